Context: an optimization exercise on an open-source flow, tuned for small area and a short achievable clock period. The choices shown serve that exercise and are no tape-out recipe.
Only simulation tests tie the RTL to the original design; equivalence was not proved.
The runs stand in the order in which they began. Some may have run side by side, so a run need not build on the results above it, and the first need not be the original design.
The series may have gaps, and a smaller design here may also do less where the tests do not look.
The clock port is modelled as an ideal driver; clocking choices that lean on that would not hold on a real chip.

===== flow/design.v =====
module glorb_fifo #(
    parameter WIDTH = 36,
    parameter DEPTH = 4,
    parameter AW    = 2
) (
    input  wire             clk,
    input  wire             rst_n,
    input  wire             push,
    input  wire [WIDTH-1:0] din,
    input  wire             pop,
    output wire [WIDTH-1:0] dout,
    output wire             empty,
    output wire             full
);
    reg [WIDTH-1:0] mem [0:DEPTH-1];
    reg [AW-1:0]    wr_ptr;
    reg [AW-1:0]    rd_ptr;
    reg [AW:0]      count;
    assign dout  = mem[rd_ptr];
    assign empty = (count == 0);
    assign full  = (count == DEPTH);
    always @(posedge clk) begin
        if (push)
            mem[wr_ptr] <= din;
    end
    always @(posedge clk or negedge rst_n) begin
        if (!rst_n) begin
            wr_ptr <= {AW{1'b0}};
            rd_ptr <= {AW{1'b0}};
            count  <= {(AW+1){1'b0}};
        end else begin
            if (push)
                wr_ptr <= (wr_ptr == DEPTH-1) ? {AW{1'b0}} : wr_ptr + 1'b1;
            if (pop)
                rd_ptr <= (rd_ptr == DEPTH-1) ? {AW{1'b0}} : rd_ptr + 1'b1;
            case ({push, pop})
                2'b10:   count <= count + 1'b1;
                2'b01:   count <= count - 1'b1;
                default: count <= count;
            endcase
        end
    end
endmodule
module glorb_frame_encoder #(
    parameter [7:0]  P_HEADER = 8'h0F,
    parameter [15:0] P_THR_HI = 16'd1807,
    parameter [15:0] P_THR_LO = 16'd240,
    parameter [15:0] P_AUX    = 16'd240,
    parameter [15:0] P_FILL   = 16'd0
) (
    input  wire [33:0]  cmd,       
    output reg  [199:0] frame
);
    reg [15:0]  ch [0:15];
    reg [175:0] stream;
    integer i, k;
    always @* begin
        for (i = 0; i < 16; i = i + 1)
            ch[i] = P_FILL;
        ch[0] = cmd[15:0];
        ch[2] = cmd[31:16];
        ch[4] = cmd[33] ? P_THR_HI : P_THR_LO;
        ch[5] = cmd[32] ? P_THR_HI : P_THR_LO;
        ch[6] = P_AUX;
        ch[7] = P_AUX;
        for (k = 0; k < 176; k = k + 1)
            stream[k] = ch[k / 11][k % 11];
        frame            = 200'd0;
        frame[7:0]       = P_HEADER;
        frame[183:8]     = stream;
        frame[199:184]   = 16'h0000;    
    end
endmodule
module glorb_core (
    input  wire        clk,
    input  wire        rst_n,
    input  wire        l_valid,
    input  wire [35:0] l_data,
    output wire        l_ready,
    input  wire        r_valid,
    input  wire [35:0] r_data,
    output wire        r_ready,
    output wire [7:0]  tx_data,
    output wire        tx_valid,
    input  wire        tx_ready,
    input  wire        tx_err,
    output wire        st_l_fwd,
    output wire        st_l_armed,
    output wire        st_r_fwd,
    output wire        st_r_armed,
    output wire        st_mix_armed,
    output wire        st_mix_fwd,
    output wire        st_tx_failed,
    output wire        st_idle
);
    localparam [7:0]  P_HEADER = 8'h0F;
    localparam [15:0] P_THR_HI = 16'd1807;
    localparam [15:0] P_THR_LO = 16'd240;
    localparam [15:0] P_AUX    = 16'd240;
    localparam [15:0] P_FILL   = 16'd0;
    localparam [1:0] S_IDLE   = 2'b00;
    localparam [1:0] S_SEND   = 2'b01;
    localparam [1:0] S_FAILED = 2'b10;
    reg         run;           
    reg         l_fwd, l_armed;
    reg         r_fwd, r_armed;
    reg         arb_last;      
    reg [1:0]   estate;
    reg [4:0]   idx;
    reg [199:0] frame_buf;
    wire failed = (estate == S_FAILED);
    wire [35:0] ql_head, qr_head;
    wire        ql_empty, ql_full, qr_empty, qr_full;
    wire        take_l, take_r;
    assign l_ready = run & ~ql_full;
    assign r_ready = run & ~qr_full;
    glorb_fifo #(.WIDTH(36), .DEPTH(4), .AW(2)) u_ql (
        .clk(clk), .rst_n(rst_n),
        .push(l_valid & l_ready), .din(l_data),
        .pop(take_l), .dout(ql_head),
        .empty(ql_empty), .full(ql_full)
    );
    glorb_fifo #(.WIDTH(36), .DEPTH(4), .AW(2)) u_qr (
        .clk(clk), .rst_n(rst_n),
        .push(r_valid & r_ready), .din(r_data),
        .pop(take_r), .dout(qr_head),
        .empty(qr_empty), .full(qr_full)
    );
    wire [33:0] qc_head;
    wire        qc_empty, qc_full;
    wire        qc_pop;
    wire stall = qc_full & ~failed;
    assign take_l = ~stall & ~ql_empty & (qr_empty | arb_last);
    assign take_r = ~stall & ~qr_empty & (ql_empty | ~arb_last);
    wire take = take_l | take_r;
    wire [35:0] w         = take_l ? ql_head : qr_head;
    wire        own_fwd   = take_l ? l_fwd   : r_fwd;
    wire        own_armed = take_l ? l_armed : r_armed;
    wire        oth_fwd   = take_l ? r_fwd   : l_fwd;
    wire        oth_armed = take_l ? r_armed : l_armed;
    wire new_armed = w[34] ? ~own_armed : own_armed;
    reg  new_fwd;
    always @* begin
        case (w[33:32])
            2'b00:   new_fwd = own_fwd;
            2'b01:   new_fwd = 1'b1;
            2'b10:   new_fwd = 1'b0;
            default: new_fwd = ~own_fwd;
        endcase
    end
    wire snap_l_fwd   = take_l ? new_fwd   : oth_fwd;
    wire snap_l_armed = take_l ? new_armed : oth_armed;
    wire snap_r_fwd   = take_l ? oth_fwd   : new_fwd;
    wire snap_r_armed = take_l ? oth_armed : new_armed;
    reg mix_armed, mix_fwd;
    always @* begin
        mix_armed = snap_l_armed | snap_r_armed;
        if (snap_l_armed & snap_r_armed)
            mix_fwd = (snap_l_fwd == snap_r_fwd) ? snap_l_fwd : 1'b1;
        else if (snap_l_armed)
            mix_fwd = snap_l_fwd;
        else if (snap_r_armed)
            mix_fwd = snap_r_fwd;
        else
            mix_fwd = 1'b1;
    end
    wire gate    = new_armed & ~oth_armed;
    wire is_err  = w[35];
    wire qc_push = take & ~is_err & gate & ~failed;
    wire [33:0] cmd_in = {mix_armed, mix_fwd, w[31:16], w[15:0]};
    always @(posedge clk or negedge rst_n) begin
        if (!rst_n) begin
            run      <= 1'b0;
            l_fwd    <= 1'b1;
            l_armed  <= 1'b0;
            r_fwd    <= 1'b1;
            r_armed  <= 1'b0;
            arb_last <= 1'b1;
        end else begin
            run <= 1'b1;
            if (take) begin
                arb_last <= take_r;
                if (!is_err) begin
                    if (take_l) begin
                        l_fwd   <= new_fwd;
                        l_armed <= new_armed;
                    end else begin
                        r_fwd   <= new_fwd;
                        r_armed <= new_armed;
                    end
                end
            end
        end
    end
    glorb_fifo #(.WIDTH(34), .DEPTH(4), .AW(2)) u_qc (
        .clk(clk), .rst_n(rst_n),
        .push(qc_push), .din(cmd_in),
        .pop(qc_pop), .dout(qc_head),
        .empty(qc_empty), .full(qc_full)
    );
    wire [199:0] frame_next;
    glorb_frame_encoder #(
        .P_HEADER(P_HEADER), .P_THR_HI(P_THR_HI), .P_THR_LO(P_THR_LO),
        .P_AUX(P_AUX), .P_FILL(P_FILL)
    ) u_enc (
        .cmd(qc_head),
        .frame(frame_next)
    );
    assign qc_pop = ~qc_empty & ((estate == S_IDLE) | failed);
    wire   load   = ~qc_empty & (estate == S_IDLE);
    always @(posedge clk) begin
        if (load)
            frame_buf <= frame_next;
    end
    always @(posedge clk or negedge rst_n) begin
        if (!rst_n) begin
            estate <= S_IDLE;
            idx    <= 5'd0;
        end else begin
            case (estate)
                S_IDLE: begin
                    if (load) begin
                        idx    <= 5'd0;
                        estate <= S_SEND;
                    end
                end
                S_SEND: begin
                    if (tx_err) begin
                        estate <= S_FAILED;
                    end else if (tx_ready) begin
                        if (idx == 5'd24) begin
                            estate <= S_IDLE;
                        end else begin
                            idx <= idx + 5'd1;
                        end
                    end
                end
                default: estate <= S_FAILED;
            endcase
        end
    end
    assign tx_valid = (estate == S_SEND);
    assign tx_data  = frame_buf[idx*8 +: 8];
    assign st_l_fwd     = l_fwd;
    assign st_l_armed   = l_armed;
    assign st_r_fwd     = r_fwd;
    assign st_r_armed   = r_armed;
    assign st_mix_armed = l_armed | r_armed;
    assign st_mix_fwd   = (l_armed & r_armed) ? (l_fwd | r_fwd) :
                          l_armed ? l_fwd :
                          r_armed ? r_fwd : 1'b1;
    assign st_tx_failed = failed;
    assign st_idle      = ql_empty & qr_empty & qc_empty & (estate != S_SEND);
endmodule

===== flow/run.sh =====
#!/bin/bash
# synth_recipe.tcl (not shown) runs the flow's synth.tcl, then flattens the netlist and writes it again
# the make line also repeats each setting of config.mk as NAME=value (left out here)
make -C /OpenROAD-flow-scripts/flow DESIGN_CONFIG=/design/flow/config.mk WORK_HOME=/design/flow/orfs CLKGATE_MAP_FILE= SYNTH_SCRIPT=/design/flow/synth_recipe.tcl finish

===== flow/config.mk =====
export PLATFORM = sky130hd
export DESIGN_NAME = glorb_core
export DESIGN_NICKNAME = glorb_core
export VERILOG_FILES = /design/flow/design.v
export SDC_FILE = /design/flow/constraint.sdc
export NUM_CORES = 4
export LEC_CHECK = 0
export CAP_MARGIN = 20
export CORE_MARGIN = 2
export CORE_UTILIZATION = 40
export PLACE_DENSITY = 0.6
export SLEW_MARGIN = 20

===== flow/constraint.sdc =====
create_clock -name core_clock -period 4.0 [get_ports {clk}]
set_input_delay 0.8000 -clock core_clock [delete_from_list [all_inputs] [get_ports {clk}]]
set_output_delay 0.8000 -clock core_clock [all_outputs]
set_load 0.01 [all_outputs]

==> results of run 1 <==
==> kinds of logic (layout without fill, tap and decap cells) <==
| family | after synthesis | count (layout) | synth area share [%] |
|---|---|---|---|
| AO/OA/AOI/OAI | 67 | 67 | 3.06 |
| XOR/XNOR | 16 | 16 | 1.01 |
| adder cells (fa/ha/maj) | 23 | 23 | 2.13 |
| buffers and inverters | 55 | 187 | 1.60 |
| flip-flops | 364 | 364 | 74.0 |
| multiplexers | 115 | 115 | 14.8 |
| other | 1 | 1 | 0.0258 |
| AND/OR/NAND/NOR | 97 | 97 | 3.40 |
==> flip-flops by register name, summed over array words and instances (netlist names), 2 cells and up <==
register / count
u_qc.mem: 96
estate: 2
u_ql.rd_ptr: 2
u_qc.wr_ptr: 2
frame_buf: 26
u_qr.count: 3
u_ql.count: 3
idx: 5
u_ql.wr_ptr: 2
u_qr.mem: 104
u_qc.rd_ptr: 2
u_qr.wr_ptr: 2
u_qc.count: 3
u_qr.rd_ptr: 2
u_ql.mem: 104
==> stage by stage <==
step | cells | hold slack, ns | cell area, µm² | setup WS, ns | util [%]
2_1_floorplan | 738 | 0.455 | 14600 | 0.836 | -
3_3_place_gp | 1264 | 0.482 | 15900 | 0.912 | 44.6
3_5_place_dp | 1264 | 0.491 | 15900 | 0.910 | 44.6
4_1_cts | 1331 | 0.402 | 17100 | 0.346 | 48.1
5_1_grt | 1331 | 0.423 | 17100 | 0.149 | 48.1
6_report | 1331 | 0.364 | 17100 | 0.411 | 48.1
==> synthesized netlist by cell type (4+ instances only) <==
master    instances  area share (%)
a21o_1            5            0.26
nor2b_1           7            0.30
a22oi_1           4            0.21
mux4_2           75              12
edfxtp_1        330              68
buf_2            12            0.41
and3_1            8            0.34
dfrtp_1          31             5.3
nand3_1           7            0.24
xor2_1            7            0.42
nor2_1           24            0.62
a21oi_1          10            0.34
o21ai_0          23            0.79
clkbuf_1         15            0.39
nand2_1          28            0.72
a211oi_1          5            0.26
mux2_2           28             2.2
nor3_1            6            0.21
xnor2_1           8            0.48
ha_1             20             1.7
inv_1            22            0.57
a31oi_1           4            0.17
mux2i_1           8            0.55
==> metal layers <==
layer  part of all wire, %  GRT usage, %  wire (µm)  vias up
met5                     0             0          0        -
met4                   2.0          4.25        538        0
met3                   4.0          2.45       1060       44
met1                    46          20.2      12300     3482
li1                      -             -          -     3165
met2                    48          22.6      12600      116
==> area by class of cell <==
| class | count | area [µm²] |
|---|---|---|
| sequential | 364 | 10800 |
| clock buffer | 53 | 1070 |
| clock inverter | 14 | 170 |
| tap | 461 | 577 |
| multi-input combinational | 319 | 3570 |
| fill | 2969 | 18500 |
| timing repair buffer | 96 | 906 |
| inverter | 24 | 90.1 |
==> final timing paths <==
check	start	endpoint	slack, ns	cells past startpoint
min in group core_clock	u_ql.count[2]	u_ql.count[2]	0.50	1
max reg2reg	u_qr.count[2]	u_qc.count[1]	0.99	8
max	idx[1]	tx_data[6]	0.41	5
min	rst_n	run	0.36	1
min reg2reg	u_ql.count[2]	u_ql.count[2]	0.50	1
max in group asynchronous	rst_n	u_ql.rd_ptr[0]	3.05	1
==> worst max-delay path, cell delays in order, from the launching register on <==
cell             delay (ns)
dfrtp_1                0.56
nor2_1                 0.52
a22oi_1                0.13
o221a_2                0.28
a211oi_1               0.21
clkdlybuf4s50_1        0.58
==> flow_metrics.tcl, run 1 <==
set metrics [dict create \
    gp_congestion 0.783 \
    die_width_um 195 \
    die_y_um 195 \
    post_cts_buffers 0 \
    finalHoldViolations 0 \
    critPathRequiredTime_ns 3.20 \
    cp_max_fo 15 \
    synthArstFlopShare_pct 9.34 \
    layout-drive-gt1-share_pct 22.6 \
    layout_common_cells "edfxtp_1, mux4_2, clkdlybuf4s50_1, clkbuf_16, dfrtp_1" \
    crit_type "reg2out" \
    cts-root-buf "clkbuf_16" \
    antenna_cells 0 \
    htreeDepth 2 \
    std_cell_rows 69 \
    layout-area-overhead-vs-synth_pct 17.8 \
    avgViaCountPerCell 5.11 \
    cts_tree "done" \
    ant_nets 0 \
    antenna_found_initial 0 \
    worstPathArrival_ns 2.79 \
    final_common_cell "edfxtp_1" \
    initial_utilization_pct 40.8 \
    synth_enable_flop_cells 330 \
    syn_area_um2 14600 \
    numCtsBuffers 38 \
    syn_nets 839 \
    avgRoutedWirePerCell_um 19.9 \
    dieArea_um2 37900 \
    setup_viol 0 \
    drc 0 \
    vias 6807 \
    relSlewSlack_pct 45.3 \
    core_area_um2 35700 \
    setup_tns_ns 0 \
    grt_max_degree 36 \
    ys_seq_elements 364 \
    min_period_ns 3.59 \
    clk_pin_slew_worst_paths_ns 0.06 \
    wl_mm 26.4 \
    cp-start-kind "register" \
    critPathCaptureType "primary output" \
    synth_cell_types 60 \
    syn_avg_cell_area_um2 19.7 \
    grt_overflow 0 \
    fmax_ghz 0.279 \
    status "complete, no violations" \
    tightest_slew_ns 0.820 \
    cts_resized 0 \
    yosysWarnings 5 \
    io_pins 97 \
    grt_pass1_vias 7044 \
    clockBufferDepth 3 \
    hp-class "in2async" \
    maxSlewViolCount 0 \
    fin_worst_skew_ns 0.0111 \
    hpwl_mm 17.0 \
    clock_latency_ns 0.51 \
    drv_cap 0 \
    rsz0062_at_grt "false" \
    post-route-period-util_pct 89.7 \
    grt_pass1_wl_mm 41.1 \
    clock-sinks 364 \
    drt-initial-drc-count 456 \
    grt_usage_pct 14.2 \
    ctsHoldBuffers 0 \
    synth_seq_area_share_pct 74.0 \
    dr.pass1.iters 4 \
    ys.flop_type "edfxtp_1" \
    io_buffers 76 \
    final_nets 944 \
    synthCells 738 \
]
Power of run 1 is not shown: the default activity estimate is doubtful for this run.
==> run 2: changes to the inputs <==
==> flow/design.v (replaced) <==
module glorb_fifo #(
    parameter WIDTH = 25
) (
    input  wire             clk,
    input  wire             rst_n,
    input  wire             push,
    input  wire [WIDTH-1:0] din,
    input  wire             pop,
    output wire [WIDTH-1:0] dout,
    output reg              empty,
    output reg              full
);
    reg [WIDTH-1:0] m0, m1, m2, m3;
    reg [3:0]       wr;    
    reg [3:0]       rd;    
    assign dout = ({WIDTH{rd[0]}} & m0) | ({WIDTH{rd[1]}} & m1) |
                  ({WIDTH{rd[2]}} & m2) | ({WIDTH{rd[3]}} & m3);
    always @(posedge clk) begin
        if (!full & wr[0]) m0 <= din;
        if (!full & wr[1]) m1 <= din;
        if (!full & wr[2]) m2 <= din;
        if (!full & wr[3]) m3 <= din;
    end
    wire [3:0] wr_n = {wr[2:0], wr[3]};
    wire [3:0] rd_n = {rd[2:0], rd[3]};
    always @(posedge clk or negedge rst_n) begin
        if (!rst_n) begin
            wr    <= 4'b0001;
            rd    <= 4'b0001;
            empty <= 1'b1;
            full  <= 1'b0;
        end else begin
            if (push)
                wr <= wr_n;
            if (pop)
                rd <= rd_n;
            if (push & !pop) begin
                empty <= 1'b0;
                full  <= (wr_n == rd);
            end else if (pop & !push) begin
                full  <= 1'b0;
                empty <= (rd_n == wr);
            end
        end
    end
endmodule
module glorb_frame_encoder #(
    parameter [7:0]  P_HEADER = 8'h0F,
    parameter [15:0] P_THR_HI = 16'd1807,
    parameter [15:0] P_THR_LO = 16'd240,
    parameter [15:0] P_AUX    = 16'd240,
    parameter [15:0] P_FILL   = 16'd0
) (
    input  wire [22:0] cmd,       
    input  wire [4:0]  sel,
    output reg  [7:0]  byte_out
);
    reg [15:0]  ch [0:15];
    reg [175:0] stream;
    reg [199:0] frame;
    integer i, k;
    always @* begin
        for (i = 0; i < 16; i = i + 1)
            ch[i] = P_FILL;
        ch[0] = {5'd0, cmd[10:0]};
        ch[2] = {5'd0, cmd[21:11]};
        ch[4] = P_THR_HI;                        
        ch[5] = cmd[22] ? P_THR_HI : P_THR_LO;
        ch[6] = P_AUX;
        ch[7] = P_AUX;
        for (k = 0; k < 176; k = k + 1)
            stream[k] = ch[k / 11][k % 11];
        frame          = 200'd0;
        frame[7:0]     = P_HEADER;
        frame[183:8]   = stream;
        frame[199:184] = 16'h0000;
        byte_out = 8'h00;
        for (i = 0; i < 24; i = i + 1)
            if (sel == i)
                byte_out = frame[8*(i+1) +: 8];
    end
endmodule
module glorb_core (
    input  wire        clk,
    input  wire        rst_n,
    input  wire        l_valid,
    input  wire [35:0] l_data,
    output wire        l_ready,
    input  wire        r_valid,
    input  wire [35:0] r_data,
    output wire        r_ready,
    output wire [7:0]  tx_data,
    output wire        tx_valid,
    input  wire        tx_ready,
    input  wire        tx_err,
    output wire        st_l_fwd,
    output wire        st_l_armed,
    output wire        st_r_fwd,
    output wire        st_r_armed,
    output wire        st_mix_armed,
    output wire        st_mix_fwd,
    output wire        st_tx_failed,
    output wire        st_idle
);
    localparam [7:0] P_HEADER = 8'h0F;
    reg        run;             
    reg        l_fwd, l_armed;  
    reg        r_fwd, r_armed;
    reg        lt_fwd, lt_armed;  
    reg        rt_fwd, rt_armed;
    reg        arb_last;        
    reg        send;            
    reg        failed;          
    reg [4:0]  idx;             
    reg [22:0] cur;             
    reg [7:0]  txb;             
    function [2:0] apply;
        input [35:0] d;
        input        f;
        input        a;
        reg          f2, a2;
        begin
            a2 = d[34] ? ~a : a;
            case (d[33:32])
                2'b00:   f2 = f;
                2'b01:   f2 = 1'b1;
                2'b10:   f2 = 1'b0;
                default: f2 = ~f;
            endcase
            if (d[35])
                apply = {1'b0, f, a};
            else
                apply = {a2, f2, a2};
        end
    endfunction
    wire [2:0] l_app = apply(l_data, lt_fwd, lt_armed);
    wire [2:0] r_app = apply(r_data, rt_fwd, rt_armed);
    wire [24:0] ql_head, qr_head;
    wire        ql_empty, ql_full, qr_empty, qr_full;
    wire        take_l, take_r;
    assign l_ready = run & ~ql_full;
    assign r_ready = run & ~qr_full;
    wire   l_push  = l_valid & l_ready;
    wire   r_push  = r_valid & r_ready;
    glorb_fifo #(.WIDTH(25)) u_ql (
        .clk(clk), .rst_n(rst_n),
        .push(l_push), .din({l_app, l_data[26:16], l_data[10:0]}),
        .pop(take_l), .dout(ql_head),
        .empty(ql_empty), .full(ql_full)
    );
    glorb_fifo #(.WIDTH(25)) u_qr (
        .clk(clk), .rst_n(rst_n),
        .push(r_push), .din({r_app, r_data[26:16], r_data[10:0]}),
        .pop(take_r), .dout(qr_head),
        .empty(qr_empty), .full(qr_full)
    );
    wire        qc_empty, qc_full;
    wire [22:0] qc_head;
    wire sel_l = ~ql_empty & (qr_empty | arb_last);
    wire sel_r = ~qr_empty & (ql_empty | ~arb_last);
    wire go    = ~qc_full | failed;           
    assign take_l = go & sel_l;
    assign take_r = go & sel_r;
    wire [24:0] w         = sel_l ? ql_head : qr_head;
    wire        oth_armed = sel_l ? r_armed : l_armed;
    wire        qc_push   = ~qc_full & ~failed & (sel_l | sel_r) & w[24] & ~oth_armed;
    always @(posedge clk or negedge rst_n) begin
        if (!rst_n) begin
            run      <= 1'b0;
            l_fwd    <= 1'b1;
            l_armed  <= 1'b0;
            r_fwd    <= 1'b1;
            r_armed  <= 1'b0;
            lt_fwd   <= 1'b1;
            lt_armed <= 1'b0;
            rt_fwd   <= 1'b1;
            rt_armed <= 1'b0;
            arb_last <= 1'b1;
        end else begin
            run <= 1'b1;
            if (l_push)
                {lt_fwd, lt_armed} <= l_app[1:0];
            if (r_push)
                {rt_fwd, rt_armed} <= r_app[1:0];
            if (take_l) begin
                {l_fwd, l_armed} <= ql_head[23:22];
                arb_last <= 1'b0;
            end
            if (take_r) begin
                {r_fwd, r_armed} <= qr_head[23:22];
                arb_last <= 1'b1;
            end
        end
    end
    wire qc_pop = ~qc_empty & ~send;    
    glorb_fifo #(.WIDTH(23)) u_qc (
        .clk(clk), .rst_n(rst_n),
        .push(qc_push), .din({w[23], w[21:0]}),
        .pop(qc_pop), .dout(qc_head),
        .empty(qc_empty), .full(qc_full)
    );
    wire [7:0] nxt_byte;
    glorb_frame_encoder u_enc (
        .cmd(cur), .sel(idx), .byte_out(nxt_byte)
    );
    wire load = ~qc_empty & ~send & ~failed;
    always @(posedge clk) begin
        if (!send) begin
            cur <= qc_head;
            idx <= 5'd0;
            txb <= P_HEADER;
        end else if (tx_ready) begin
            idx <= idx + 5'd1;
            txb <= nxt_byte;
        end
    end
    always @(posedge clk or negedge rst_n) begin
        if (!rst_n) begin
            send   <= 1'b0;
            failed <= 1'b0;
        end else if (send) begin
            if (tx_err) begin
                send   <= 1'b0;
                failed <= 1'b1;
            end else if (tx_ready && idx == 5'd24) begin
                send   <= 1'b0;
            end
        end else if (load) begin
            send <= 1'b1;
        end
    end
    assign tx_valid = send;
    assign tx_data  = txb;
    assign st_l_fwd     = l_fwd;
    assign st_l_armed   = l_armed;
    assign st_r_fwd     = r_fwd;
    assign st_r_armed   = r_armed;
    assign st_mix_armed = l_armed | r_armed;
    assign st_mix_fwd   = (l_armed & r_armed) ? (l_fwd | r_fwd) :
                          l_armed ? l_fwd :
                          r_armed ? r_fwd : 1'b1;
    assign st_tx_failed = failed;
    assign st_idle      = ql_empty & qr_empty & qc_empty & ~send;
endmodule
==> run 2 against run 1 <==
  * Utilization decreased by 0.48 points
  * First-iteration DRC count increased by 1.8%
  * Sequential share of layout area increased by 1.1 points
  * Routed wire length increased by 10%
  * Worst hold slack worse by 0.10 ns
  * Critical path depth decreased by 2
  * Maximum frequency up 30%
  * Clock skew is 0.016 ns higher
  * Count of clock-buffer cells in the layout shrank 2
==> flow_metrics.tcl, run 2 <==
set metrics [dict create \
    layout_common_cells "edfxtp_1, a22oi_1, clkdlybuf4s50_1, nand2_1, clkbuf_16" \
    synth_commonest_cells "edfxtp_1, a22oi_1, nand2_1, clkbuf_1" \
    wl_mm 29.1 \
    initial_utilization_pct 40.4 \
    maxSlewViolCount 0 \
    critPathCaptureType "primary output" \
    tightest_slew_ns 1.13 \
    die_y_um 193 \
    htreeDepth 2 \
    startpoint "r_armed" \
    io_pins 97 \
    grt_overflow 0 \
    post-route-period-util_pct 68.8 \
    min_period_ns 2.75 \
    r2r-start "u_ql.empty" \
    final_nets 1074 \
    clock-sinks 370 \
    ctsHoldBuffers 0 \
    std_cell_rows 69 \
    yosysWarnings 5 \
    hp-class "in2async" \
    grt_max_degree 43 \
    core_area_um2 35500 \
    dr.pass1.iters 5 \
    ys.flop_type "edfxtp_1" \
    seq_area_um2 10800 \
    setup_tns_ns 0 \
    avgRoutedWirePerCell_um 19.7 \
    post_cts_buffers 0 \
    grt_usage_pct 15.4 \
    worstPathArrival_ns 1.95 \
    synthArstFlopShare_pct 11.4 \
    hpwl_mm 17.7 \
    layout-area-overhead-vs-synth_pct 17.7 \
    clk_pin_slew_worst_paths_ns 0.06 \
    status "complete, no violations" \
    cts-root-buf "clkbuf_16" \
    rsz0062_at_grt "false" \
    ys_seq_elements 370 \
    fmax_ghz 0.364 \
    drv_cap 0 \
    syn_nets 992 \
    synth_cell_types 64 \
    die_width_um 193 \
    avgViaCountPerCell 5.36 \
    vias 7927 \
    drc 0 \
    antenna_found_initial 0 \
    yosys.area.top_type "edfxtp_1" \
    antenna_cells 0 \
    clock_latency_ns 0.54 \
    yosysTopAreaCellShare_pct 65.9 \
    clockBufferDepth 3 \
    cts_resized 0 \
    fin_worst_skew_ns 0.0272 \
    cts_tree "done" \
    crit_type "reg2out" \
    critPathRequiredTime_ns 3.20 \
    synthCells 906 \
    ant_nets 0 \
    syn_avg_cell_area_um2 15.8 \
    io_buffers 76 \
    finalHoldViolations 0 \
    cp-start-kind "register" \
    nFillCells 3028 \
    layout-drive-gt1-share_pct 13.4 \
    relSlewSlack_pct 24.7 \
    numCtsBuffers 40 \
    cp_max_fo 5 \
    drt-initial-drc-count 464 \
    multi_input_area_um2 3310 \
    dieArea_um2 37400 \
    final_common_cell "edfxtp_1" \
    syn_area_um2 14400 \
    synthTopCellsByArea "edfxtp_1, a22oi_1, dfrtp_1, dfstp_2, mux2_2" \
    grt_pass1_vias 7913 \
    setup_viol 0 \
    final_util_pct 47.6 \
    grt_pass1_wl_mm 45.5 \
    yosys.cell_count.top_type "edfxtp_1" \
    gp_congestion 0.820 \
    synth_enable_flop_cells 315 \
    synth_seq_area_share_pct 75.2 \
]
## run 2: worst paths after layout
path,end,cells after the start,slack [ns]
min,failed,1,0.26
max,st_mix_fwd,3,1.25
max in group asynchronous,u_qr.wr[0],1,3.35
min in group core_clock,txb[7],2,0.47
min reg2reg,txb[7],2,0.47
max reg2reg,u_qc.empty,6,1.29
## run 2: logic make-up after synthesis
family / Yosys count / share of synthesized area (%)
DFF: 370 / 75.2
AOI/OAI and AO/OA: 238 / 11.9
and+or+nand+nor: 160 / 5.81
buffers and inverters: 68 / 2.24
xor gates and xnor gates: 34 / 2.07
muxes: 27 / 2.11
adders and majority gates: 8 / 0.697
other: 1 / 0.0261
## run 2: layout make-up
cell class / instances / area share, %
Sequential cell: 370 / 63.9
Multi-Input combinational cell: 468 / 19.6
Clock buffer: 51 / 6.17
Timing Repair Buffer: 92 / 5.20
Tap cell: 461 / 3.41
Clock inverter: 20 / 1.41
Inverter: 16 / 0.356
## run 2: routing by layer
layer  vias up  GRT usage (%)  part of all wire [%]  wire (µm)
met3        48           2.41                   4.6       1330
met1      3940           22.1                    46      13500
met4         0           4.16                   1.9        544
met2       201           24.3                    47      13700
li1       3738              -                     -          -
met5         -              0                     0          0
## run 2: per-stage QoR
step	hold slack (ns)	worst slack [ns]	cells	cell area, µm²
after floorplan	0.453	1.87	906	14400
after global placement	0.452	1.28	1407	15600
after detailed placement	0.455	1.25	1407	15600
after CTS	0.460	1.22	1478	16900
after global routing	0.302	1.06	1478	16900
final	0.263	1.25	1478	16900
## run 2: worst max-delay path: stages (launching register included)
cell and delay [ns]:
dfrtp_1 0.47, or2_2 0.34, nand2_1 0.07, clkdlybuf4s50_1 0.53
Power of run 2 is not shown: the default activity estimate is doubtful for this run.
==> run 3: changes to the inputs <==
==> flow/design.v (replaced) <==
module glorb_fifo #(
    parameter WIDTH = 25,
    parameter HW    = 1
) (
    input  wire             clk,
    input  wire             rst_n,
    input  wire             push,
    input  wire [WIDTH-1:0] din,
    input  wire             pop,
    output wire [WIDTH-1:0] dout,
    output reg  [HW-1:0]    hd,          
    output reg              empty,
    output reg              avail,
    output wire             empty_nx,    
    output wire             avail_nx     
);
    reg [WIDTH-1:0] m0, m1, m2, m3;
    reg [3:0]       wr;    
    reg [3:0]       rd;    
    assign dout = ({WIDTH{rd[0]}} & m0) | ({WIDTH{rd[1]}} & m1) |
                  ({WIDTH{rd[2]}} & m2) | ({WIDTH{rd[3]}} & m3);
    always @(posedge clk) begin
        if (avail & wr[0]) m0 <= din;
        if (avail & wr[1]) m1 <= din;
        if (avail & wr[2]) m2 <= din;
        if (avail & wr[3]) m3 <= din;
    end
    wire [3:0] wr_n = {wr[2:0], wr[3]};
    wire [3:0] rd_n = {rd[2:0], rd[3]};
    wire       one   = |(rd_n & wr);      
    wire       three = |(wr_n & rd);      
    assign empty_nx = push ? 1'b0 : pop ? one : empty;
    assign avail_nx = pop ? 1'b1 : push ? ~three : (avail | empty);
    wire [WIDTH-1:0] dnext = ({WIDTH{rd_n[0]}} & m0) | ({WIDTH{rd_n[1]}} & m1) |
                             ({WIDTH{rd_n[2]}} & m2) | ({WIDTH{rd_n[3]}} & m3);
    always @(posedge clk) begin
        if (empty | (pop & one))
            hd <= din[WIDTH-1 -: HW];
        else if (pop)
            hd <= dnext[WIDTH-1 -: HW];
    end
    always @(posedge clk or negedge rst_n) begin
        if (!rst_n) begin
            wr    <= 4'b0001;
            rd    <= 4'b0001;
            empty <= 1'b1;
            avail <= 1'b0;
        end else begin
            if (push)
                wr <= wr_n;
            if (pop)
                rd <= rd_n;
            empty <= empty_nx;
            avail <= avail_nx;
        end
    end
endmodule
module glorb_frame_encoder #(
    parameter [7:0]  P_HEADER = 8'h0F,
    parameter [15:0] P_THR_HI = 16'd1807,
    parameter [15:0] P_THR_LO = 16'd240,
    parameter [15:0] P_AUX    = 16'd240,
    parameter [15:0] P_FILL   = 16'd0
) (
    input  wire [22:0] cmd,       
    input  wire [4:0]  sel,
    output reg  [7:0]  byte_out
);
    reg [15:0]  ch [0:15];
    reg [175:0] stream;
    reg [199:0] f;
    integer i, k;
    always @* begin
        for (i = 0; i < 16; i = i + 1)
            ch[i] = P_FILL;
        ch[0] = {5'd0, cmd[10:0]};
        ch[2] = {5'd0, cmd[21:11]};
        ch[4] = P_THR_HI;                        
        ch[5] = cmd[22] ? P_THR_HI : P_THR_LO;
        ch[6] = P_AUX;
        ch[7] = P_AUX;
        for (k = 0; k < 176; k = k + 1)
            stream[k] = ch[k / 11][k % 11];
        f          = 200'd0;
        f[7:0]     = P_HEADER;
        f[183:8]   = stream;
        f[199:184] = 16'h0000;
        case (sel)
            5'd0:    byte_out = f[15:8];
            5'd1:    byte_out = f[23:16];
            5'd2:    byte_out = f[31:24];
            5'd3:    byte_out = f[39:32];
            5'd4:    byte_out = f[47:40];
            5'd5:    byte_out = f[55:48];
            5'd6:    byte_out = f[63:56];
            5'd7:    byte_out = f[71:64];
            5'd8:    byte_out = f[79:72];
            5'd9:    byte_out = f[87:80];
            5'd10:   byte_out = f[95:88];
            5'd11:   byte_out = f[103:96];
            5'd12:   byte_out = f[111:104];
            5'd13:   byte_out = f[119:112];
            5'd14:   byte_out = f[127:120];
            5'd15:   byte_out = f[135:128];
            5'd16:   byte_out = f[143:136];
            5'd17:   byte_out = f[151:144];
            5'd18:   byte_out = f[159:152];
            5'd19:   byte_out = f[167:160];
            5'd20:   byte_out = f[175:168];
            5'd21:   byte_out = f[183:176];
            5'd22:   byte_out = f[191:184];
            5'd23:   byte_out = f[199:192];
            default: byte_out = 8'h00;
        endcase
    end
endmodule
module glorb_core (
    input  wire        clk,
    input  wire        rst_n,
    input  wire        l_valid,
    input  wire [35:0] l_data,
    output wire        l_ready,
    input  wire        r_valid,
    input  wire [35:0] r_data,
    output wire        r_ready,
    output wire [7:0]  tx_data,
    output wire        tx_valid,
    input  wire        tx_ready,
    input  wire        tx_err,
    output wire        st_l_fwd,
    output wire        st_l_armed,
    output wire        st_r_fwd,
    output wire        st_r_armed,
    output wire        st_mix_armed,
    output wire        st_mix_fwd,
    output wire        st_tx_failed,
    output wire        st_idle
);
    localparam [7:0] P_HEADER = 8'h0F;
    reg        l_fwd, l_armed;    
    reg        r_fwd, r_armed;
    reg        lt_fwd, lt_armed;  
    reg        rt_fwd, rt_armed;
    reg        arb_last;          
    reg        send;              
    reg        failed;            
    reg        txv;               
    reg        mix_armed, mix_fwd, idle;
    reg [4:0]  idx;               
    reg [22:0] cur;               
    reg [7:0]  txb;               
    function [2:0] apply;
        input [35:0] d;
        input        f;
        input        a;
        reg          f2, a2;
        begin
            a2 = d[34] ? ~a : a;
            case (d[33:32])
                2'b00:   f2 = f;
                2'b01:   f2 = 1'b1;
                2'b10:   f2 = 1'b0;
                default: f2 = ~f;
            endcase
            if (d[35])
                apply = {1'b0, f, a};
            else
                apply = {a2, f2, a2};
        end
    endfunction
    wire [2:0] l_app = apply(l_data, lt_fwd, lt_armed);
    wire [2:0] r_app = apply(r_data, rt_fwd, rt_armed);
    wire [24:0] ql_head, qr_head;
    wire [2:0]  ql_hd, qr_hd;        
    wire        ql_empty, ql_avail, qr_empty, qr_avail;
    wire        ql_empty_nx, qr_empty_nx;
    wire        take_l, take_r;
    wire l_push = l_valid & ql_avail;
    wire r_push = r_valid & qr_avail;
    glorb_fifo #(.WIDTH(25), .HW(3)) u_ql (
        .clk(clk), .rst_n(rst_n),
        .push(l_push), .din({l_app, l_data[26:16], l_data[10:0]}),
        .pop(take_l), .dout(ql_head), .hd(ql_hd),
        .empty(ql_empty), .avail(ql_avail),
        .empty_nx(ql_empty_nx), .avail_nx()
    );
    glorb_fifo #(.WIDTH(25), .HW(3)) u_qr (
        .clk(clk), .rst_n(rst_n),
        .push(r_push), .din({r_app, r_data[26:16], r_data[10:0]}),
        .pop(take_r), .dout(qr_head), .hd(qr_hd),
        .empty(qr_empty), .avail(qr_avail),
        .empty_nx(qr_empty_nx), .avail_nx()
    );
    assign l_ready = ql_avail;
    assign r_ready = qr_avail;
    wire        qc_empty, qc_avail, qc_empty_nx;
    wire [22:0] qc_head;
    wire sel_l = ~ql_empty & (qr_empty | arb_last);
    wire sel_r = ~qr_empty & (ql_empty | ~arb_last);
    wire go    = qc_avail | failed;           
    assign take_l = go & sel_l;
    assign take_r = go & sel_r;
    wire [21:0] w       = sel_l ? ql_head[21:0] : qr_head[21:0];
    wire        w_fwd   = sel_l ? ql_hd[1] : qr_hd[1];
    wire        qc_push = qc_avail & ~failed &
                          ((sel_l & ql_hd[2] & ~r_armed) |
                           (sel_r & qr_hd[2] & ~l_armed));
    wire l_fwd_nx   = take_l ? ql_hd[1] : l_fwd;
    wire l_armed_nx = take_l ? ql_hd[0] : l_armed;
    wire r_fwd_nx   = take_r ? qr_hd[1] : r_fwd;
    wire r_armed_nx = take_r ? qr_hd[0] : r_armed;
    always @(posedge clk or negedge rst_n) begin
        if (!rst_n) begin
            l_fwd     <= 1'b1;
            l_armed   <= 1'b0;
            r_fwd     <= 1'b1;
            r_armed   <= 1'b0;
            lt_fwd    <= 1'b1;
            lt_armed  <= 1'b0;
            rt_fwd    <= 1'b1;
            rt_armed  <= 1'b0;
            arb_last  <= 1'b1;
            mix_armed <= 1'b0;
            mix_fwd   <= 1'b1;
        end else begin
            if (l_push)
                {lt_fwd, lt_armed} <= l_app[1:0];
            if (r_push)
                {rt_fwd, rt_armed} <= r_app[1:0];
            l_fwd   <= l_fwd_nx;
            l_armed <= l_armed_nx;
            r_fwd   <= r_fwd_nx;
            r_armed <= r_armed_nx;
            if (take_l)
                arb_last <= 1'b0;
            if (take_r)
                arb_last <= 1'b1;
            mix_armed <= l_armed_nx | r_armed_nx;
            mix_fwd   <= (l_armed_nx & r_armed_nx) ? (l_fwd_nx | r_fwd_nx) :
                         l_armed_nx ? l_fwd_nx :
                         r_armed_nx ? r_fwd_nx : 1'b1;
        end
    end
    wire qc_pop = ~qc_empty & ~send;    
    glorb_fifo #(.WIDTH(23), .HW(1)) u_qc (
        .clk(clk), .rst_n(rst_n),
        .push(qc_push), .din({w_fwd, w[21:0]}),
        .pop(qc_pop), .dout(qc_head), .hd(),
        .empty(qc_empty), .avail(qc_avail),
        .empty_nx(qc_empty_nx), .avail_nx()
    );
    wire [7:0] nxt_byte;
    glorb_frame_encoder u_enc (
        .cmd(cur), .sel(idx), .byte_out(nxt_byte)
    );
    wire load    = ~qc_empty & ~send & ~failed;
    wire send_nx = send ? ~(tx_err | (tx_ready & (idx == 5'd24))) : load;
    always @(posedge clk) begin
        if (!send) begin
            cur <= qc_head;
            idx <= 5'd0;
            txb <= P_HEADER;
        end else if (tx_ready) begin
            idx <= idx + 5'd1;
            txb <= nxt_byte;
        end
    end
    always @(posedge clk or negedge rst_n) begin
        if (!rst_n) begin
            send   <= 1'b0;
            txv    <= 1'b0;
            failed <= 1'b0;
            idle   <= 1'b1;
        end else begin
            send <= send_nx;
            txv  <= send_nx;
            if (send & tx_err)
                failed <= 1'b1;
            idle <= ql_empty_nx & qr_empty_nx & qc_empty_nx & ~send_nx;
        end
    end
    assign tx_valid = txv;
    assign tx_data  = txb;
    assign st_l_fwd     = l_fwd;
    assign st_l_armed   = l_armed;
    assign st_r_fwd     = r_fwd;
    assign st_r_armed   = r_armed;
    assign st_mix_armed = mix_armed;
    assign st_mix_fwd   = mix_fwd;
    assign st_tx_failed = failed;
    assign st_idle      = idle;
endmodule
==> flow/flow/run.sh (new file) <==
#!/bin/bash
# The standard layout (standard.sh: ORFS from synthesis to the final
# layout), with one change: the buffers that ORFS puts on every input and
# output port are sky130_fd_sc_hd__buf_4 cells instead of the cell
# buffer_ports picks by itself (a slow delay cell). make's full output goes
# to standard.log; each ORFS step keeps its own log under orfs/logs.
set -euo pipefail
bash standard.sh 'BUFFER_PORTS_ARGS=-buffer_cell sky130_fd_sc_hd__buf_4' finish > standard.log 2>&1
==> flow/standard.sh (new file) <==
#!/bin/bash
# synth_recipe.tcl (not shown) runs the flow's synth.tcl, then flattens the netlist and writes it again
# the make line also repeats each setting of config.mk as NAME=value (left out here)
make -C /OpenROAD-flow-scripts/flow DESIGN_CONFIG=/design/flow/config.mk WORK_HOME=/design/flow/orfs CLKGATE_MAP_FILE= SYNTH_SCRIPT=/design/flow/synth_recipe.tcl "${@:-finish}"
--- a/flow/config.mk
+++ b/flow/config.mk
@@ -7,6 +7,10 @@
 export LEC_CHECK = 0
 export CAP_MARGIN = 20
 export CORE_MARGIN = 2
-export CORE_UTILIZATION = 40
-export PLACE_DENSITY = 0.6
+export CORE_UTILIZATION = 65
+export CTS_BUF_LIST = sky130_fd_sc_hd__clkbuf_8 sky130_fd_sc_hd__clkbuf_16
+export CTS_CLUSTER_DIAMETER = 80
+export CTS_CLUSTER_SIZE = 25
+export PLACE_DENSITY = 0.75
+export SETUP_SLACK_MARGIN = 2.0
 export SLEW_MARGIN = 20
removed: flow/run.sh
==> run 3 against run 2 <==
  * Routed wire length down 5.5%
  * Maximum frequency is 40% higher
  * Worst hold slack lost 0.013 ns
  * Area after synthesis hardly changed
  * Critical path depth shrank 2
  * Count of clock-buffer cells in the layout fell by 32
  * Die area decreased by 38%
  * Clock skew is 0.0039 ns lower
  * Synthesized cell count down 2.6%
  * Non-clock buffer count is 2 lower
  * Critical endpoint is now st_r_fwd
==> flow_metrics.tcl, run 3 <==
set metrics [dict create \
    dp.cells 1195 \
    clockBufferDepth 3 \
    critPathCaptureType "primary output" \
    synth_enable_flop_cells 321 \
    fmax_ghz 0.509 \
    cpLargestDelayFamily "flip-flops" \
    clk_pin_slew_worst_paths_ns 0.10 \
    yosys.cell_count.top_type "edfxtp_1" \
    clock-sinks 378 \
    ys_seq_elements 378 \
    setup_viol 0 \
    cts-root-buf "clkbuf_16" \
    drc 0 \
    syn_avg_cell_area_um2 16.3 \
    die_width_um 153 \
    gp_congestion 0.893 \
    reg2reg_to "u_qc.m1[8]" \
    status "complete, no violations" \
    clock_latency_ns 0.52 \
    final_cells 1228 \
    synth-simple-area-share_pct 5.42 \
    layout-drive-gt1-share_pct 21.1 \
    grt_pass1_wl_mm 42.7 \
    synth-compound-area-share_pct 12.5 \
    die_y_um 153 \
    crit_type "reg2out" \
    cp_max_fo 2 \
    rsz0062_at_grt "false" \
    final_common_cell "edfxtp_1" \
    ys.flop_type "edfxtp_1" \
    layout-area-overhead-vs-synth_pct 10.3 \
    fin_worst_skew_ns 0.0234 \
    wirelength_met1_mm 11.3 \
    cpPeakStageDelay_ns 0.55 \
    avgRoutedWirePerCell_um 22.4 \
    vias 7997 \
    yosysTopAreaCellShare_pct 67.2 \
    critPathRequiredTime_ns 3.20 \
    cts_tree "done" \
    std_cell_rows 54 \
    synthArstFlopShare_pct 11.6 \
    worstPathArrival_ns 1.17 \
    grt_usage_pct 23.2 \
    synth_seq_area_share_pct 76.8 \
    final_util_pct 72.7 \
    synth_commonest_cells "edfxtp_1, a22oi_1, nand2_1, clkbuf_1" \
    htreeDepth 1 \
    hpwl_mm 17.4 \
    yosysWarnings 5 \
    wl_mm 27.5 \
    io_pins 97 \
    dieArea_um2 23300 \
    hp-class "in2async" \
    ant_nets 0 \
    synth_cell_types 64 \
    yosys.area.top_type "edfxtp_1" \
    min_period_ns 1.97 \
    reg2reg_setup_slack_ns 2.04 \
    setup_tns_ns 0 \
    maxSlewViolCount 0 \
    antenna_found_initial 0 \
    dr.pass1.iters 5 \
    initial_utilization_pct 65.9 \
    avgViaCountPerCell 6.51 \
    final_nets 1023 \
    wl_met3_mm 1.86 \
    core_area_um2 21800 \
    grt_pass1_vias 7961 \
    drt-initial-drc-count 617 \
    grt_max_degree 45 \
    drv_cap 0 \
    tightest_slew_ns 0.612 \
    path_cells "buf_6" \
    antenna_cells 0 \
    synthTopCellsByArea "edfxtp_1, a22oi_1, dfrtp_1, dfstp_2, mux2_2" \
    yosys.area_share.adder_pct 0.349 \
    finalHoldViolations 0 \
    cp-start-kind "register" \
    ctsHoldBuffers 0 \
    synthCells 882 \
    post_dp_cell_area_um2 15100 \
    grt_overflow 0 \
    muxShareOfSynthArea_pct 2.41 \
    met2_length_mm 13.8 \
    layout_common_cells "edfxtp_1, a22oi_1, buf_4, nand2_1, mux2_2" \
    crit_path_top_delay_cell "dfstp_2" \
    io_buffers 76 \
    numCtsBuffers 19 \
    synth_xor_area_share_pct 0.611 \
    synth_comb_area_leader "compound AO/OA/AOI/OAI gates" \
    relSlewSlack_pct 58.2 \
    top_layer_used "met4" \
    syn_nets 964 \
    path_buf_inv 1 \
    nFillCells 1324 \
    r2r-start "u_ql.rd[0]" \
    ff2ff_path_depth 3 \
    startpoint "r_fwd" \
    design_area_um2 15800 \
    syn_area_um2 14300 \
    post-route-period-util_pct 49.1 \
]
## run 3: changes by cell type in the layout (fill, tap and decap cells not counted), sizes merged, moves of 13 or more
| cell | delta |
|---|---|
| buf | +73 |
| clkinv | -14 |
| xor2 | -13 |
| nor2 | -14 |
| clkbuf | -32 |
| clkdlybuf4s50 | -75 |
| nand2 | +14 |
## run 3: cell families after synthesis
family          count (synthesis)
flops                         378
compound gates                241
simple gates                  151
buf+inv                        67
mux                            31
xor+xnor                       10
fa+ha+maj                       4
## run 3: through the flow
stage               setup slack [ns]  hold WS, ns
global route                    2.00        0.293
CTS                             1.96        0.265
global placement                1.84        0.461
finish                          2.03        0.249
detailed placement              1.79        0.468
floorplan                       2.09        0.466
## run 3: area by class of cell
cell class	count	area [µm²]	area share, %
Sequential cell	378	11100	69.9
Multi-Input combinational cell	437	3130	19.8
Inverter	15	56.3	0.356
Tap cell	280	350	2.22
Timing Repair Buffer	90	691	4.37
Clock buffer	19	475	3.01
Clock inverter	9	53.8	0.340
## run 3: repair_timing
action                                  CTS  global route
gates resized for setup                  17            19
endpoints found under the setup margin  115            44
setup buffers                             2             2
## run 3: worst max path at each step
stage | cells past startpoint | endpoint | slack (ns)
floorplan | 7 | txb[4] | 2.09
global placement | 4 | u_ql.hd[2] | 1.84
detailed placement | 3 | u_qc.m1[8] | 1.79
CTS | 1 | tx_valid | 1.96
global route | 1 | st_idle | 2.00
finish | 1 | st_r_fwd | 2.03
## run 3: per-layer routing
layer | track usage, % | up-vias
li1 | - | 3606
met1 | 32.7 | 4022
met2 | 39.1 | 318
met3 | 3.75 | 51
met4 | 5.73 | 0
met5 | 0 | -
Power of run 3 is not shown: the default activity estimate is doubtful for this run.
==> run 4: changes to the inputs <==
--- a/flow/design.v
+++ b/flow/design.v
@@ -9,14 +9,20 @@
     input  wire             pop,
     output wire [WIDTH-1:0] dout,
     output reg  [HW-1:0]    hd,          
-    output reg              empty,
+    output reg              ne,
     output reg              avail,
-    output wire             empty_nx,    
-    output wire             avail_nx     
+    output reg              avail_o,     
+    output wire             ne_nx        
 );
     reg [WIDTH-1:0] m0, m1, m2, m3;
-    reg [3:0]       wr;    
-    reg [3:0]       rd;    
+    reg [3:0]       wrx;    
+    reg [3:0]       rdx;    
+    wire [3:0] wr   = {wrx[3:1], ~wrx[0]};
+    wire [3:0] rd   = {rdx[3:1], ~rdx[0]};
+    wire [3:0] wr_n = {wr[2:0], wr[3]};
+    wire [3:0] rd_n = {rd[2:0], rd[3]};
+    wire       one   = |(rd_n & wr);      
+    wire       three = |(wr_n & rd);      
     assign dout = ({WIDTH{rd[0]}} & m0) | ({WIDTH{rd[1]}} & m1) |
                   ({WIDTH{rd[2]}} & m2) | ({WIDTH{rd[3]}} & m3);
     always @(posedge clk) begin
@@ -25,33 +31,32 @@
         if (avail & wr[2]) m2 <= din;
         if (avail & wr[3]) m3 <= din;
     end
-    wire [3:0] wr_n = {wr[2:0], wr[3]};
-    wire [3:0] rd_n = {rd[2:0], rd[3]};
-    wire       one   = |(rd_n & wr);      
-    wire       three = |(wr_n & rd);      
-    assign empty_nx = push ? 1'b0 : pop ? one : empty;
-    assign avail_nx = pop ? 1'b1 : push ? ~three : (avail | empty);
+    assign ne_nx  = push | (ne & ~(pop & one));
+    wire avail_nx   = pop | (push ? ~three : (avail | ~ne));
+    wire avail_o_nx = pop | (push ? ~three : (avail_o | ~ne));
     wire [WIDTH-1:0] dnext = ({WIDTH{rd_n[0]}} & m0) | ({WIDTH{rd_n[1]}} & m1) |
                              ({WIDTH{rd_n[2]}} & m2) | ({WIDTH{rd_n[3]}} & m3);
     always @(posedge clk) begin
-        if (empty | (pop & one))
+        if (pop)
+            hd <= one ? din[WIDTH-1 -: HW] : dnext[WIDTH-1 -: HW];
+        else if (!ne)
             hd <= din[WIDTH-1 -: HW];
-        else if (pop)
-            hd <= dnext[WIDTH-1 -: HW];
     end
     always @(posedge clk or negedge rst_n) begin
         if (!rst_n) begin
-            wr    <= 4'b0001;
-            rd    <= 4'b0001;
-            empty <= 1'b1;
-            avail <= 1'b0;
+            wrx   <= 4'd0;
+            rdx   <= 4'd0;
+            ne    <= 1'b0;
+            avail   <= 1'b0;
+            avail_o <= 1'b0;
         end else begin
             if (push)
-                wr <= wr_n;
+                wrx <= {wr_n[3:1], ~wr_n[0]};
             if (pop)
-                rd <= rd_n;
-            empty <= empty_nx;
-            avail <= avail_nx;
+                rdx <= {rd_n[3:1], ~rd_n[0]};
+            ne    <= ne_nx;
+            avail   <= avail_nx;
+            avail_o <= avail_o_nx;
         end
     end
 endmodule
@@ -137,15 +142,16 @@
     output wire        st_idle
 );
     localparam [7:0] P_HEADER = 8'h0F;
-    reg        l_fwd, l_armed;    
-    reg        r_fwd, r_armed;
-    reg        lt_fwd, lt_armed;  
-    reg        rt_fwd, rt_armed;
-    reg        arb_last;          
+    reg        l_rev, l_armed;    
+    reg        r_rev, r_armed;
+    reg        lt_rev, lt_armed;  
+    reg        rt_rev, rt_armed;
+    reg        arb_l;             
     reg        send;              
     reg        failed;            
-    reg        txv;               
-    reg        mix_armed, mix_fwd, idle;
+    reg        mix_armed, mix_rev, busy;
+    reg        l_rev_o, l_armed_o, r_rev_o, r_armed_o;    
+    reg        send_o, failed_o;
     reg [4:0]  idx;               
     reg [22:0] cur;               
     reg [7:0]  txb;               
@@ -168,12 +174,12 @@
                 apply = {a2, f2, a2};
         end
     endfunction
-    wire [2:0] l_app = apply(l_data, lt_fwd, lt_armed);
-    wire [2:0] r_app = apply(r_data, rt_fwd, rt_armed);
+    wire [2:0] l_app = apply(l_data, ~lt_rev, lt_armed);
+    wire [2:0] r_app = apply(r_data, ~rt_rev, rt_armed);
     wire [24:0] ql_head, qr_head;
     wire [2:0]  ql_hd, qr_hd;        
-    wire        ql_empty, ql_avail, qr_empty, qr_avail;
-    wire        ql_empty_nx, qr_empty_nx;
+    wire        ql_ne, ql_avail, qr_ne, qr_avail, ql_ready, qr_ready;
+    wire        ql_ne_nx, qr_ne_nx;
     wire        take_l, take_r;
     wire l_push = l_valid & ql_avail;
     wire r_push = r_valid & qr_avail;
@@ -181,22 +187,22 @@
         .clk(clk), .rst_n(rst_n),
         .push(l_push), .din({l_app, l_data[26:16], l_data[10:0]}),
         .pop(take_l), .dout(ql_head), .hd(ql_hd),
-        .empty(ql_empty), .avail(ql_avail),
-        .empty_nx(ql_empty_nx), .avail_nx()
+        .ne(ql_ne), .avail(ql_avail), .avail_o(ql_ready),
+        .ne_nx(ql_ne_nx)
     );
     glorb_fifo #(.WIDTH(25), .HW(3)) u_qr (
         .clk(clk), .rst_n(rst_n),
         .push(r_push), .din({r_app, r_data[26:16], r_data[10:0]}),
         .pop(take_r), .dout(qr_head), .hd(qr_hd),
-        .empty(qr_empty), .avail(qr_avail),
-        .empty_nx(qr_empty_nx), .avail_nx()
+        .ne(qr_ne), .avail(qr_avail), .avail_o(qr_ready),
+        .ne_nx(qr_ne_nx)
     );
-    assign l_ready = ql_avail;
-    assign r_ready = qr_avail;
-    wire        qc_empty, qc_avail, qc_empty_nx;
+    assign l_ready = ql_ready;
+    assign r_ready = qr_ready;
+    wire        qc_ne, qc_avail, qc_ne_nx;
     wire [22:0] qc_head;
-    wire sel_l = ~ql_empty & (qr_empty | arb_last);
-    wire sel_r = ~qr_empty & (ql_empty | ~arb_last);
+    wire sel_l = ql_ne & (~qr_ne | ~arb_l);
+    wire sel_r = qr_ne & (~ql_ne | arb_l);
     wire go    = qc_avail | failed;           
     assign take_l = go & sel_l;
     assign take_r = go & sel_r;
@@ -205,56 +211,64 @@
     wire        qc_push = qc_avail & ~failed &
                           ((sel_l & ql_hd[2] & ~r_armed) |
                            (sel_r & qr_hd[2] & ~l_armed));
-    wire l_fwd_nx   = take_l ? ql_hd[1] : l_fwd;
-    wire l_armed_nx = take_l ? ql_hd[0] : l_armed;
-    wire r_fwd_nx   = take_r ? qr_hd[1] : r_fwd;
-    wire r_armed_nx = take_r ? qr_hd[0] : r_armed;
+    wire l_rev_nx   = take_l ? ~ql_hd[1] : l_rev;
+    wire l_armed_nx = take_l ?  ql_hd[0] : l_armed;
+    wire r_rev_nx   = take_r ? ~qr_hd[1] : r_rev;
+    wire r_armed_nx = take_r ?  qr_hd[0] : r_armed;
     always @(posedge clk or negedge rst_n) begin
         if (!rst_n) begin
-            l_fwd     <= 1'b1;
+            l_rev     <= 1'b0;
             l_armed   <= 1'b0;
-            r_fwd     <= 1'b1;
+            r_rev     <= 1'b0;
             r_armed   <= 1'b0;
-            lt_fwd    <= 1'b1;
+            lt_rev    <= 1'b0;
             lt_armed  <= 1'b0;
-            rt_fwd    <= 1'b1;
+            rt_rev    <= 1'b0;
             rt_armed  <= 1'b0;
-            arb_last  <= 1'b1;
+            arb_l     <= 1'b0;
+            l_rev_o   <= 1'b0;
+            l_armed_o <= 1'b0;
+            r_rev_o   <= 1'b0;
+            r_armed_o <= 1'b0;
             mix_armed <= 1'b0;
-            mix_fwd   <= 1'b1;
+            mix_rev   <= 1'b0;
         end else begin
             if (l_push)
-                {lt_fwd, lt_armed} <= l_app[1:0];
+                {lt_rev, lt_armed} <= {~l_app[1], l_app[0]};
             if (r_push)
-                {rt_fwd, rt_armed} <= r_app[1:0];
-            l_fwd   <= l_fwd_nx;
+                {rt_rev, rt_armed} <= {~r_app[1], r_app[0]};
+            l_rev   <= l_rev_nx;
             l_armed <= l_armed_nx;
-            r_fwd   <= r_fwd_nx;
+            r_rev   <= r_rev_nx;
             r_armed <= r_armed_nx;
             if (take_l)
-                arb_last <= 1'b0;
+                {l_rev_o, l_armed_o} <= {~ql_hd[1], ql_hd[0]};
+            if (take_r)
+                {r_rev_o, r_armed_o} <= {~qr_hd[1], qr_hd[0]};
+            if (take_l)
+                arb_l <= 1'b1;
             if (take_r)
-                arb_last <= 1'b1;
+                arb_l <= 1'b0;
             mix_armed <= l_armed_nx | r_armed_nx;
-            mix_fwd   <= (l_armed_nx & r_armed_nx) ? (l_fwd_nx | r_fwd_nx) :
-                         l_armed_nx ? l_fwd_nx :
-                         r_armed_nx ? r_fwd_nx : 1'b1;
+            mix_rev   <= (l_armed_nx | r_armed_nx) &
+                         (~l_armed_nx | l_rev_nx) & (~r_armed_nx | r_rev_nx);
         end
     end
-    wire qc_pop = ~qc_empty & ~send;    
+    wire qc_pop = qc_ne & ~send;    
     glorb_fifo #(.WIDTH(23), .HW(1)) u_qc (
         .clk(clk), .rst_n(rst_n),
-        .push(qc_push), .din({w_fwd, w[21:0]}),
+        .push(qc_push), .din({w_fwd, w}),
         .pop(qc_pop), .dout(qc_head), .hd(),
-        .empty(qc_empty), .avail(qc_avail),
-        .empty_nx(qc_empty_nx), .avail_nx()
+        .ne(qc_ne), .avail(qc_avail), .avail_o(),
+        .ne_nx(qc_ne_nx)
     );
     wire [7:0] nxt_byte;
     glorb_frame_encoder u_enc (
         .cmd(cur), .sel(idx), .byte_out(nxt_byte)
     );
-    wire load    = ~qc_empty & ~send & ~failed;
+    wire load    = qc_ne & ~send & ~failed;
     wire send_nx = send ? ~(tx_err | (tx_ready & (idx == 5'd24))) : load;
+    wire send_o_nx = send_o ? ~(tx_err | (tx_ready & (idx == 5'd24))) : load;
     always @(posedge clk) begin
         if (!send) begin
             cur <= qc_head;
@@ -267,26 +281,29 @@
     end
     always @(posedge clk or negedge rst_n) begin
         if (!rst_n) begin
-            send   <= 1'b0;
-            txv    <= 1'b0;
-            failed <= 1'b0;
-            idle   <= 1'b1;
+            send     <= 1'b0;
+            send_o   <= 1'b0;
+            failed   <= 1'b0;
+            failed_o <= 1'b0;
+            busy     <= 1'b0;
         end else begin
-            send <= send_nx;
-            txv  <= send_nx;
+            send   <= send_nx;
+            send_o <= send_o_nx;
             if (send & tx_err)
                 failed <= 1'b1;
-            idle <= ql_empty_nx & qr_empty_nx & qc_empty_nx & ~send_nx;
+            if (send_o & tx_err)
+                failed_o <= 1'b1;
+            busy <= ql_ne_nx | qr_ne_nx | qc_ne_nx | send_nx;
         end
     end
-    assign tx_valid = txv;
+    assign tx_valid = send_o;
     assign tx_data  = txb;
-    assign st_l_fwd     = l_fwd;
-    assign st_l_armed   = l_armed;
-    assign st_r_fwd     = r_fwd;
-    assign st_r_armed   = r_armed;
+    assign st_l_fwd     = ~l_rev_o;
+    assign st_l_armed   = l_armed_o;
+    assign st_r_fwd     = ~r_rev_o;
+    assign st_r_armed   = r_armed_o;
     assign st_mix_armed = mix_armed;
-    assign st_mix_fwd   = mix_fwd;
-    assign st_tx_failed = failed;
-    assign st_idle      = idle;
+    assign st_mix_fwd   = ~mix_rev;
+    assign st_tx_failed = failed_o;
+    assign st_idle      = ~busy;
 endmodule
--- a/flow/config.mk
+++ b/flow/config.mk
@@ -12,5 +12,5 @@
 export CTS_CLUSTER_DIAMETER = 80
 export CTS_CLUSTER_SIZE = 25
 export PLACE_DENSITY = 0.75
-export SETUP_SLACK_MARGIN = 2.0
+export SETUP_SLACK_MARGIN = 2.15
 export SLEW_MARGIN = 20
==> run 4 against run 3 <==
  * Critical path depth increased by 1
  * Final cell count rose by 4.2%
  * Largest cell class unchanged
  * Routed wire length increased by 13%
  * Utilization up 2.5 points
  * Global-route usage increased by 2.1 points
  * Count of clock-buffer cells in the layout is 1 higher
  * Area after synthesis grew 2.0%
  * Worst hold slack better by 0.045 ns
==> flow_metrics.tcl, run 4 <==
set metrics [dict create \
    crit_type "reg2out" \
    finalHoldViolations 0 \
    htreeDepth 1 \
    worstPathArrival_ns 1.07 \
    tightest_slew_ns 0.658 \
    cpLargestDelayFamily "flip-flops" \
    ys_seq_elements 386 \
    cp-start-kind "register" \
    syn_avg_cell_area_um2 16.3 \
    clockBufferDepth 3 \
    synth_seq_area_share_pct 76.6 \
    setup_tns_ns 0 \
    syn_area_um2 14600 \
    clock_latency_ns 0.52 \
    numCtsBuffers 19 \
    antenna_found_initial 0 \
    use_met3_pct 3.41 \
    yosysTopAreaCellShare_pct 65.9 \
    yosys.cell_count.top_type "edfxtp_1" \
    clk_pin_slew_worst_paths_ns 0.10 \
    drc 0 \
    yosys.area.top_type "edfxtp_1" \
    synth_enable_flop_cells 321 \
    synth_commonest_cells "edfxtp_1, a22oi_1, dfrtp_1, nand2_1, o21ai_0" \
    ff2ff_path_depth 5 \
    fmax_ghz 0.535 \
    avgViaCountPerCell 6.59 \
    groute.layer.met2.usage_pct 43.5 \
    crit_cells 2 \
    io_pins 97 \
    nFillCells 1282 \
    path_buf_inv 2 \
    core_area_um2 22000 \
    layout-drive-gt1-share_pct 21.4 \
    layout_common_cells "edfxtp_1, a22oi_1, buf_4, nand2_1, dfrtp_1" \
    rsz0062_at_grt "true" \
    vias 8431 \
    crit_path_top_delay_cell "dfrtp_1" \
    cp_max_fo 2 \
    status "complete, no violations" \
    grt_overflow 0 \
    ys.flop_type "edfxtp_1" \
    std_cell_rows 54 \
    setup_viol 0 \
    maxSlewViolCount 0 \
    dieArea_um2 23700 \
    layout-area-overhead-vs-synth_pct 12.8 \
    die_width_um 154 \
    initial_utilization_pct 66.6 \
    final_common_cell "edfxtp_1" \
    avgRoutedWirePerCell_um 24.2 \
    gr-max-usage-layer "met2" \
    clock-sinks 386 \
    drv_cap 0 \
    antenna_cells 0 \
    synth_cell_types 64 \
    fin_worst_skew_ns 0.0139 \
    ant_nets 0 \
    min_period_ns 1.87 \
    synthCells 897 \
    io_buffers 76 \
    gp_congestion 0.799 \
    dr.pass1.iters 5 \
    syn_nets 979 \
    die_y_um 154 \
    grt_pass1_vias 8423 \
    drt-initial-drc-count 793 \
    cts-root-buf "clkbuf_16" \
    grt_max_degree 53 \
    hpwl_mm 18.3 \
    yosysWarnings 5 \
    wl_mm 31.0 \
    grt_util_met1_pct 34.5 \
    post-route-period-util_pct 46.7 \
    synthTopCellsByArea "edfxtp_1, dfrtp_1, a22oi_1, a221o_1, dfxtp_1" \
    multi_input_area_um2 3300 \
    cts_tree "done" \
    critPathRequiredTime_ns 3.20 \
    relSlewSlack_pct 56.1 \
    path_cells "inv_1 > buf_4" \
    grt_pass1_wl_mm 46.5 \
    hp-class "in2async" \
    grt_usage_pct 25.3 \
    critPathCaptureType "primary output" \
    final_nets 1069 \
    synthArstFlopShare_pct 13.5 \
    cpPeakStageDelay_ns 0.39 \
    seq_area_um2 11200 \
]
==> run 4: cell types whose count changed after synthesis, sizes merged, moves of 13 or more <==
cell	previous run	this run
nand2	62	48
buf	6	23
a221o	1	28
clkbuf	46	29
o21ai	7	32
a22o	6	28
dfrtp	28	52
a22oi	152	103
dfstp	16	0
mux2	28	15
==> run 4: final timing paths <==
path                       slack [ns]     endpoint       start
max                              2.13     st_l_fwd     l_rev_o
min                              0.29  u_qc.rdx[3]       rst_n
max reg2reg                      2.16  u_qc.m0[18]     u_qr.ne
min reg2reg                      0.47       txb[6]      txb[6]
max in group asynchronous        3.19  u_ql.rdx[2]       rst_n
min in group core_clock          0.47  u_qr.m0[10]  r_data[10]
==> run 4: worst register-to-register path, stage by stage (launching register included) <==
cell	delay [ns]
dfrtp_2	0.54
a21boi_4	0.10
buf_4	0.17
buf_4	0.18
and3_1	0.19
a31oi_1	0.41
==> run 4: layout make-up <==
class	instances	area share (%)
sequential	386	68.1
multi-input combinational	439	20.0
timing repair buffer	119	5.82
clock buffer	20	2.97
tap	280	2.12
inverter	22	0.538
clock inverter	14	0.425
==> run 4: metal layers <==
metal  vias to the layer above  routed length (µm)
met2                       353               15800
met3                        52                1900
met1                      4258               12500
li1                       3768                   -
met5                         -                   0
met4                         0                 760
==> run 4: timing repair <==
action | in CTS | in global routing
hold buffers | 0 | 0
pin swaps | 4 | 5
setup buffers | 16 | 12
gates cloned | 1 | 1
endpoints found under the setup margin | 165 | 63
resized for setup | 44 | 24
==> run 4: through the flow <==
step	setup WS [ns]	hold WS [ns]	utilization (%)	cells	cell area, µm²
final	2.13	0.295	75.1	1280	16500
after CTS	2.08	0.323	74.1	1267	16300
after global routing	2.09	0.356	75.1	1280	16500
after floorplan	2.24	0.441	-	897	14600
after detailed placement	1.39	0.455	70.4	1216	15400
after global placement	1.45	0.445	70.3	1216	15400
==> run 4: cell families (layout without fill, tap and decap cells) <==
family,after synthesis,in the layout,synth area share [%]
AOI/OAI and AO/OA,266,268,14.0
and+or+nand+nor,137,137,4.93
buffers and inverters,74,175,2.07
DFF,386,386,76.6
xor gates and xnor gates,10,10,0.599
adders and majority gates,4,4,0.342
muxes,20,20,1.50
Power of run 4 is not shown: the default activity estimate is doubtful for this run.
==> run 5: changes to the inputs <==
==> flow/flow/run.sh (replaced) <==
#!/bin/bash
# The standard layout (standard.sh: ORFS from synthesis to the final
# layout), with two changes:
#  - the buffers that ORFS puts on every input and output port are
#    sky130_fd_sc_hd__buf_4 cells instead of the cell buffer_ports picks by
#    itself (a slow delay cell);
#  - clock_tree_synthesis gets the same arguments as the standard flow builds
#    from config.mk, plus -dont_use_dummy_load, so that TritonCTS adds no
#    dummy load cells to balance the tree.
# make's full output goes to standard.log; each ORFS step keeps its own log
# under orfs/logs.
set -euo pipefail
CTS="-sink_clustering_enable -repair_clock_nets"
CTS="$CTS -sink_clustering_size 25 -sink_clustering_max_diameter 80"
CTS="$CTS -buf_list {sky130_fd_sc_hd__clkbuf_8 sky130_fd_sc_hd__clkbuf_16}"
CTS="$CTS -dont_use_dummy_load"
bash standard.sh 'BUFFER_PORTS_ARGS=-buffer_cell sky130_fd_sc_hd__buf_4' \
    "CTS_ARGS=$CTS" finish > standard.log 2>&1
==> run 5 against run 4 <==
  * Non-clock buffer count rose by 5
  * First-iteration DRC count rose by 13%
  * Largest cell class unchanged
  * Critical endpoint unchanged
  * Highest routed layer unchanged
  * Utilization fell by 0.26 points
  * Routed wire length rose by 0.61%
  * Still clean
==> flow_metrics.tcl, run 5 <==
set metrics [dict create \
    yosysTopAreaCellShare_pct 65.9 \
    synth-simple-area-share_pct 4.93 \
    cpLargestDelayFamily "flip-flops" \
    cp-start-kind "register" \
    die_width_um 154 \
    avgRoutedWirePerCell_um 24.6 \
    layout-area-overhead-vs-synth_pct 12.4 \
    syn_nets 979 \
    startpoint "l_rev_o" \
    wl_mm 31.2 \
    seq_area_um2 11200 \
    layout_common_cells "edfxtp_1, buf_4, a22oi_1, nand2_1, dfrtp_1" \
    crit_cells 2 \
    muxShareOfSynthArea_pct 1.50 \
    post-route-period-util_pct 46.3 \
    path_buf_inv 2 \
    worstPathArrival_ns 1.05 \
    synth-compound-area-share_pct 14.0 \
    final_common_cell "edfxtp_1" \
    synthTopCellsByArea "edfxtp_1, dfrtp_1, a22oi_1, a221o_1, dfxtp_1" \
    synth_seq_area_share_pct 76.6 \
    cpPeakStageDelay_ns 0.39 \
    std_cell_rows 54 \
    synthCells 897 \
    maxSlewViolCount 0 \
    tightest_slew_ns 0.667 \
    io_pins 97 \
    synth_enable_flop_cells 321 \
    antenna_found_initial 0 \
    synth_xor_area_share_pct 0.599 \
    synthArstFlopShare_pct 13.5 \
    syn_avg_cell_area_um2 16.3 \
    gp_congestion 0.799 \
    antenna_cells 0 \
    syn_area_um2 14600 \
    final_cells 1270 \
    grt_pass1_vias 8421 \
    multi_input_area_um2 3280 \
    nFillCells 1282 \
    numCtsBuffers 19 \
    setup_viol 0 \
    crit_path_top_delay_cell "dfrtp_1" \
    dr.pass1.iters 5 \
    layout-drive-gt1-share_pct 22.0 \
    r2r-start "u_qr.rdx[1]" \
    clock-sinks 386 \
    critPathRequiredTime_ns 3.20 \
    synth_commonest_cells "edfxtp_1, a22oi_1, dfrtp_1, nand2_1, o21ai_0" \
    ys_seq_elements 386 \
    ff2ff_path_depth 4 \
    yosys.area_share.adder_pct 0.342 \
    yosys.area.top_type "edfxtp_1" \
    initial_utilization_pct 66.6 \
    ys.flop_type "edfxtp_1" \
    synth_comb_area_leader "compound AO/OA/AOI/OAI gates" \
    finalHoldViolations 0 \
    rsz0062_at_grt "true" \
    grt_pass1_wl_mm 46.6 \
    min_period_ns 1.85 \
    relSlewSlack_pct 55.6 \
    avgViaCountPerCell 6.63 \
    ctsHoldBuffers 0 \
    path_cells "inv_1 > buf_4" \
    hpwl_mm 18.3 \
    grt_max_degree 53 \
    cp_max_fo 2 \
    dp.cells 1216 \
    clock_latency_ns 0.52 \
    clk_pin_slew_worst_paths_ns 0.10 \
    yosysWarnings 5 \
    yosys.cell_count.top_type "edfxtp_1" \
    drt-initial-drc-count 897 \
    dieArea_um2 23700 \
    core_area_um2 22000 \
    critPathCaptureType "primary output" \
    grt_overflow 0 \
    crit_type "reg2out" \
    vias 8421 \
    fmax_ghz 0.540 \
    fin_worst_skew_ns 0.0289 \
    drv_cap 0 \
    ant_nets 0 \
    cts_tree "done" \
    die_y_um 154 \
    final_nets 1074 \
    status "complete, no violations" \
    grt_usage_pct 25.5 \
    setup_tns_ns 0 \
    io_buffers 76 \
    synth_cell_types 64 \
    drc 0 \
    hp-class "in2async" \
]
==> run 5: layout make-up <==
cell class / instances / share of cell area, %
repair buffers: 124 / 6.14
inverters: 22 / 0.540
multi-input cells: 439 / 19.9
flip-flops and latches: 386 / 68.4
well taps: 280 / 2.13
clock buffers: 19 / 2.89
==> run 5: cells by family (layout without fill, tap and decap cells) <==
| family | Yosys count | count (layout) |
|---|---|---|
| adders and majority gates | 4 | 4 |
| buffers and inverters | 74 | 165 |
| and+or+nand+nor | 137 | 137 |
| muxes | 20 | 20 |
| DFF | 386 | 386 |
| AOI/OAI and AO/OA | 266 | 268 |
| xor gates and xnor gates | 10 | 10 |
==> run 5: per-layer routing <==
metal  track usage (%)  share of wire [%]  vias up
li1                  -                  -     3754
met1              34.6                 39     4268
met2              43.8                 52      345
met3              3.30                7.1       54
met4              7.70                2.5        0
met5                 0                  0        -
==> run 5: worst register-to-register path, cell delays in order, from the launching register on <==
cell and delay (ns):
dfrtp_4 0.49, a22o_1 0.21, a221o_1 0.36, nor2_2 0.19, mux2_2 0.36
==> run 5: timing repair <==
action | 4_1_cts | 5_1_grt
cloned | 1 | 1
gates resized for setup | 39 | 30
setup buffers | 18 | 15
endpoints found under the setup margin | 162 | 72
pin swaps | 4 | 7
==> run 5: worst paths after layout <==
path	endpoint	slack, ns
max in group asynchronous	u_ql.rdx[3]	3.16
worst min-delay path	u_qc.rdx[3]	0.31
worst max register to register	u_qr.hd[0]	2.15
worst max-delay path	st_l_fwd	2.15
min in group core_clock	txb[6]	0.47
worst min register to register	txb[6]	0.47
==> run 5: through the flow <==
| step | utilization [%] | worst slack, ns | hold WS [ns] | instance area [µm²] |
|---|---|---|---|---|
| 2_1_floorplan | - | 2.24 | 0.441 | 14600 |
| 3_3_place_gp | 70.3 | 1.45 | 0.445 | 15400 |
| 3_5_place_dp | 70.4 | 1.39 | 0.455 | 15400 |
| 4_1_cts | 73.8 | 2.09 | 0.339 | 16200 |
| 5_1_grt | 74.9 | 2.11 | 0.362 | 16400 |
| 6_report | 74.9 | 2.15 | 0.314 | 16400 |
Power of run 5 is not shown: the default activity estimate is doubtful for this run.

[port drivers added, routing unchanged]
No port has a modelled driver above. Below, the same layouts with a new extraction and two added sets of constraints.
Step 1 sets driving cells, clkbuf_16 on the clock port and buf_2 on the other inputs (assumed; they add their load-dependent delay and slew).
Step 2 moves the port delays by t, midway between the first and last clock arrival at a register: inputs arrive t later, outputs are due t later. That takes back most of the time a late clock gives input paths.
a / b / c = ideal / step 1 / step 2; a / b = the first two.
run	shift t [ns]	setup WS [ns]	worst setup path at the end
run 1	0.557	0.411 / 0.362 / 0.919	register to output
run 2	0.577	1.250 / 1.200 / 1.289	register to register
run 3	0.553	2.034 / 1.989 / 2.040	register to register
run 4	0.566	2.132 / 2.083 / 1.945	input to register
run 5	0.554	2.148 / 2.098 / 1.940	input to register
After both steps setup and hold are still met in every run listed. For run 5, which loses most, drivers alone change the setup slack by -0.050 ns; drivers and shift together by -0.208 ns.
